Background: an optimization exercise with open tools, aiming at small area, a short achievable clock period and few clock cycles per item. Do not read the settings as production practice. In this exercise RTL edits were held to simulation tests only and were not proved equivalent to the original. Runs are listed by start time; runs that overlapped did not see each other's results, and the first one shown may already differ from the original design. Some runs may be left out. An edit can pass the tests and still lose a function that they never use.

$ cat flow/config.mk
export PLATFORM = sky130hd
export DESIGN_NAME = cfimu_update
export DESIGN_NICKNAME = cfimu_update
export VERILOG_FILES = /design/flow/design.v
export SDC_FILE = /design/flow/constraint.sdc
export NUM_CORES = 4
export LEC_CHECK = 0
export CAP_MARGIN = 20
export CELL_PAD_IN_SITES_DETAIL_PLACEMENT = 1
export CELL_PAD_IN_SITES_GLOBAL_PLACEMENT = 2
export CORE_MARGIN = 2
export CORE_UTILIZATION = 25
export PLACE_DENSITY = 0.4
export SLEW_MARGIN = 20
$ cat flow/constraint.sdc
create_clock -name core_clock -period 28.0 [get_ports {clk}]
set_input_delay 5.6000 -clock core_clock [delete_from_list [all_inputs] [get_ports {clk}]]
set_output_delay 5.6000 -clock core_clock [all_outputs]
set_load 0.01 [all_outputs]
$ cat flow/design.v
module fp_add (
    input  wire [31:0] a,
    input  wire [31:0] b,
    output reg  [31:0] y
);
    function [4:0] clz27(input [26:0] v);
        integer i;
        reg found;
        begin
            clz27 = 5'd27;
            found = 1'b0;
            for (i = 26; i >= 0; i = i - 1)
                if (!found && v[i]) begin
                    clz27 = 5'd26 - i[4:0];
                    found = 1'b1;
                end
        end
    endfunction
    wire       a_inf = (a[30:23] == 8'hFF) && (a[22:0] == 0);
    wire       b_inf = (b[30:23] == 8'hFF) && (b[22:0] == 0);
    wire       a_nan = (a[30:23] == 8'hFF) && (a[22:0] != 0);
    wire       b_nan = (b[30:23] == 8'hFF) && (b[22:0] != 0);
    wire       swap = (b[30:0] > a[30:0]);
    wire [31:0] x = swap ? b : a;
    wire [31:0] z = swap ? a : b;
    wire [7:0]  ex = (x[30:23] == 0) ? 8'd1 : x[30:23];
    wire [7:0]  ez = (z[30:23] == 0) ? 8'd1 : z[30:23];
    wire [23:0] mx = {x[30:23] != 0, x[22:0]};
    wire [23:0] mz = {z[30:23] != 0, z[22:0]};
    wire [7:0]  d  = ex - ez;
    wire        sub = x[31] ^ z[31];
    reg  [26:0] zs;       
    reg  [27:0] s;        
    reg  [26:0] n;        
    reg  [4:0]  lz;
    reg  [4:0]  sh;
    reg  [9:0]  e;
    reg  [24:0] mr;
    reg         up;
    reg  [49:0] wide;
    always @* begin
        wide = {mz, 26'b0} >> d;
        if (d > 8'd26)
            zs = {26'b0, mz != 0};
        else
            zs = {wide[49:24], wide[23:0] != 0};
        if (sub) s = {1'b0, mx, 3'b0} - {1'b0, zs};
        else     s = {1'b0, mx, 3'b0} + {1'b0, zs};
        e = {2'b0, ex};
        lz = clz27(s[26:0]);
        sh = 5'd0;
        if (s[27]) begin
            n = {s[27:2], s[1] | s[0]};
            e = e + 10'd1;
        end else begin
            sh = (e - 10'd1 < {5'b0, lz}) ? e[4:0] - 5'd1 : lz;
            n = s[26:0] << sh;
            e = e - {5'b0, sh};
        end
        up = n[2] & (n[1] | n[0] | n[3]);
        mr = {1'b0, n[26:3]} + {24'b0, up};
        if (mr[24]) begin
            mr = mr >> 1;
            e = e + 10'd1;
        end
        if (a_nan || b_nan || (a_inf && b_inf && (a[31] != b[31])))
            y = 32'h7FC00000;
        else if (a_inf)
            y = a;
        else if (b_inf)
            y = b;
        else if (s == 0)
            y = {(a[31] & b[31]), 31'b0};
        else if (e >= 10'd255)
            y = {x[31], 8'hFF, 23'b0};
        else
            y = {x[31], (mr[23] ? e[7:0] : 8'd0), mr[22:0]};
    end
endmodule
module fp_mul (
    input  wire [31:0] a,
    input  wire [31:0] b,
    output reg  [31:0] y
);
    function [5:0] clz48(input [47:0] v);
        integer i;
        reg found;
        begin
            clz48 = 6'd48;
            found = 1'b0;
            for (i = 47; i >= 0; i = i - 1)
                if (!found && v[i]) begin
                    clz48 = 6'd47 - i[5:0];
                    found = 1'b1;
                end
        end
    endfunction
    wire        sign  = a[31] ^ b[31];
    wire        a_inf = (a[30:23] == 8'hFF) && (a[22:0] == 0);
    wire        b_inf = (b[30:23] == 8'hFF) && (b[22:0] == 0);
    wire        a_nan = (a[30:23] == 8'hFF) && (a[22:0] != 0);
    wire        b_nan = (b[30:23] == 8'hFF) && (b[22:0] != 0);
    wire        a_zero = (a[30:0] == 0);
    wire        b_zero = (b[30:0] == 0);
    wire [23:0] ma = {a[30:23] != 0, a[22:0]};
    wire [23:0] mb = {b[30:23] != 0, b[22:0]};
    wire [9:0]  ea = (a[30:23] == 0) ? 10'd1 : {2'b0, a[30:23]};
    wire [9:0]  eb = (b[30:23] == 0) ? 10'd1 : {2'b0, b[30:23]};
    wire [47:0] p  = ma * mb;
    reg  [5:0]  lz;
    reg  [47:0] pn;
    reg  [9:0]  e;         
    reg  [9:0]  rsh;
    reg  [97:0] ext;
    reg  [26:0] n;
    reg         up;
    reg  [24:0] mr;
    always @* begin
        lz  = clz48(p);
        pn  = p << lz;
        e   = ea + eb - 10'd126 - {4'b0, lz};
        rsh = 10'd0;
        if (e[9] || e == 10'd0) begin
            rsh = 10'd1 - e;
            e   = 10'd1;
        end
        if (rsh > 10'd50)
            ext = {97'b0, pn != 0};
        else
            ext = {pn, 50'b0} >> rsh;
        n  = {ext[97:72], ext[71:0] != 0};
        up = n[2] & (n[1] | n[0] | n[3]);
        mr = {1'b0, n[26:3]} + {24'b0, up};
        if (mr[24]) begin
            mr = mr >> 1;
            e  = e + 10'd1;
        end
        if (a_nan || b_nan || (a_inf && b_zero) || (b_inf && a_zero))
            y = 32'h7FC00000;
        else if (a_inf || b_inf)
            y = {sign, 8'hFF, 23'b0};
        else if (a_zero || b_zero)
            y = {sign, 31'b0};
        else if (!e[9] && e >= 10'd255)
            y = {sign, 8'hFF, 23'b0};
        else
            y = {sign, (mr[23] ? e[7:0] : 8'd0), mr[22:0]};
    end
endmodule
module fp_div (
    input  wire        clk,
    input  wire        rst,
    input  wire        start,
    input  wire [31:0] a,
    input  wire [31:0] b,
    output reg         busy,
    output reg         done,
    output reg  [31:0] q
);
    reg [24:0] rem;
    reg [23:0] den;
    reg [25:0] quo;
    reg [4:0]  cnt;
    reg [9:0]  e;
    wire [23:0] ma = {1'b1, a[22:0]};
    wire [23:0] mb = {1'b1, b[22:0]};
    wire [24:0] diff = rem - {1'b0, den};
    wire        ge   = (rem >= {1'b0, den});
    wire        sticky = (rem != 0);
    wire        up     = quo[1] & (quo[0] | sticky | quo[2]);
    wire [24:0] mr     = {1'b0, quo[25:2]} + {24'b0, up};
    wire [9:0]  ef     = mr[24] ? e + 10'd1 : e;
    wire [22:0] ff     = mr[24] ? mr[23:1] : mr[22:0];
    always @(posedge clk) begin
        if (rst) begin
            busy <= 1'b0;
            done <= 1'b0;
            q    <= 32'b0;
            rem  <= 25'b0;
            den  <= 24'b0;
            quo  <= 26'b0;
            cnt  <= 5'd0;
            e    <= 10'd0;
        end else begin
            done <= 1'b0;
            if (!busy) begin
                if (start) begin
                    busy <= 1'b1;
                    den  <= mb;
                    quo  <= 26'b0;
                    cnt  <= 5'd0;
                    if (ma < mb) begin
                        rem <= {ma, 1'b0};
                        e   <= {2'b0, a[30:23]} - {2'b0, b[30:23]} + 10'd126;
                    end else begin
                        rem <= {1'b0, ma};
                        e   <= {2'b0, a[30:23]} - {2'b0, b[30:23]} + 10'd127;
                    end
                end
            end else if (cnt == 5'd26) begin
                busy <= 1'b0;
                done <= 1'b1;
                q    <= {1'b0, ef[7:0], ff};
            end else begin
                quo <= {quo[24:0], ge};
                rem <= ge ? {diff[23:0], 1'b0} : {rem[23:0], 1'b0};
                cnt <= cnt + 5'd1;
            end
        end
    end
endmodule
module fp_sqrt (
    input  wire        clk,
    input  wire        rst,
    input  wire        start,
    input  wire [31:0] a,
    output reg         busy,
    output reg         done,
    output reg  [31:0] y
);
    function [4:0] clz24(input [23:0] v);
        integer i;
        reg found;
        begin
            clz24 = 5'd24;
            found = 1'b0;
            for (i = 23; i >= 0; i = i - 1)
                if (!found && v[i]) begin
                    clz24 = 5'd23 - i[4:0];
                    found = 1'b1;
                end
        end
    endfunction
    reg [49:0] rad;      
    reg [27:0] rem;
    reg [24:0] root;
    reg [4:0]  cnt;
    reg [7:0]  e;
    reg        zero;
    wire [23:0] m0  = {a[30:23] != 0, a[22:0]};
    wire [4:0]  lz  = clz24(m0);
    wire [23:0] mn  = m0 << lz;
    wire [9:0]  eu  = ((a[30:23] == 0) ? 10'd1 : {2'b0, a[30:23]}) - 10'd127 - {5'b0, lz};
    wire [49:0] r0  = eu[0] ? {mn, 26'b0} : {1'b0, mn, 25'b0};
    wire [9:0]  eh  = (eu - {9'b0, eu[0]});    
    wire [7:0]  eb  = eh[8:1] + 8'd127;        
    wire [27:0] trial = {rem[25:0], rad[49:48]};
    wire [27:0] sub   = {1'b0, root, 2'b01};
    wire        ge    = (trial >= sub);
    wire        up  = root[0] & ((rem != 0) | root[1]);
    wire [24:0] mr  = {1'b0, root[24:1]} + {24'b0, up};
    always @(posedge clk) begin
        if (rst) begin
            busy <= 1'b0;
            done <= 1'b0;
            y    <= 32'b0;
            rad  <= 50'b0;
            rem  <= 28'b0;
            root <= 25'b0;
            cnt  <= 5'd0;
            e    <= 8'd0;
            zero <= 1'b0;
        end else begin
            done <= 1'b0;
            if (!busy) begin
                if (start) begin
                    busy <= 1'b1;
                    rad  <= r0;
                    rem  <= 28'b0;
                    root <= 25'b0;
                    cnt  <= 5'd0;
                    e    <= eb;
                    zero <= (a[30:0] == 0);
                end
            end else if (cnt == 5'd25) begin
                busy <= 1'b0;
                done <= 1'b1;
                if (zero)
                    y <= 32'b0;
                else if (mr[24])
                    y <= {1'b0, e + 8'd1, 23'b0};
                else
                    y <= {1'b0, e, mr[22:0]};
            end else begin
                rad  <= {rad[47:0], 2'b00};
                rem  <= ge ? trial - sub : trial;
                root <= {root[23:0], ge};
                cnt  <= cnt + 5'd1;
            end
        end
    end
endmodule
module fp_wrap (
    input  wire        clk,
    input  wire        rst,
    input  wire        start,
    input  wire        lim90,      
    input  wire [31:0] a,
    output reg         busy,
    output reg         done,
    output reg  [31:0] y
);
    localparam [30:0] L180_BITS = 31'h43340000;
    localparam [30:0] L90_BITS  = 31'h42B40000;
    localparam [26:0] MOD180 = 27'd360 << 17;    
    localparam [26:0] MOD90  = 27'd180 << 17;
    function [4:0] clz26(input [25:0] v);
        integer i;
        reg found;
        begin
            clz26 = 5'd26;
            found = 1'b0;
            for (i = 25; i >= 0; i = i - 1)
                if (!found && v[i]) begin
                    clz26 = 5'd25 - i[4:0];
                    found = 1'b1;
                end
        end
    endfunction
    reg  [26:0] rem;
    reg  [26:0] modv;
    reg  [7:0]  steps;
    reg         neg;
    wire [30:0] lim_bits = lim90 ? L90_BITS : L180_BITS;
    wire        in_range   = (a[30:0] <= lim_bits);
    wire [27:0] dbl  = {rem, 1'b0};
    wire [27:0] red  = (dbl >= {1'b0, modv}) ? dbl - {1'b0, modv} : dbl;
    wire [26:0] half = {1'b0, modv[26:1]};
    wire        low  = (rem <= half);
    wire [26:0] mag  = low ? rem : modv - rem;
    wire        rneg = low ? neg : ~neg;
    wire [4:0]  lz   = clz26(mag[25:0]);
    wire [25:0] nm   = mag[25:0] << lz;
    wire [7:0]  ef   = 8'd135 - {3'b0, lz};
    always @(posedge clk) begin
        if (rst) begin
            busy  <= 1'b0;
            done  <= 1'b0;
            y     <= 32'b0;
            rem   <= 27'b0;
            modv  <= 27'b0;
            steps <= 8'd0;
            neg   <= 1'b0;
        end else begin
            done <= 1'b0;
            if (!busy) begin
                if (start) begin
                    if (in_range) begin
                        done <= 1'b1;
                        y    <= a;
                    end else begin
                        busy  <= 1'b1;
                        neg   <= a[31];
                        modv  <= lim90 ? MOD90 : MOD180;
                        rem   <= {3'b0, 1'b1, a[22:0]};
                        steps <= a[30:23] - 8'd133;        
                    end
                end
            end else if (steps == 8'd0) begin
                busy <= 1'b0;
                done <= 1'b1;
                if (mag == 0)
                    y <= 32'b0;
                else
                    y <= {rneg, ef, nm[24:2]};
            end else begin
                rem   <= red[26:0];
                steps <= steps - 8'd1;
            end
        end
    end
endmodule
module cfimu_update #(
    parameter [63:0] TIME_HZ = 64'd1000000
) (
    input  wire        clk,
    input  wire        rst,
    input  wire        start,        
    input  wire        load,         
    input  wire [31:0] ld_roll,
    input  wire [31:0] ld_pitch,
    input  wire [31:0] ld_yaw,
    input  wire [31:0] ld_bias,
    input  wire [31:0] acc_roll,     
    input  wire [31:0] acc_pitch,    
    input  wire [31:0] ax,           
    input  wire [31:0] ay,
    input  wire [31:0] az,
    input  wire [31:0] gx,           
    input  wire [31:0] gy,
    input  wire [31:0] gz,
    input  wire [63:0] t_now,        
    input  wire [31:0] alpha,
    input  wire [31:0] beta,
    input  wire [31:0] acc_th,
    input  wire [31:0] gz_th,
    output reg         busy,
    output reg         done,
    output reg  [31:0] roll,
    output reg  [31:0] pitch,
    output reg  [31:0] yaw,
    output reg  [31:0] bias,
    output reg  [63:0] t_last,
    output reg         t_valid
);
    localparam [31:0] ONE = 32'h3F800000;
    function [31:0] u64_to_f32(input [63:0] v);
        integer i;
        reg [6:0]  lz;
        reg        found;
        reg [63:0] n;
        reg        up;
        reg [24:0] m;
        reg [7:0]  e;
        begin
            lz = 7'd64;
            found = 1'b0;
            for (i = 63; i >= 0; i = i - 1)
                if (!found && v[i]) begin
                    lz = 7'd63 - i[6:0];
                    found = 1'b1;
                end
            n  = v << lz[5:0];
            up = n[39] & ((n[38:0] != 0) | n[40]);
            m  = {1'b0, n[63:40]} + {24'b0, up};
            e  = 8'd190 - {1'b0, lz};
            if (v == 0)
                u64_to_f32 = 32'b0;
            else if (m[24])
                u64_to_f32 = {1'b0, e + 8'd1, 23'b0};
            else
                u64_to_f32 = {1'b0, e, m[22:0]};
        end
    endfunction
    localparam [31:0] HZ_F = u64_to_f32(TIME_HZ);
    localparam [5:0]
        S_IDLE  = 6'd0,
        S_DIV   = 6'd1,    
        S_R_GX  = 6'd2,    
        S_R_INT = 6'd3,    
        S_R_SUB = 6'd4,    
        S_R_W1  = 6'd5,    
        S_R_ADD = 6'd6,    
        S_R_MA  = 6'd7,    
        S_OMA   = 6'd8,    
        S_R_MB  = 6'd9,    
        S_R_SUM = 6'd10,   
        S_R_W2  = 6'd11,   
        S_P_GY  = 6'd12,   
        S_P_INT = 6'd13,   
        S_P_SUB = 6'd14,   
        S_P_W1  = 6'd15,   
        S_P_ADD = 6'd16,   
        S_P_MA  = 6'd17,   
        S_P_MB  = 6'd18,   
        S_P_SUM = 6'd19,   
        S_P_W2  = 6'd20,   
        S_M_XX  = 6'd21,   
        S_M_YY  = 6'd22,   
        S_M_S1  = 6'd23,   
        S_M_ZZ  = 6'd24,   
        S_M_S2  = 6'd25,   
        S_M_SQ  = 6'd26,   
        S_M_D1  = 6'd27,   
        S_B_OMB = 6'd28,   
        S_B_M1  = 6'd29,   
        S_B_M2  = 6'd30,   
        S_B_SUM = 6'd31,   
        S_Y_SUB = 6'd32,   
        S_Y_MUL = 6'd33,   
        S_Y_ADD = 6'd34,   
        S_DONE  = 6'd35;   
    reg [5:0]  step;
    reg [31:0] dt;
    reg        dtpos;
    reg        s_neg;        
    reg [31:0] t1, t2, oma;
    reg [31:0] new_roll, new_pitch, new_bias, new_yaw;
    reg        stationary;
    reg  [31:0] add_a, add_b, mul_a, mul_b;
    wire [31:0] add_y, mul_y;
    fp_add u_add (.a(add_a), .b(add_b), .y(add_y));
    fp_mul u_mul (.a(mul_a), .b(mul_b), .y(mul_y));
    wire [63:0] d      = t_now - t_last;
    wire        d_pos  = !d[63] && (d != 64'd0);
    wire [31:0] d_f    = u64_to_f32(d);
    reg         div_start, sqrt_start, wrap_start, wrap_lim90;
    reg  [31:0] wrap_in;
    wire        div_busy, div_done, sqrt_busy, sqrt_done, wrap_busy, wrap_done;
    wire [31:0] div_q, sqrt_y, wrap_y;
    fp_div  u_div  (.clk(clk), .rst(rst), .start(div_start), .a(d_f), .b(HZ_F),
                    .busy(div_busy), .done(div_done), .q(div_q));
    fp_sqrt u_sqrt (.clk(clk), .rst(rst), .start(sqrt_start), .a(t1),
                    .busy(sqrt_busy), .done(sqrt_done), .y(sqrt_y));
    fp_wrap u_wrap (.clk(clk), .rst(rst), .start(wrap_start), .lim90(wrap_lim90), .a(wrap_in),
                    .busy(wrap_busy), .done(wrap_done), .y(wrap_y));
    reg unit_run;
    always @* begin
        add_a = t1;
        add_b = t2;
        mul_a = t1;
        mul_b = dt;
        case (step)
            S_R_GX:  begin mul_a = gx;                 mul_b = dt;        end
            S_R_INT: begin add_a = roll;               add_b = t1;        end
            S_R_SUB: begin add_a = t1;                 add_b = {~acc_roll[31], acc_roll[30:0]}; end
            S_R_ADD: begin add_a = acc_roll;           add_b = t1;        end
            S_R_MA:  begin mul_a = alpha;              mul_b = t1;        end
            S_OMA:   begin add_a = ONE;                add_b = {~alpha[31], alpha[30:0]}; end
            S_R_MB:  begin mul_a = oma;                mul_b = acc_roll;  end
            S_R_SUM: begin add_a = t1;                 add_b = t2;        end
            S_P_GY:  begin mul_a = {gy[31] ^ s_neg, gy[30:0]}; mul_b = dt; end
            S_P_INT: begin add_a = pitch;              add_b = t1;        end
            S_P_SUB: begin add_a = t1;                 add_b = {~acc_pitch[31], acc_pitch[30:0]}; end
            S_P_ADD: begin add_a = acc_pitch;          add_b = t1;        end
            S_P_MA:  begin mul_a = alpha;              mul_b = t1;        end
            S_P_MB:  begin mul_a = oma;                mul_b = acc_pitch; end
            S_P_SUM: begin add_a = t1;                 add_b = t2;        end
            S_M_XX:  begin mul_a = ax;                 mul_b = ax;        end
            S_M_YY:  begin mul_a = ay;                 mul_b = ay;        end
            S_M_S1:  begin add_a = t1;                 add_b = t2;        end
            S_M_ZZ:  begin mul_a = az;                 mul_b = az;        end
            S_M_S2:  begin add_a = t1;                 add_b = t2;        end
            S_M_D1:  begin add_a = t1;                 add_b = {~ONE[31], ONE[30:0]}; end
            S_B_OMB: begin add_a = ONE;                add_b = {~beta[31], beta[30:0]}; end
            S_B_M1:  begin mul_a = t1;                 mul_b = bias;      end
            S_B_M2:  begin mul_a = beta;               mul_b = gz;        end
            S_B_SUM: begin add_a = t1;                 add_b = t2;        end
            S_Y_SUB: begin add_a = gz;                 add_b = {~new_bias[31], new_bias[30:0]}; end
            S_Y_MUL: begin mul_a = t1;                 mul_b = dt;        end
            S_Y_ADD: begin add_a = yaw;                add_b = t1;        end
            default: ;
        endcase
    end
    function flt(input [31:0] x, input [31:0] y);
        begin
            if (x[30:0] == 0 && y[30:0] == 0)
                flt = 1'b0;
            else if (x[31] != y[31])
                flt = x[31];
            else if (!x[31])
                flt = x[30:0] < y[30:0];
            else
                flt = x[30:0] > y[30:0];
        end
    endfunction
    wire stat_now = flt({1'b0, add_y[30:0]}, acc_th) && flt({1'b0, gz[30:0]}, gz_th);
    always @* begin
        div_start  = 1'b0;
        sqrt_start = 1'b0;
        wrap_start = 1'b0;
        wrap_lim90 = 1'b0;
        wrap_in    = t1;
        case (step)
            S_DIV:  div_start  = !unit_run;
            S_M_SQ: sqrt_start = !unit_run;
            S_R_W1, S_R_W2: wrap_start = !unit_run;
            S_P_W1, S_P_W2: begin wrap_start = !unit_run; wrap_lim90 = 1'b1; end
            default: ;
        endcase
    end
    always @(posedge clk) begin
        if (rst) begin
            step       <= S_IDLE;
            busy       <= 1'b0;
            done       <= 1'b0;
            roll       <= 32'b0;
            pitch      <= 32'b0;
            yaw        <= 32'b0;
            bias       <= 32'b0;
            t_last     <= 64'b0;
            t_valid    <= 1'b0;
            dt         <= 32'b0;
            dtpos      <= 1'b0;
            s_neg      <= 1'b0;
            t1         <= 32'b0;
            t2         <= 32'b0;
            oma        <= 32'b0;
            new_roll   <= 32'b0;
            new_pitch  <= 32'b0;
            new_bias   <= 32'b0;
            new_yaw    <= 32'b0;
            stationary <= 1'b0;
            unit_run   <= 1'b0;
        end else begin
            done <= 1'b0;
            case (step)
                S_IDLE: begin
                    if (load) begin
                        roll  <= ld_roll;
                        pitch <= ld_pitch;
                        yaw   <= ld_yaw;
                        bias  <= ld_bias;
                    end else if (start) begin
                        busy  <= 1'b1;
                        dtpos <= t_valid && d_pos;
                        s_neg <= az[31] && (az[30:0] != 0);
                        step  <= (t_valid && d_pos) ? S_DIV : S_R_INT;
                    end
                end
                S_DIV: begin
                    unit_run <= 1'b1;
                    if (div_done) begin
                        dt       <= div_q;
                        unit_run <= 1'b0;
                        step     <= S_R_GX;
                    end
                end
                S_R_GX:  begin t1 <= mul_y; step <= S_R_INT; end
                S_R_INT: begin t1 <= dtpos ? add_y : roll; step <= S_R_SUB; end
                S_R_SUB: begin t1 <= add_y; step <= S_R_W1; end
                S_R_W1, S_P_W1: begin
                    unit_run <= 1'b1;
                    if (wrap_done) begin
                        t1       <= wrap_y;
                        unit_run <= 1'b0;
                        step     <= step + 6'd1;
                    end
                end
                S_R_ADD: begin t1 <= add_y; step <= S_R_MA; end
                S_R_MA:  begin t1 <= mul_y; step <= S_OMA; end
                S_OMA:   begin oma <= add_y; step <= S_R_MB; end
                S_R_MB:  begin t2 <= mul_y; step <= S_R_SUM; end
                S_R_SUM: begin t1 <= add_y; step <= S_R_W2; end
                S_R_W2: begin
                    unit_run <= 1'b1;
                    if (wrap_done) begin
                        new_roll <= wrap_y;
                        unit_run <= 1'b0;
                        step     <= dtpos ? S_P_GY : S_P_INT;
                    end
                end
                S_P_GY:  begin t1 <= mul_y; step <= S_P_INT; end
                S_P_INT: begin t1 <= dtpos ? add_y : pitch; step <= S_P_SUB; end
                S_P_SUB: begin t1 <= add_y; step <= S_P_W1; end
                S_P_ADD: begin t1 <= add_y; step <= S_P_MA; end
                S_P_MA:  begin t1 <= mul_y; step <= S_P_MB; end
                S_P_MB:  begin t2 <= mul_y; step <= S_P_SUM; end
                S_P_SUM: begin t1 <= add_y; step <= S_P_W2; end
                S_P_W2: begin
                    unit_run <= 1'b1;
                    if (wrap_done) begin
                        new_pitch <= wrap_y;
                        unit_run  <= 1'b0;
                        step      <= S_M_XX;
                    end
                end
                S_M_XX:  begin t1 <= mul_y; step <= S_M_YY; end
                S_M_YY:  begin t2 <= mul_y; step <= S_M_S1; end
                S_M_S1:  begin t1 <= add_y; step <= S_M_ZZ; end
                S_M_ZZ:  begin t2 <= mul_y; step <= S_M_S2; end
                S_M_S2:  begin t1 <= add_y; step <= S_M_SQ; end
                S_M_SQ: begin
                    unit_run <= 1'b1;
                    if (sqrt_done) begin
                        t1       <= sqrt_y;
                        unit_run <= 1'b0;
                        step     <= S_M_D1;
                    end
                end
                S_M_D1: begin
                    stationary <= stat_now;
                    if (stat_now) begin
                        step <= S_B_OMB;
                    end else begin
                        new_bias <= bias;
                        step     <= dtpos ? S_Y_SUB : S_DONE;
                    end
                end
                S_B_OMB: begin t1 <= add_y; step <= S_B_M1; end
                S_B_M1:  begin t1 <= mul_y; step <= S_B_M2; end
                S_B_M2:  begin t2 <= mul_y; step <= S_B_SUM; end
                S_B_SUM: begin new_bias <= add_y; step <= dtpos ? S_Y_SUB : S_DONE; end
                S_Y_SUB: begin t1 <= add_y; step <= S_Y_MUL; end
                S_Y_MUL: begin t1 <= mul_y; step <= S_Y_ADD; end
                S_Y_ADD: begin new_yaw <= add_y; step <= S_DONE; end
                S_DONE: begin
                    roll    <= new_roll;
                    pitch   <= new_pitch;
                    bias    <= new_bias;
                    yaw     <= dtpos ? new_yaw : yaw;
                    t_last  <= t_now;
                    t_valid <= 1'b1;
                    busy    <= 1'b0;
                    done    <= 1'b1;
                    step    <= S_IDLE;
                end
                default: step <= S_IDLE;
            endcase
        end
    end
endmodule
$ cat flow/run.sh
#!/bin/bash
# synth_recipe.tcl (not shown) runs the flow's synth.tcl, then flattens the netlist and writes it again
# the make line also repeats each setting of config.mk as NAME=value (left out here)
make -C /OpenROAD-flow-scripts/flow DESIGN_CONFIG=/design/flow/config.mk WORK_HOME=/design/flow/orfs CLKGATE_MAP_FILE= SYNTH_SCRIPT=/design/flow/synth_recipe.tcl finish
==> results of run 1 <==
[worst reg2reg max path: cells and delay by family, from the launching register on]
family | cells | cell delay [ns]
AND/OR/NAND/NOR | 25 | 6.63
adder cells (fa/ha/maj) | 13 | 5.50
flip-flops | 1 | 0.32
XOR/XNOR | 1 | 0.18
AO/OA/AOI/OAI | 23 | 6.67
multiplexers | 2 | 0.63
buffers and inverters | 21 | 3.58
[kinds of logic (layout without fill, tap and decap cells)]
| group | count (synthesis) | in the layout |
|---|---|---|
| buf+inv | 1989 | 3133 |
| fa+ha+maj | 1006 | 1006 |
| flops | 755 | 755 |
| other cells | 0 | 53 |
| compound gates | 4082 | 4082 |
| xor+xnor | 357 | 357 |
| simple gates | 5420 | 5420 |
| mux | 370 | 370 |
[area by class of cell]
type | instances | area, um^2 | share of cell area
diodes | 53 | 133 | 0.00108
clock buffers | 152 | 3040 | 0.0247
clock inverters | 31 | 357 | 0.00289
inverters | 993 | 3730 | 0.0303
multi-input cells | 11200 | 77400 | 0.628
flip-flops and latches | 755 | 15100 | 0.123
well taps | 5242 | 6560 | 0.0532
repair buffers | 1957 | 16900 | 0.137
[flip-flops by register name, summed over array words and instances (netlist names), 32 cells and up]
register	flops
roll	32
yaw	32
new_pitch	32
t_last	64
pitch	32
new_bias	32
oma	32
new_yaw	32
u_wrap.y	32
new_roll	32
bias	32
t2	32
t1	32
[per-stage QoR]
step | hold WS [ns] | std cells
final | 0.431 | 20400
after global routing | 0.470 | 20400
after CTS | 0.440 | 20400
after detailed placement | 0.447 | 20200
after global placement | 0.441 | 20200
after floorplan | 0.429 | 14000
[Yosys cell counts (all sizes together), types with 76 or more instances]
master / count
clkbuf: 809
a222oi: 80
a21oi: 1086
o211ai: 166
o221ai: 79
nand2: 2096
a211oi: 260
a221oi: 113
nand2b: 108
a21o: 187
xor2: 134
nor2b: 109
or3: 85
o22ai: 76
ha: 511
and2: 162
fa: 495
nor3: 312
a22oi: 317
nor4: 178
a31oi: 119
mux2i: 281
and3: 128
nor2: 1352
a311oi: 170
inv: 988
xnor2: 221
o21ai: 606
nand4: 192
nand3: 446
dfxtp: 755
buf: 187
[routing by layer]
| metal | track usage | wire length [um] | up-vias |
|---|---|---|---|
| met1 | 0.418 | 296000 | 61100 |
| met5 | 0 | 229 | - |
| li1 | - | - | 52600 |
| met2 | 0.551 | 325000 | 4302 |
| met4 | 0.229 | 56600 | 32 |
| met3 | 0.0596 | 41900 | 1328 |
[worst max-delay path by stage]
stage                                      endpoint  startpoint  slack, ns  cells after the start
final                            t1[8]$_SDFFE_PP0P_      ax[16]       1.25                     82
after global routing             t1[1]$_SDFFE_PP0P_      ax[16]       0.38                     79
after CTS                       t2[12]$_SDFFE_PP0P_      ax[11]       1.50                     82
after detailed placement        t2[12]$_SDFFE_PP0P_      ax[11]       0.74                     82
after global placement          t2[12]$_SDFFE_PP0P_       ax[4]       0.89                     78
after floorplan           new_bias[12]$_SDFFE_PP0P_       gz[0]       3.46                     84
==> impl_metrics.ini, run 1 <==
[placed_design]
io_buffers = 772
globalplace.congestion = 1.07
hpwl_um = 593000
place_ws_ns = 0.743
postPlaceCellArea_um2 = 119000

[detailed_routing]
vias = 119000
firstDrtPassIters = 10
post_drt_wl_per_cell_um = 35.2
vias_per_cell = 5.85
drt_first_iter_violations = 10500
postRouteAntennaNets = 0
wirelength_um = 720000
drc = 0

[worst_setup_path]
arrival_ns = 27.52
crit_family = compound AO/OA/AOI/OAI gates
r2r_cells = 85
worst_path_most_repeated_cell = buf_4
rr_endpoint = t1[8]$_SDFFE_PP0P_
required_ns = 28.77
cp_num_buf_inv = 20
cp_slowest_cell = a221oi_1
cp_max_fo = 19
start_kind = primary input
worst-setup-path-type = in2reg
reg2reg_slack_ns = 4.39
crit_path_end_kind = register
slowest_delay_ns = 0.82
timing.rr.start = step[5]$_SDFFE_PP0P_

[floorplan]
die_height_um = 635
pin_count = 775
die_w_um = 635
num_rows = 231
core-area_um2 = 396000
die_area_um2 = 403000
initial_core_util = 0.251

[clocking]
cts_buffer_depth = 4
holdBufCountCts = 0
cts-buffers-inserted = 105
path_clk_slew_ns = 0.06
cts_tree = done
numClockSinks = 755
cts_setup_buffers = 0
clk_latency_ns = 0.90
cts-htree-levels = 3
cts_resized = 0
cts_root_buf = clkbuf_16

[synth]
synth_area_leader_cell = dfxtp_1
synthCells = 14000
synth_mux_area_frac = 0.0413
synthSimpleGateAreaFrac = 0.251
synth_compound_area_frac = 0.283
synthDistinctLibCells = 138
synth-seq-area-share = 0.152
async_flop_share = 0
synth_comb_area_leader = compound AO/OA/AOI/OAI gates
syn_area_per_cell_um2 = 7.12
yosys.area.top_type_share = 0.152
ys_ff_latch = 755
synth_area_um2 = 99500
synth_edf_count = 0
synth_xor_xnor_area_share = 0.0318
yosysWarnings = 6
ys.flop_type = dfxtp_1
synthAdderAreaFrac = 0.164
synthTopCellsByArea = dfxtp_1 (15%), fa_1 (10%), nand2_1 (7.9%)

[layout]
area_delta_synth_final_pct = 23.7
mostFrequentLayoutCell = nand2_1
layout_common_cells = nand2_1 (2085), nor2_1 (1325), buf_4 (1156), a21oi_1 (1055), inv_1 (978)
post_route_cells_drive_above_1_share = 0.116
fin_area_um2 = 123000
fin_util = 0.311
layout.nets = 16600
n_fill_cell = 48100

[sta]
clock_skew_ns = 0.0993
slew_headroom = 0.0281
fmax_ghz = 0.0374
final_max_slew_viol_count = 0
worst_pin_slew_ns = 1.44
rsz0062_at_grt = no
worst_slack_ns = 1.25
setup_viol = 0
hold_violations = 0
fin_tns_setup_ns = 0
period_share = 0.955
layout_min_cycle_time_ns = 26.75

[min_path]
hold_depth = 2
hold_start = u_sqrt.root[9]$_SDFFE_PP0P_
hp-class = reg2reg
hold_end = u_sqrt.root[10]$_SDFFE_PP0P_

[global_route]
track_usage = 0.342
grt_pass1_wl_um = 993000
grt_overflow = 0
grt_max_degree = 191
antenna_found_initial = 86
grt_pass1_vias = 121000

[flow_run]
max_cap_violations = 0

[run_status]
status = finished clean
Testbench counts, summed over its fixed seeds: cycles 228,247, updates 2,400.
Power of run 1 is left out: the tool's default activity adds up to more than one toggle a clock period on the data nets, which glitch-free logic cannot reach.
==> run 2: changes to the inputs <==
==> flow/design.v (replaced) <==
module fp_add (
    input  wire [31:0] a,
    input  wire [31:0] b,
    output reg  [31:0] y
);
    function [4:0] clz27(input [26:0] v);
        integer i;
        reg found;
        begin
            clz27 = 5'd27;
            found = 1'b0;
            for (i = 26; i >= 0; i = i - 1)
                if (!found && v[i]) begin
                    clz27 = 5'd26 - i[4:0];
                    found = 1'b1;
                end
        end
    endfunction
    wire       a_inf = (a[30:23] == 8'hFF) && (a[22:0] == 0);
    wire       b_inf = (b[30:23] == 8'hFF) && (b[22:0] == 0);
    wire       a_nan = (a[30:23] == 8'hFF) && (a[22:0] != 0);
    wire       b_nan = (b[30:23] == 8'hFF) && (b[22:0] != 0);
    wire       swap = (b[30:0] > a[30:0]);
    wire [31:0] x = swap ? b : a;
    wire [31:0] z = swap ? a : b;
    wire [7:0]  ex = (x[30:23] == 0) ? 8'd1 : x[30:23];
    wire [7:0]  ez = (z[30:23] == 0) ? 8'd1 : z[30:23];
    wire [23:0] mx = {x[30:23] != 0, x[22:0]};
    wire [23:0] mz = {z[30:23] != 0, z[22:0]};
    wire [7:0]  d  = ex - ez;
    wire        sub = x[31] ^ z[31];
    reg  [26:0] zs;       
    reg  [27:0] s;        
    reg  [26:0] n;        
    reg  [4:0]  lz;
    reg  [4:0]  sh;
    reg  [9:0]  e;
    reg  [24:0] mr;
    reg         up;
    reg  [49:0] wide;
    always @* begin
        wide = {mz, 26'b0} >> d;
        if (d > 8'd26)
            zs = {26'b0, mz != 0};
        else
            zs = {wide[49:24], wide[23:0] != 0};
        if (sub) s = {1'b0, mx, 3'b0} - {1'b0, zs};
        else     s = {1'b0, mx, 3'b0} + {1'b0, zs};
        e = {2'b0, ex};
        lz = clz27(s[26:0]);
        sh = 5'd0;
        if (s[27]) begin
            n = {s[27:2], s[1] | s[0]};
            e = e + 10'd1;
        end else begin
            sh = (e - 10'd1 < {5'b0, lz}) ? e[4:0] - 5'd1 : lz;
            n = s[26:0] << sh;
            e = e - {5'b0, sh};
        end
        up = n[2] & (n[1] | n[0] | n[3]);
        mr = {1'b0, n[26:3]} + {24'b0, up};
        if (mr[24]) begin
            mr = mr >> 1;
            e = e + 10'd1;
        end
        if (a_nan || b_nan || (a_inf && b_inf && (a[31] != b[31])))
            y = 32'h7FC00000;
        else if (a_inf)
            y = a;
        else if (b_inf)
            y = b;
        else if (s == 0)
            y = {(a[31] & b[31]), 31'b0};
        else if (e >= 10'd255)
            y = {x[31], 8'hFF, 23'b0};
        else
            y = {x[31], (mr[23] ? e[7:0] : 8'd0), mr[22:0]};
    end
endmodule
module fp_mul (
    input  wire [31:0] a,
    input  wire [31:0] b,
    output reg  [31:0] y
);
    function [5:0] clz48(input [47:0] v);
        integer i;
        reg found;
        begin
            clz48 = 6'd48;
            found = 1'b0;
            for (i = 47; i >= 0; i = i - 1)
                if (!found && v[i]) begin
                    clz48 = 6'd47 - i[5:0];
                    found = 1'b1;
                end
        end
    endfunction
    wire        sign  = a[31] ^ b[31];
    wire        a_inf = (a[30:23] == 8'hFF) && (a[22:0] == 0);
    wire        b_inf = (b[30:23] == 8'hFF) && (b[22:0] == 0);
    wire        a_nan = (a[30:23] == 8'hFF) && (a[22:0] != 0);
    wire        b_nan = (b[30:23] == 8'hFF) && (b[22:0] != 0);
    wire        a_zero = (a[30:0] == 0);
    wire        b_zero = (b[30:0] == 0);
    wire [23:0] ma = {a[30:23] != 0, a[22:0]};
    wire [23:0] mb = {b[30:23] != 0, b[22:0]};
    wire [9:0]  ea = (a[30:23] == 0) ? 10'd1 : {2'b0, a[30:23]};
    wire [9:0]  eb = (b[30:23] == 0) ? 10'd1 : {2'b0, b[30:23]};
    wire [47:0] p  = ma * mb;
    reg  [5:0]  lz;
    reg  [47:0] pn;
    reg  [9:0]  e;         
    reg  [9:0]  rsh;
    reg  [97:0] ext;
    reg  [26:0] n;
    reg         up;
    reg  [24:0] mr;
    always @* begin
        lz  = clz48(p);
        pn  = p << lz;
        e   = ea + eb - 10'd126 - {4'b0, lz};
        rsh = 10'd0;
        if (e[9] || e == 10'd0) begin
            rsh = 10'd1 - e;
            e   = 10'd1;
        end
        if (rsh > 10'd50)
            ext = {97'b0, pn != 0};
        else
            ext = {pn, 50'b0} >> rsh;
        n  = {ext[97:72], ext[71:0] != 0};
        up = n[2] & (n[1] | n[0] | n[3]);
        mr = {1'b0, n[26:3]} + {24'b0, up};
        if (mr[24]) begin
            mr = mr >> 1;
            e  = e + 10'd1;
        end
        if (a_nan || b_nan || (a_inf && b_zero) || (b_inf && a_zero))
            y = 32'h7FC00000;
        else if (a_inf || b_inf)
            y = {sign, 8'hFF, 23'b0};
        else if (a_zero || b_zero)
            y = {sign, 31'b0};
        else if (!e[9] && e >= 10'd255)
            y = {sign, 8'hFF, 23'b0};
        else
            y = {sign, (mr[23] ? e[7:0] : 8'd0), mr[22:0]};
    end
endmodule
module fp_div #(
    parameter NS = 9
) (
    input  wire        clk,
    input  wire        ld,
    input  wire        step,
    input  wire        fin,
    input  wire [63:0] d,
    output reg  [31:0] dt
);
    localparam [14:0] DEN = 15'd15625;
    function [6:0] clz64(input [63:0] v);
        integer i;
        reg found;
        begin
            clz64 = 7'd64;
            found = 1'b0;
            for (i = 63; i >= 0; i = i - 1)
                if (!found && v[i]) begin
                    clz64 = 7'd63 - i[6:0];
                    found = 1'b1;
                end
        end
    endfunction
    reg [13:0] rem;
    reg [26:0] qd;
    reg [6:0]  ex;
    wire [6:0]  lz = clz64(d);
    wire [63:0] n  = d << lz[5:0];
    wire        up = n[39] & ((n[38:0] != 0) | n[40]);
    wire [24:0] m  = {1'b0, n[63:40]} + {24'b0, up};
    wire [23:0] mx = m[24] ? 24'h800000 : m[23:0];
    wire [6:0]  e0 = m[24] ? 7'd64 - lz : 7'd63 - lz;
    reg [13:0] r [0:NS];
    reg [26:0] q [0:NS];
    reg [14:0] t;
    integer k;
    always @* begin
        r[0] = rem;
        q[0] = qd;
        for (k = 0; k < NS; k = k + 1) begin
            t = {r[k], q[k][26]};
            if (t >= DEN) begin
                r[k+1] = t - DEN;
                q[k+1] = {q[k][25:0], 1'b1};
            end else begin
                r[k+1] = t[13:0];
                q[k+1] = {q[k][25:0], 1'b0};
            end
        end
    end
    wire [13:0] rf = r[NS];
    wire [26:0] qf = q[NS];
    wire        hi  = qf[26];
    wire [23:0] mq  = hi ? qf[26:3] : qf[25:2];
    wire        g   = hi ? qf[2] : qf[1];
    wire        st  = (hi ? (qf[1] | qf[0]) : qf[0]) | (rf != 0);
    wire        rup = g & (st | mq[0]);
    wire [24:0] mr  = {1'b0, mq} + {24'b0, rup};
    wire [7:0]  eb  = {1'b0, ex} + (hi ? 8'd108 : 8'd107) + {7'b0, mr[24]};
    always @(posedge clk) begin
        if (ld) begin
            rem <= {1'b0, mx[23:11]};
            qd  <= {mx[10:0], 16'b0};
            ex  <= e0;
        end else if (step) begin
            rem <= rf;
            qd  <= qf;
            if (fin)
                dt <= {1'b0, eb, mr[24] ? 23'b0 : mr[22:0]};
        end
    end
endmodule
module fp_sqrt #(
    parameter N0 = 4,
    parameter NS = 7
) (
    input  wire        clk,
    input  wire        ld,
    input  wire        step,
    input  wire [31:0] a,
    output wire [31:0] y
);
    function [4:0] clz24(input [23:0] v);
        integer i;
        reg found;
        begin
            clz24 = 5'd24;
            found = 1'b0;
            for (i = 23; i >= 0; i = i - 1)
                if (!found && v[i]) begin
                    clz24 = 5'd23 - i[4:0];
                    found = 1'b1;
                end
        end
    endfunction
    reg [49:0] rad;
    reg [25:0] rem;
    reg [24:0] root;
    reg [7:0]  e;
    reg        zero;
    wire [23:0] m0 = {a[30:23] != 0, a[22:0]};
    wire [4:0]  lz = clz24(m0);
    wire [23:0] mn = m0 << lz;
    wire [9:0]  eu = ((a[30:23] == 0) ? 10'd1 : {2'b0, a[30:23]}) - 10'd127 - {5'b0, lz};
    wire [49:0] r0 = eu[0] ? {mn, 26'b0} : {1'b0, mn, 25'b0};
    wire [9:0]  eh = eu - {9'b0, eu[0]};
    wire [7:0]  eb = eh[8:1] + 8'd127;
    reg [49:0] sr [0:NS];
    reg [25:0] sm [0:NS];
    reg [24:0] sq [0:NS];
    reg [27:0] trial, sub;
    integer k;
    always @* begin
        sr[0] = ld ? r0 : rad;
        sm[0] = ld ? 26'b0 : rem;
        sq[0] = ld ? 25'b0 : root;
        for (k = 0; k < NS; k = k + 1) begin
            trial = {sm[k], sr[k][49:48]};
            sub   = {1'b0, sq[k], 2'b01};
            sr[k+1] = {sr[k][47:0], 2'b00};
            if (trial >= sub) begin
                sm[k+1] = trial - sub;
                sq[k+1] = {sq[k][23:0], 1'b1};
            end else begin
                sm[k+1] = trial[25:0];
                sq[k+1] = {sq[k][23:0], 1'b0};
            end
        end
    end
    wire [49:0] nr = ld ? sr[N0] : sr[NS];
    wire [25:0] nm = ld ? sm[N0] : sm[NS];
    wire [24:0] nq = ld ? sq[N0] : sq[NS];
    always @(posedge clk) begin
        if (ld || step) begin
            rad  <= nr;
            rem  <= nm;
            root <= nq;
        end
        if (ld) begin
            e    <= eb;
            zero <= (a[30:0] == 0);
        end
    end
    wire        up = nq[0] & ((nm != 0) | nq[1]);
    wire [24:0] mr = {1'b0, nq[24:1]} + {24'b0, up};
    assign y = zero ? 32'b0 : (mr[24] ? {1'b0, e + 8'd1, 23'b0} : {1'b0, e, mr[22:0]});
endmodule
module fp_wrap (
    input  wire        clk,
    input  wire        rst,
    input  wire        go,
    input  wire        lim90,      
    input  wire [31:0] a,
    output wire        ok,
    output wire [31:0] y
);
    localparam [30:0] L180_BITS = 31'h43340000;
    localparam [30:0] L90_BITS  = 31'h42B40000;
    localparam [26:0] MOD180 = 27'd360 << 17;
    localparam [26:0] MOD90  = 27'd180 << 17;
    function [4:0] clz26(input [25:0] v);
        integer i;
        reg found;
        begin
            clz26 = 5'd26;
            found = 1'b0;
            for (i = 25; i >= 0; i = i - 1)
                if (!found && v[i]) begin
                    clz26 = 5'd25 - i[4:0];
                    found = 1'b1;
                end
        end
    endfunction
    function [26:0] dr(input [26:0] r, input [26:0] m);
        reg [27:0] d2;
        begin
            d2 = {r, 1'b0};
            dr = (d2 >= {1'b0, m}) ? d2 - {1'b0, m} : d2[26:0];
        end
    endfunction
    reg        wbusy;
    reg [26:0] rem_r;
    reg [7:0]  st_r;
    wire [26:0] modv     = lim90 ? MOD90 : MOD180;
    wire [30:0] lim_bits = lim90 ? L90_BITS : L180_BITS;
    wire        in_range = (a[30:0] <= lim_bits);
    wire [26:0] rem_s = wbusy ? rem_r : {3'b0, 1'b1, a[22:0]};
    wire [7:0]  st_s  = wbusy ? st_r  : a[30:23] - 8'd133;
    wire [26:0] s1    = (st_s != 0) ? dr(rem_s, modv) : rem_s;
    wire [26:0] s2    = (st_s > 8'd1) ? dr(s1, modv) : s1;
    wire        fin   = (st_s <= 8'd2);
    wire [26:0] half = {1'b0, modv[26:1]};
    wire        low  = (s2 <= half);
    wire [26:0] mag  = low ? s2 : modv - s2;
    wire        rneg = low ? a[31] : ~a[31];
    wire [4:0]  lz   = clz26(mag[25:0]);
    wire [25:0] nm   = mag[25:0] << lz;
    wire [7:0]  ef   = 8'd135 - {3'b0, lz};
    wire [31:0] yw   = (mag == 0) ? 32'b0 : {rneg, ef, nm[24:2]};
    wire pass = !wbusy && in_range;
    assign ok = pass || fin;
    assign y  = pass ? a : yw;
    always @(posedge clk) begin
        if (rst) begin
            wbusy <= 1'b0;
        end else if (go && !ok) begin
            wbusy <= 1'b1;
            rem_r <= s2;
            st_r  <= st_s - 8'd2;
        end else begin
            wbusy <= 1'b0;
        end
    end
endmodule
module cfimu_update #(
    parameter [63:0] TIME_HZ = 64'd1000000
) (
    input  wire        clk,
    input  wire        rst,
    input  wire        start,
    input  wire        load,
    input  wire [31:0] ld_roll,
    input  wire [31:0] ld_pitch,
    input  wire [31:0] ld_yaw,
    input  wire [31:0] ld_bias,
    input  wire [31:0] acc_roll,
    input  wire [31:0] acc_pitch,
    input  wire [31:0] ax,
    input  wire [31:0] ay,
    input  wire [31:0] az,
    input  wire [31:0] gx,
    input  wire [31:0] gy,
    input  wire [31:0] gz,
    input  wire [63:0] t_now,
    input  wire [31:0] alpha,
    input  wire [31:0] beta,
    input  wire [31:0] acc_th,
    input  wire [31:0] gz_th,
    output reg         busy,
    output reg         done,
    output reg  [31:0] roll,
    output reg  [31:0] pitch,
    output reg  [31:0] yaw,
    output reg  [31:0] bias,
    output reg  [63:0] t_last,
    output reg         t_valid
);
    localparam [31:0] ONE  = 32'h3F800000;
    localparam [31:0] MONE = 32'hBF800000;
    function [31:0] neg(input [31:0] x);
        neg = {~x[31], x[30:0]};
    endfunction
    function flt(input [31:0] x, input [31:0] y);
        begin
            if (x[30:0] == 0 && y[30:0] == 0)
                flt = 1'b0;
            else if (x[31] != y[31])
                flt = x[31];
            else if (!x[31])
                flt = x[30:0] < y[30:0];
            else
                flt = x[30:0] > y[30:0];
        end
    endfunction
    reg  [3:0]  st;           
    reg         dtpos;
    reg  [31:0] aa0, ab0, aa1, ab1, ma, mb;
    reg         msel_dt;
    reg  [31:0] wi;
    reg         wlim;
    reg  [31:0] t1, t2, t3, t4;
    wire [31:0] add0_y, add1_y, mul_y, wrap_y, dt, mag;
    wire        wrap_ok;
    fp_add u_add0 (.a(aa0), .b(ab0), .y(add0_y));
    fp_add u_add1 (.a(aa1), .b(ab1), .y(add1_y));
    fp_mul u_mul  (.a(ma), .b(msel_dt ? dt : mb), .y(mul_y));
    wire wgo = (st == 4'd8) || (st == 4'd9) || (st == 4'd12) || (st == 4'd13);
    fp_wrap u_wrap (.clk(clk), .rst(rst), .go(wgo), .lim90(wlim), .a(wi),
                    .ok(wrap_ok), .y(wrap_y));
    wire adv = !(wgo && !wrap_ok);
    wire [63:0] d = t_now - t_last;
    fp_div #(.NS(9)) u_div (.clk(clk), .ld(st == 4'd1), .step(st == 4'd2 || st == 4'd3 || st == 4'd4),
                            .fin(st == 4'd4), .d(t_last), .dt(dt));
    fp_sqrt #(.N0(4), .NS(7)) u_sqrt (.clk(clk), .ld(st == 4'd5),
                            .step(adv && (st == 4'd6 || st == 4'd7 || st == 4'd8)),
                            .a(t4), .y(mag));
    wire stat = flt({1'b0, t4[30:0]}, acc_th) && flt({1'b0, gz[30:0]}, gz_th);
    wire [31:0] nbias = stat ? t3 : bias;
    always @(posedge clk) begin
        if (rst) begin
            st      <= 4'd0;
            busy    <= 1'b0;
            done    <= 1'b0;
            roll    <= 32'b0;
            pitch   <= 32'b0;
            yaw     <= 32'b0;
            bias    <= 32'b0;
            t_last  <= 64'b0;
            t_valid <= 1'b0;
            msel_dt <= 1'b0;
        end else begin
            done <= 1'b0;
            if (adv && st != 4'd0)
                st <= (st == 4'd13) ? 4'd0 : st + 4'd1;
            case (st)
                4'd0: begin
                    if (load) begin
                        roll  <= ld_roll;
                        pitch <= ld_pitch;
                        yaw   <= ld_yaw;
                        bias  <= ld_bias;
                    end else if (start) begin
                        busy   <= 1'b1;
                        st     <= 4'd1;
                        t_last <= d;
                        dtpos  <= t_valid && !d[63] && (d != 64'd0);
                        ma     <= ax;
                        mb     <= ax;
                        aa0    <= ONE;
                        ab0    <= neg(alpha);
                    end
                end
                4'd1: begin    
                    t1  <= add0_y;
                    aa1 <= mul_y;
                    ma  <= ay;
                    mb  <= ay;
                end
                4'd2: begin    
                    ab1 <= mul_y;
                    ma  <= az;
                    mb  <= az;
                    aa0 <= ONE;
                    ab0 <= neg(beta);
                end
                4'd3: begin    
                    ma  <= add0_y;
                    mb  <= bias;
                    aa1 <= add1_y;
                    ab1 <= mul_y;
                end
                4'd4: begin    
                    t2      <= mul_y;
                    t4      <= add1_y;
                    ma      <= gx;
                    msel_dt <= 1'b1;
                end
                4'd5: begin    
                    aa0 <= roll;
                    ab0 <= mul_y;
                    ma  <= {gy[31] ^ (az[31] && (az[30:0] != 0)), gy[30:0]};
                end
                4'd6: begin    
                    if (dtpos) aa0 <= add0_y;
                    ab0     <= neg(acc_roll);
                    aa1     <= pitch;
                    ab1     <= mul_y;
                    ma      <= beta;
                    mb      <= gz;
                    msel_dt <= 1'b0;
                end
                4'd7: begin    
                    wi   <= add0_y;
                    wlim <= 1'b0;
                    aa0  <= t2;
                    ab0  <= mul_y;
                    if (dtpos) aa1 <= add1_y;
                    ab1  <= neg(acc_pitch);
                    ma   <= t1;
                    mb   <= acc_roll;
                end
                4'd8: if (adv) begin    
                    aa0  <= acc_roll;
                    ab0  <= wrap_y;
                    t3   <= add0_y;
                    t2   <= mul_y;
                    wi   <= add1_y;
                    wlim <= 1'b1;
                    aa1  <= mag;
                    ab1  <= MONE;
                    ma   <= t1;
                    mb   <= acc_pitch;
                end
                4'd9: if (adv) begin    
                    ma  <= add0_y;
                    mb  <= alpha;
                    t1  <= mul_y;
                    t4  <= add1_y;
                    aa1 <= acc_pitch;
                    ab1 <= wrap_y;
                end
                4'd10: begin   
                    bias <= nbias;
                    aa0  <= mul_y;
                    ab0  <= t2;
                    ma   <= add1_y;
                    mb   <= alpha;
                    aa1  <= gz;
                    ab1  <= neg(nbias);
                end
                4'd11: begin   
                    wi      <= add0_y;
                    wlim    <= 1'b0;
                    aa1     <= mul_y;
                    ab1     <= t1;
                    ma      <= add1_y;
                    msel_dt <= 1'b1;
                end
                4'd12: if (adv) begin   
                    roll    <= wrap_y;
                    wi      <= add1_y;
                    wlim    <= 1'b1;
                    aa0     <= yaw;
                    ab0     <= mul_y;
                    msel_dt <= 1'b0;
                end
                4'd13: if (adv) begin   
                    pitch   <= wrap_y;
                    if (dtpos) yaw <= add0_y;
                    t_last  <= t_now;
                    t_valid <= 1'b1;
                    busy    <= 1'b0;
                    done    <= 1'b1;
                end
                default: ;
            endcase
        end
    end
endmodule
==> run 2 against run 1 <==
Effect of this change: critical path depth rose by 40; synthesized cell count rose by 16%; fmax rose by 1.7%; die area rose by 23%; worst setup slack improved by 0.44 ns; synthesized area rose by 23%; clock skew rose by 0.069 ns; sequential cell count fell by 10; largest cell class unchanged.
==> impl_metrics.ini, run 2 <==
[worst_setup_path]
timing.rr.start = t4[15]$_DFFE_PP_
start_kind = register
required_ns = 28.67
reg2reg_slack_ns = 1.69
crit_path_end_kind = register
cp_max_fo = 22
slowest_delay_ns = 0.83
crit_family = compound AO/OA/AOI/OAI gates
rr_endpoint = aa1[30]$_DFFE_PP_
r2r_cells = 122
worst-setup-path-type = reg2reg
arrival_ns = 26.98
cp_num_buf_inv = 8
worst_path_most_repeated_cell = o21ai_0
cp_slowest_cell = a311oi_1

[synth]
synthDistinctLibCells = 133
ys.flop_type = edfxtp_1
synth_compound_area_frac = 0.268
synth.most_common_cell = nand2_1
yosys.area.top_type_share = 0.129
synth-seq-area-share = 0.165
synth_xor_xnor_area_share = 0.0467
synthTopCellsByArea = edfxtp_1 (13%), fa_1 (8.2%), ha_1 (8.0%)
syn_area_per_cell_um2 = 7.54
synth_area_um2 = 122000
synth_area_leader_cell = edfxtp_1
synthSimpleGateAreaFrac = 0.230
synth_mux_area_frac = 0.0622
yosys-top-cells-count = nand2_1 (1807), nor2_1 (1471), a21oi_1 (1261)
synth_edf_count = 527
synthCells = 16200
ys_ff_latch = 745
yosysWarnings = 11
synth_comb_area_leader = compound AO/OA/AOI/OAI gates
synthAdderAreaFrac = 0.162
async_flop_share = 0

[clocking]
clk_latency_ns = 0.98
holdBufCountCts = 0
cts-htree-levels = 3
cts-buffers-inserted = 114
numClockSinks = 745
cts_buffer_depth = 4
cts_root_buf = clkbuf_16
cts_tree = done
path_clk_slew_ns = 0.07

[floorplan]
num_rows = 256
core-area_um2 = 487000
die_w_um = 703
die_height_um = 703
pin_count = 775
initial_core_util = 0.251
die_area_um2 = 494000

[detailed_routing]
wirelength_um = 880000
vias = 138000
post_drt_wl_per_cell_um = 37.6
drc = 0
postRouteAntennaNets = 0
firstDrtPassIters = 10
drt_first_iter_violations = 14600
vias_per_cell = 5.88

[global_route]
met1_usage = 0.463
grt_use_met2 = 0.524
grt_overflow = 0
busiest_layer = met2
grt_pass1_wl_um = 1190000
met3_usage = 0.0636
grt_max_degree = 98
track_usage = 0.343
antenna_found_initial = 139
grt_pass1_vias = 136000

[sta]
fmax_ghz = 0.0380
fin_hold_ws_ns = 0.525
worst_pin_slew_ns = 1.30
slew_headroom = 0.108
layout_min_cycle_time_ns = 26.31
final_max_slew_viol_count = 0
hold_violations = 0
setup_viol = 0
clock_skew_ns = 0.168
period_share = 0.940

[min_path]
hold_start = u_div.qd[12]$_SDFFE_PP0N_
hp-class = reg2reg
hold_end = u_div.qd[12]$_SDFFE_PP0N_
hold_depth = 2

[layout]
mostFrequentLayoutCell = nand2_1
fin_util = 0.297
layout_common_cells = nand2_1 (1798), nor2_1 (1441), a21oi_1 (1235), inv_1 (1139)
largest_reg_flops = 64
layout.nets = 18700
post_route_cells_drive_above_1_share = 0.0878
multi_input_area_um2 = 95200
n_fill_cell = 58300
top_register = t_last
regArea_um2 = 20200
area_delta_synth_final_pct = 18.4

[placed_design]
globalplace.congestion = 1.02
io_buffers = 774
hpwl_um = 730000

[run_status]
status = finished clean

[flow_run]
max_cap_violations = 0
-- run 2: cell count changes in the layout (fill, tap and decap cells not counted), moves of 130 or more --
| cell | delta |
|---|---|
| dfxtp_1 | -539 |
| edfxtp_1 | +527 |
| buf_4 | -516 |
| nand2_1 | -287 |
| ha_1 | +266 |
| o21ai_0 | +219 |
| xnor2_1 | +211 |
| mux2i_1 | +194 |
| a21oi_1 | +180 |
| nor2b_1 | +179 |
| inv_1 | +161 |
| a311oi_1 | -130 |
-- run 2: cell families after synthesis --
group,count (synthesis)
AND/OR/NAND/NOR,5896
AO/OA/AOI/OAI,4828
flip-flops,745
adder cells (fa/ha/maj),1280
buffers and inverters,2118
XOR/XNOR,649
multiplexers,683
-- run 2: repair_timing --
action,4_1_cts,5_1_grt
cloned,0,2
endpoints found under the setup margin,8,57
resized for setup,7,80
pin swaps,2,8
setup buffers,3,10
-- run 2: worst max path at each step --
| stage | from | endpoint | slack (ns) | cells past startpoint |
|---|---|---|---|---|
| after detailed placement | t4[12]$_DFFE_PP_ | aa1[30]$_DFFE_PP_ | -0.29 | 130 |
| after CTS | t4[12]$_DFFE_PP_ | aa1[30]$_DFFE_PP_ | 0.01 | 129 |
| after floorplan | t4[14]$_DFFE_PP_ | aa1[30]$_DFFE_PP_ | 0.54 | 137 |
| after global placement | t4[12]$_DFFE_PP_ | aa1[30]$_DFFE_PP_ | -0.33 | 129 |
| final | t4[15]$_DFFE_PP_ | aa1[30]$_DFFE_PP_ | 1.69 | 122 |
| after global routing | t4[15]$_DFFE_PP_ | aa1[30]$_DFFE_PP_ | -0.002 | 125 |
-- run 2: layout make-up --
cell class                 count  area share
multi-input combinational  13300       0.658
inverter                    1166      0.0304
sequential                   745       0.140
tap                         6450      0.0558
timing repair buffer        1431      0.0885
antenna                       61     0.00105
clock buffer                 141      0.0211
clock inverter                68     0.00564
-- run 2: tightest hold or removal path, cell delays in order (launching register included) --
cell     delay [ns]
dfxtp_1        0.35
nand2_1        0.07
a21oi_1        0.06
-- run 2: layer usage --
metal  share of wire  up-vias
li1                -    60800
met1            0.44    70600
met2            0.43     5152
met3           0.071     1101
met4           0.057       44
met5         0.00059        -
-- run 2: through the flow --
| stage | cells | TNS (ns) | setup WS [ns] | area, um^2 |
|---|---|---|---|---|
| floorplan | 16200 | 0 | 0.543 | 122000 |
| global placement | 23100 | -1.09 | -0.325 | 140000 |
| detailed placement | 23100 | -0.830 | -0.290 | 140000 |
| CTS | 23300 | 0 | 0.0141 | 144000 |
| global route | 23400 | -0.00222 | -0.00222 | 145000 |
| finish | 23400 | 0 | 1.69 | 145000 |
Testbench counts for the RTL of run 2, summed over its fixed seeds: cycles 33,608, updates 2,400.
Power of run 2 is left out for the same reason.
==> run 3: changes to the inputs <==
--- a/flow/design.v
+++ b/flow/design.v
@@ -80,79 +80,94 @@
 module fp_mul (
+    input  wire        clk,
+    input  wire        rst,
+    input  wire        go,
+    input  wire        adv,
     input  wire [31:0] a,
     input  wire [31:0] b,
-    output reg  [31:0] y
+    output wire        ok,
+    output wire [31:0] y
 );
-    function [5:0] clz48(input [47:0] v);
-        integer i;
-        reg found;
-        begin
-            clz48 = 6'd48;
-            found = 1'b0;
-            for (i = 47; i >= 0; i = i - 1)
-                if (!found && v[i]) begin
-                    clz48 = 6'd47 - i[5:0];
-                    found = 1'b1;
-                end
-        end
-    endfunction
     wire        sign  = a[31] ^ b[31];
-    wire        a_inf = (a[30:23] == 8'hFF) && (a[22:0] == 0);
-    wire        b_inf = (b[30:23] == 8'hFF) && (b[22:0] == 0);
-    wire        a_nan = (a[30:23] == 8'hFF) && (a[22:0] != 0);
-    wire        b_nan = (b[30:23] == 8'hFF) && (b[22:0] != 0);
-    wire        a_zero = (a[30:0] == 0);
-    wire        b_zero = (b[30:0] == 0);
-    wire [23:0] ma = {a[30:23] != 0, a[22:0]};
-    wire [23:0] mb = {b[30:23] != 0, b[22:0]};
-    wire [9:0]  ea = (a[30:23] == 0) ? 10'd1 : {2'b0, a[30:23]};
-    wire [9:0]  eb = (b[30:23] == 0) ? 10'd1 : {2'b0, b[30:23]};
+    wire [7:0]  ea    = a[30:23];
+    wire [7:0]  eb    = b[30:23];
+    wire        a_z   = (a[30:0] == 0);
+    wire        b_z   = (b[30:0] == 0);
+    wire        a_sp  = (ea == 8'hFF);
+    wire        b_sp  = (eb == 8'hFF);
+    wire        a_nan = a_sp && (a[22:0] != 0);
+    wire        b_nan = b_sp && (b[22:0] != 0);
+    wire [23:0] ma = {ea != 0, a[22:0]};
+    wire [23:0] mb = {eb != 0, b[22:0]};
     wire [47:0] p  = ma * mb;
-    reg  [5:0]  lz;
-    reg  [47:0] pn;
-    reg  [9:0]  e;         
-    reg  [9:0]  rsh;
-    reg  [97:0] ext;
-    reg  [26:0] n;
-    reg         up;
-    reg  [24:0] mr;
+    wire [9:0]  es   = {2'b0, ea} + {2'b0, eb};
+    wire        fast = (ea != 0) && (eb != 0) && (es >= 10'd128);
+    wire        hi   = p[47];
+    wire [23:0] m24  = hi ? p[47:24] : p[46:23];
+    wire        g    = hi ? p[23] : p[22];
+    wire        s    = hi ? (p[22:0] != 0) : (p[21:0] != 0);
+    wire [9:0]  E    = es - 10'd127 + {9'b0, hi};
+    wire        up   = g & (s | m24[0]);
+    wire [30:0] rf   = {E[7:0], m24[22:0]} + {30'b0, up};
+    reg  [31:0] yf;
     always @* begin
-        lz  = clz48(p);
-        pn  = p << lz;
-        e   = ea + eb - 10'd126 - {4'b0, lz};
-        rsh = 10'd0;
-        if (e[9] || e == 10'd0) begin
-            rsh = 10'd1 - e;
-            e   = 10'd1;
-        end
-        if (rsh > 10'd50)
-            ext = {97'b0, pn != 0};
+        if (a_nan || b_nan || (a_sp && b_z) || (b_sp && a_z))
+            yf = 32'h7FC00000;
+        else if (a_sp || b_sp)
+            yf = {sign, 8'hFF, 23'b0};
+        else if (a_z || b_z)
+            yf = {sign, 31'b0};
+        else if (E >= 10'd255)
+            yf = {sign, 8'hFF, 23'b0};
         else
-            ext = {pn, 50'b0} >> rsh;
-        n  = {ext[97:72], ext[71:0] != 0};
-        up = n[2] & (n[1] | n[0] | n[3]);
-        mr = {1'b0, n[26:3]} + {24'b0, up};
-        if (mr[24]) begin
-            mr = mr >> 1;
-            e  = e + 10'd1;
-        end
-        if (a_nan || b_nan || (a_inf && b_zero) || (b_inf && a_zero))
-            y = 32'h7FC00000;
-        else if (a_inf || b_inf)
-            y = {sign, 8'hFF, 23'b0};
-        else if (a_zero || b_zero)
-            y = {sign, 31'b0};
-        else if (!e[9] && e >= 10'd255)
-            y = {sign, 8'hFF, 23'b0};
-        else
-            y = {sign, (mr[23] ? e[7:0] : 8'd0), mr[22:0]};
+            yf = {sign, rf};
+    end
+    wire special = a_sp || b_sp || a_z || b_z;
+    wire need_slow = !special && !fast;
+    reg         sbusy;
+    reg  [47:0] sp;
+    reg  [10:0] se;         
+    reg         sst;
+    wire        se_neg = se[10];
+    wire        sl   = !sp[47] && !se_neg && (se > 11'd1);
+    wire        sr   = se_neg || (se == 11'd0);
+    wire        sfin = sbusy && !sl && !sr;
+    wire [7:0]  sfld = sp[47] ? se[7:0] : 8'd0;
+    wire        sup  = sp[23] & ((sp[22:0] != 0) | sst | sp[24]);
+    wire [30:0] rs   = {sfld, sp[46:24]} + {30'b0, sup};
+    wire [31:0] ys   = (!se_neg && se >= 11'd255) ? {sign, 8'hFF, 23'b0} : {sign, rs};
+    assign ok = !need_slow || sfin;
+    assign y  = sbusy ? ys : yf;
+    always @(posedge clk) begin
+        if (rst) begin
+            sbusy <= 1'b0;
+        end else if (sbusy) begin
+            if (sfin) begin
+                if (adv) sbusy <= 1'b0;
+            end else if (sl) begin
+                sp <= {sp[46:0], 1'b0};
+                se <= se - 11'd1;
+            end else if (se_neg && se < 11'h7E2) begin    
+                sst <= sst | (sp != 0);
+                sp  <= 48'b0;
+                se  <= 11'd1;
+            end else begin
+                sst <= sst | sp[0];
+                sp  <= {1'b0, sp[47:1]};
+                se  <= se + 11'd1;
+            end
+        end else if (go && need_slow) begin
+            sbusy <= 1'b1;
+            sp    <= p;
+            se    <= {1'b0, es} - 11'd126 + {10'b0, ea == 0} + {10'b0, eb == 0};
+            sst   <= 1'b0;
+        end
     end
 endmodule
-module fp_div #(
-    parameter NS = 9
-) (
+module fp_div (
     input  wire        clk,
-    input  wire        ld,
-    input  wire        step,
+    input  wire        ld,         
     input  wire        fin,
+    input  wire        en,         
     input  wire [63:0] d,
+    input  wire [6:0]  lz,
     output reg  [31:0] dt
@@ -160,15 +175,3 @@
     localparam [14:0] DEN = 15'd15625;
-    function [6:0] clz64(input [63:0] v);
-        integer i;
-        reg found;
-        begin
-            clz64 = 7'd64;
-            found = 1'b0;
-            for (i = 63; i >= 0; i = i - 1)
-                if (!found && v[i]) begin
-                    clz64 = 7'd63 - i[6:0];
-                    found = 1'b1;
-                end
-        end
-    endfunction
+    localparam NS = 8;
     reg [13:0] rem;
@@ -176,5 +179,6 @@
     reg [6:0]  ex;
-    wire [6:0]  lz = clz64(d);
     wire [63:0] n  = d << lz[5:0];
-    wire        up = n[39] & ((n[38:0] != 0) | n[40]);
+    wire [63:0] lowmask = 64'h0000007FFFFFFFFF >> lz[5:0];
+    wire        sticky  = (d & lowmask) != 0;
+    wire        up = n[39] & (sticky | n[40]);
     wire [24:0] m  = {1'b0, n[63:40]} + {24'b0, up};
@@ -187,4 +191,4 @@
     always @* begin
-        r[0] = rem;
-        q[0] = qd;
+        r[0] = ld ? {1'b0, mx[23:11]} : rem;
+        q[0] = ld ? {mx[10:0], 16'b0} : qd;
         for (k = 0; k < NS; k = k + 1) begin
@@ -200,8 +204,10 @@
     end
-    wire [13:0] rf = r[NS];
-    wire [26:0] qf = q[NS];
-    wire        hi  = qf[26];
-    wire [23:0] mq  = hi ? qf[26:3] : qf[25:2];
-    wire        g   = hi ? qf[2] : qf[1];
-    wire        st  = (hi ? (qf[1] | qf[0]) : qf[0]) | (rf != 0);
+    wire [13:0] rf = ld ? r[4] : r[8];
+    wire [26:0] qf = ld ? q[4] : q[8];
+    wire [13:0] rl  = r[7];
+    wire [26:0] ql  = q[7];
+    wire        hi  = ql[26];
+    wire [23:0] mq  = hi ? ql[26:3] : ql[25:2];
+    wire        g   = hi ? ql[2] : ql[1];
+    wire        st  = (hi ? (ql[1] | ql[0]) : ql[0]) | (rl != 0);
     wire        rup = g & (st | mq[0]);
@@ -210,9 +216,7 @@
     always @(posedge clk) begin
-        if (ld) begin
-            rem <= {1'b0, mx[23:11]};
-            qd  <= {mx[10:0], 16'b0};
-            ex  <= e0;
-        end else if (step) begin
+        if (en) begin
             rem <= rf;
             qd  <= qf;
+            if (ld)
+                ex <= e0;
             if (fin)
@@ -222,6 +226,3 @@
 endmodule
-module fp_sqrt #(
-    parameter N0 = 4,
-    parameter NS = 7
-) (
+module fp_sqrt (
     input  wire        clk,
@@ -232,16 +233,5 @@
 );
-    function [4:0] clz24(input [23:0] v);
-        integer i;
-        reg found;
-        begin
-            clz24 = 5'd24;
-            found = 1'b0;
-            for (i = 23; i >= 0; i = i - 1)
-                if (!found && v[i]) begin
-                    clz24 = 5'd23 - i[4:0];
-                    found = 1'b1;
-                end
-        end
-    endfunction
-    reg [49:0] rad;
+    localparam N0 = 9;
+    localparam NS = 4;
+    reg [13:0] rad;        
     reg [25:0] rem;
@@ -250,10 +240,25 @@
     reg        zero;
-    wire [23:0] m0 = {a[30:23] != 0, a[22:0]};
-    wire [4:0]  lz = clz24(m0);
-    wire [23:0] mn = m0 << lz;
-    wire [9:0]  eu = ((a[30:23] == 0) ? 10'd1 : {2'b0, a[30:23]}) - 10'd127 - {5'b0, lz};
-    wire [49:0] r0 = eu[0] ? {mn, 26'b0} : {1'b0, mn, 25'b0};
-    wire [9:0]  eh = eu - {9'b0, eu[0]};
-    wire [7:0]  eb = eh[8:1] + 8'd127;
-    reg [49:0] sr [0:NS];
+    wire        odd = ~a[23];
+    wire [23:0] m0  = {1'b1, a[22:0]};
+    wire [31:0] r0  = odd ? {m0, 8'b0} : {1'b0, m0, 7'b0};
+    wire [7:0]  eb  = {1'b0, a[30:24]} + 8'd63 + {7'b0, a[23]};
+    wire [N0:0]   lrem [0:N0];
+    wire [N0-1:0] lroot [0:N0];
+    assign lrem[0]  = 0;
+    assign lroot[0] = 0;
+    genvar j;
+    generate
+        for (j = 0; j < N0; j = j + 1) begin : g_first
+            sq_step #(.K(j)) u_s (.rem(lrem[j][j:0]), .root(lroot[j][(j > 0 ? j - 1 : 0):0]),
+                                  .rb(r0[31 - 2*j -: 2]),
+                                  .rem_o(lrem[j+1][j+1:0]), .root_o(lroot[j+1][j:0]));
+            if (j + 2 <= N0) begin : g_pad_r
+                assign lrem[j+1][N0:j+2] = 0;
+            end
+            if (j + 1 <= N0 - 1) begin : g_pad_q
+                assign lroot[j+1][N0-1:j+1] = 0;
+            end
+        end
+    endgenerate
+    reg [13:0] sr [0:NS];
     reg [25:0] sm [0:NS];
@@ -263,9 +268,9 @@
     always @* begin
-        sr[0] = ld ? r0 : rad;
-        sm[0] = ld ? 26'b0 : rem;
-        sq[0] = ld ? 25'b0 : root;
+        sr[0] = rad;
+        sm[0] = rem;
+        sq[0] = root;
         for (k = 0; k < NS; k = k + 1) begin
-            trial = {sm[k], sr[k][49:48]};
+            trial = {sm[k], sr[k][13:12]};
             sub   = {1'b0, sq[k], 2'b01};
-            sr[k+1] = {sr[k][47:0], 2'b00};
+            sr[k+1] = {sr[k][11:0], 2'b00};
             if (trial >= sub) begin
@@ -279,16 +284,17 @@
     end
-    wire [49:0] nr = ld ? sr[N0] : sr[NS];
-    wire [25:0] nm = ld ? sm[N0] : sm[NS];
-    wire [24:0] nq = ld ? sq[N0] : sq[NS];
     always @(posedge clk) begin
-        if (ld || step) begin
-            rad  <= nr;
-            rem  <= nm;
-            root <= nq;
-        end
         if (ld) begin
+            rad  <= r0[31 - 2*N0 -: 14];
+            rem  <= {{(25-N0){1'b0}}, lrem[N0]};
+            root <= {{(25-N0){1'b0}}, lroot[N0]};
             e    <= eb;
-            zero <= (a[30:0] == 0);
+            zero <= (a[30:23] == 8'd0);
+        end else if (step) begin
+            rad  <= sr[NS];
+            rem  <= sm[NS];
+            root <= sq[NS];
         end
     end
+    wire [25:0] nm = sm[NS];
+    wire [24:0] nq = sq[NS];
     wire        up = nq[0] & ((nm != 0) | nq[1]);
@@ -297,2 +303,18 @@
 endmodule
+module sq_step #(
+    parameter K = 0
+) (
+    input  wire [K:0]   rem,
+    input  wire [(K > 0 ? K - 1 : 0):0] root,
+    input  wire [1:0]   rb,
+    output wire [K+1:0] rem_o,
+    output wire [K:0]   root_o
+);
+    wire [K+2:0] trial = {rem, rb};
+    wire [K+2:0] sub   = (K > 0) ? {1'b0, root, 2'b01} : {{K+2{1'b0}}, 1'b1};
+    wire         ge    = (trial >= sub);
+    wire [K+2:0] diff  = trial - sub;
+    assign rem_o  = ge ? diff[K+1:0] : trial[K+1:0];
+    assign root_o = (K > 0) ? {root, ge} : ge;
+endmodule
 module fp_wrap (
@@ -301,2 +323,3 @@
     input  wire        go,
+    input  wire        adv,        
     input  wire        lim90,      
@@ -355,2 +378,9 @@
             wbusy <= 1'b0;
+        end else if (wbusy) begin
+            if (fin) begin
+                if (adv) wbusy <= 1'b0;
+            end else begin
+                rem_r <= s2;
+                st_r  <= st_s - 8'd2;
+            end
         end else if (go && !ok) begin
@@ -359,4 +389,2 @@
             st_r  <= st_s - 8'd2;
-        end else begin
-            wbusy <= 1'b0;
         end
@@ -399,2 +427,15 @@
     localparam [31:0] MONE = 32'hBF800000;
+    function [6:0] clz64(input [63:0] v);
+        integer i;
+        reg found;
+        begin
+            clz64 = 7'd64;
+            found = 1'b0;
+            for (i = 63; i >= 0; i = i - 1)
+                if (!found && v[i]) begin
+                    clz64 = 7'd63 - i[6:0];
+                    found = 1'b1;
+                end
+        end
+    endfunction
     function [31:0] neg(input [31:0] x);
@@ -416,2 +457,3 @@
     reg         dtpos;
+    reg  [6:0]  dlz;          
     reg  [31:0] aa0, ab0, aa1, ab1, ma, mb;
@@ -420,20 +462,23 @@
     reg         wlim;
-    reg  [31:0] t1, t2, t3, t4;
+    reg  [31:0] t1, t2, t3, t4, t5;
     wire [31:0] add0_y, add1_y, mul_y, wrap_y, dt, mag;
-    wire        wrap_ok;
+    wire        wrap_ok, mul_ok;
     fp_add u_add0 (.a(aa0), .b(ab0), .y(add0_y));
     fp_add u_add1 (.a(aa1), .b(ab1), .y(add1_y));
-    fp_mul u_mul  (.a(ma), .b(msel_dt ? dt : mb), .y(mul_y));
+    wire adv;
+    wire mgo = (st != 4'd0) && (st != 4'd13);
+    fp_mul u_mul  (.clk(clk), .rst(rst), .go(mgo), .adv(adv), .a(ma), .b(msel_dt ? dt : mb),
+                   .ok(mul_ok), .y(mul_y));
     wire wgo = (st == 4'd8) || (st == 4'd9) || (st == 4'd12) || (st == 4'd13);
-    fp_wrap u_wrap (.clk(clk), .rst(rst), .go(wgo), .lim90(wlim), .a(wi),
+    fp_wrap u_wrap (.clk(clk), .rst(rst), .go(wgo), .adv(adv), .lim90(wlim), .a(wi),
                     .ok(wrap_ok), .y(wrap_y));
-    wire adv = !(wgo && !wrap_ok);
+    assign adv = !(wgo && !wrap_ok) && !(mgo && !mul_ok);
     wire [63:0] d = t_now - t_last;
-    fp_div #(.NS(9)) u_div (.clk(clk), .ld(st == 4'd1), .step(st == 4'd2 || st == 4'd3 || st == 4'd4),
-                            .fin(st == 4'd4), .d(t_last), .dt(dt));
-    fp_sqrt #(.N0(4), .NS(7)) u_sqrt (.clk(clk), .ld(st == 4'd5),
-                            .step(adv && (st == 4'd6 || st == 4'd7 || st == 4'd8)),
+    fp_div u_div (.clk(clk), .ld(st == 4'd1), .fin(st == 4'd4),
+                  .en(adv && (st == 4'd1 || st == 4'd2 || st == 4'd3 || st == 4'd4)),
+                  .d(t_last), .lz(dlz), .dt(dt));
+    fp_sqrt u_sqrt (.clk(clk), .ld(adv && st == 4'd5),
+                            .step(adv && (st == 4'd6 || st == 4'd7 || st == 4'd8 || st == 4'd9)),
                             .a(t4), .y(mag));
     wire stat = flt({1'b0, t4[30:0]}, acc_th) && flt({1'b0, gz[30:0]}, gz_th);
-    wire [31:0] nbias = stat ? t3 : bias;
     always @(posedge clk) begin
@@ -454,3 +499,3 @@
                 st <= (st == 4'd13) ? 4'd0 : st + 4'd1;
-            case (st)
+            if (st == 4'd0 || adv) case (st)
                 4'd0: begin
@@ -465,2 +510,3 @@
                         t_last <= d;
+                        dlz    <= clz64(d);
                         dtpos  <= t_valid && !d[63] && (d != 64'd0);
@@ -494,2 +540,4 @@
                     t4      <= add1_y;
+                    aa1     <= gz;
+                    ab1     <= neg(bias);
                     ma      <= gx;
@@ -498,2 +546,3 @@
                 4'd5: begin    
+                    t5  <= add1_y;
                     aa0 <= roll;
@@ -521,3 +570,3 @@
                 end
-                4'd8: if (adv) begin    
+                4'd8: begin    
                     aa0  <= acc_roll;
@@ -528,4 +577,2 @@
                     wlim <= 1'b1;
-                    aa1  <= mag;
-                    ab1  <= MONE;
                     ma   <= t1;
@@ -533,3 +580,3 @@
                 end
-                4'd9: if (adv) begin    
+                4'd9: begin    
                     ma  <= add0_y;
@@ -537,3 +584,4 @@
                     t1  <= mul_y;
-                    t4  <= add1_y;
+                    aa0 <= mag;
+                    ab0 <= MONE;
                     aa1 <= acc_pitch;
@@ -542,3 +590,3 @@
                 4'd10: begin   
-                    bias <= nbias;
+                    t4   <= add0_y;
                     aa0  <= mul_y;
@@ -548,5 +596,6 @@
                     aa1  <= gz;
-                    ab1  <= neg(nbias);
+                    ab1  <= neg(t3);
                 end
                 4'd11: begin   
+                    bias    <= stat ? t3 : bias;
                     wi      <= add0_y;
@@ -555,6 +604,6 @@
                     ab1     <= t1;
-                    ma      <= add1_y;
+                    ma      <= stat ? add1_y : t5;
                     msel_dt <= 1'b1;
                 end
-                4'd12: if (adv) begin   
+                4'd12: begin   
                     roll    <= wrap_y;
@@ -566,3 +615,3 @@
                 end
-                4'd13: if (adv) begin   
+                4'd13: begin   
                     pitch   <= wrap_y;
==> run 3 against run 2 <==
Effect of this change: still clean; clock skew shrank 0.059 ns; synthesized area shrank 8.1%; design area shrank 7.9%; non-clock buffer count shrank 225; register-to-register slack gained 3.4 ns; clock-buffer cell count grew 3; first-iteration DRC count shrank 11%; fmax grew 15%; routed wire length shrank 8.1%; sequential share of layout area grew 3.1 points; worst setup slack gained 3.4 ns; global-route usage grew 0.18 points.
==> impl_metrics.ini, run 3 <==
[run_status]
status = finished clean

[clocking]
cts_setup_buffers = 0
cts_resized = 0
cts_tree = done
holdBufCountCts = 0
clk_latency_ns = 1.00
cts-buffers-inserted = 125
cts-htree-levels = 3
cts_root_buf = clkbuf_16
numClockSinks = 835
path_clk_slew_ns = 0.07
cts_buffer_depth = 4

[floorplan]
core-area_um2 = 448000
num_rows = 246
pin_count = 775
initial_core_util = 0.251
die_w_um = 674
die_height_um = 674
die_area_um2 = 455000

[synth]
synth-seq-area-share = 0.202
async_flop_share = 0
synthSimpleGateAreaFrac = 0.210
synth_area_leader_cell = edfxtp_1
synth_comb_area_leader = compound AO/OA/AOI/OAI gates
yosys.area.top_type_share = 0.161
yosysWarnings = 14
synth.most_common_cell = nand2_1
synthCells = 14100
synth_area_um2 = 112000
synth_mux_area_frac = 0.0729
synthAdderAreaFrac = 0.169
yosys-top-cells-count = nand2_1 (1701), nor2_1 (1240), inv_1 (1164)
ys_ff_latch = 835
synth_xor_xnor_area_share = 0.0483
syn_area_per_cell_um2 = 7.98
synth_compound_area_frac = 0.227
synth_edf_count = 601
synthDistinctLibCells = 142
synthTopCellsByArea = edfxtp_1 (16%), fa_1 (8.8%), ha_1 (8.1%)
ys.flop_type = edfxtp_1

[layout]
multi_input_area_um2 = 82900
top_register = t_last
largest_reg_flops = 64
reg_top3 = t_last x64, u_mul.sp x48
post_route_cells_drive_above_1_share = 0.0813
area_delta_synth_final_pct = 18.6
mostFrequentLayoutCell = nand2_1
layout_common_cells = nand2_1 (1692), nor2_1 (1216), inv_1 (1163), a21oi_1 (905), clkdlybuf4s50_1 (772)
regArea_um2 = 22700
n_fill_cell = 53000
layout.nets = 16400

[worst_setup_path]
cp_slowest_cell = a21oi_1
start_kind = register
worst-setup-path-type = reg2reg
worst_path_most_repeated_cell = a21oi_1
required_ns = 28.69
crit_path_end_kind = register
cp_max_fo = 86
slowest_delay_ns = 1.01
arrival_ns = 23.59

[detailed_routing]
firstDrtPassIters = 12
wirelength_um = 809000
postRouteAntennaNets = 0
highest_layer = met5
vias_per_cell = 5.87
drt_first_iter_violations = 13100
post_drt_wl_per_cell_um = 38.9
wl_met2_um = 364000
wl_met3_um = 55100
wl_met1_um = 326000
vias = 122000
drc = 0

[sta]
fmax_ghz = 0.0437
clock_skew_ns = 0.110
hold_violations = 0
final_max_slew_viol_count = 0
slew_headroom = 0.118
setup_viol = 0
period_share = 0.818
layout_min_cycle_time_ns = 22.89
worst_pin_slew_ns = 1.32
rsz0062_at_grt = no
fin_tns_setup_ns = 0

[global_route]
antenna_found_initial = 136
grt_max_degree = 129
grt_pass1_wl_um = 1080000
grt_overflow = 0
track_usage = 0.345
grt_pass1_vias = 121000

[flow_run]
max_cap_violations = 0

[placed_design]
hpwl_um = 659000
io_buffers = 774
globalplace.congestion = 1.01

[min_path]
hp-class = reg2reg
## run 3: through the flow
stage               instance area [um^2]  utilization  setup WS [ns]  hold WS (ns)  std cells
floorplan                         112000            -           8.27         0.426      14100
global placement                  128000        0.286           6.21         0.443      20400
detailed placement                128000        0.286           6.01         0.449      20400
CTS                               133000        0.296           5.84         0.457      20700
global route                      133000        0.297           3.34         0.479      20700
finish                            133000        0.297           5.11         0.456      20800
## run 3: routing by layer
layer / track usage / vias to the layer above
li1: - / 52300
met1: 0.421 / 62800
met2: 0.548 / 5271
met3: 0.0680 / 1453
met4: 0.231 / 40
met5: 0 / -
## run 3: layout make-up
cell class | instances | share of cell area
multi-input combinational | 11300 | 0.622
sequential | 835 | 0.171
inverter | 1174 | 0.0331
tap | 5952 | 0.0559
clock inverter | 89 | 0.00858
clock buffer | 144 | 0.0247
timing repair buffer | 1206 | 0.0833
antenna | 84 | 0.00158
## run 3: critical path, delay by kind of cell, from the launching register on
family,cells,cell delay [ns]
xor gates and xnor gates,1,0.09
DFF,1,0.67
AOI/OAI and AO/OA,39,10.77
and+or+nand+nor,23,7.72
adders and majority gates,5,1.75
buffers and inverters,5,1.50
## run 3: worst paths after layout
check	from	to	slack [ns]	cells after the start
setup / recovery	aa0[26]$_DFFE_PP_	ma[22]$_DFFE_PP_	5.11	73
hold / removal	u_sqrt.root[11]$_SDFFE_PP0P_	u_sqrt.root[11]$_SDFFE_PP0P_	0.46	2
setup reg to reg	aa0[26]$_DFFE_PP_	ma[22]$_DFFE_PP_	5.11	73
hold reg to reg	u_sqrt.root[11]$_SDFFE_PP0P_	u_sqrt.root[11]$_SDFFE_PP0P_	0.46	2
## run 3: cells by family after synthesis
kind of cell,Yosys count
fa+ha+maj,1223
mux,686
compound gates,3725
xor+xnor,616
simple gates,5024
buf+inv,1967
flops,835
other cells,1
Testbench counts for the RTL of run 3, summed over its fixed seeds: cycles 33,614, updates 2,400.
Power of run 3 is left out for the same reason.
==> run 4: changes to the inputs <==
--- a/flow/design.v
+++ b/flow/design.v
@@ -5,3 +5,3 @@
 );
-    function [4:0] clz27(input [26:0] v);
+    function [4:0] clz25(input [24:0] v);
         integer i;
@@ -9,7 +9,7 @@
         begin
-            clz27 = 5'd27;
+            clz25 = 5'd25;
             found = 1'b0;
-            for (i = 26; i >= 0; i = i - 1)
+            for (i = 24; i >= 0; i = i - 1)
                 if (!found && v[i]) begin
-                    clz27 = 5'd26 - i[4:0];
+                    clz25 = 5'd24 - i[4:0];
                     found = 1'b1;
@@ -22,38 +22,58 @@
     wire       b_nan = (b[30:23] == 8'hFF) && (b[22:0] != 0);
-    wire       swap = (b[30:0] > a[30:0]);
-    wire [31:0] x = swap ? b : a;
-    wire [31:0] z = swap ? a : b;
-    wire [7:0]  ex = (x[30:23] == 0) ? 8'd1 : x[30:23];
-    wire [7:0]  ez = (z[30:23] == 0) ? 8'd1 : z[30:23];
-    wire [23:0] mx = {x[30:23] != 0, x[22:0]};
-    wire [23:0] mz = {z[30:23] != 0, z[22:0]};
-    wire [7:0]  d  = ex - ez;
-    wire        sub = x[31] ^ z[31];
-    reg  [26:0] zs;       
-    reg  [27:0] s;        
-    reg  [26:0] n;        
-    reg  [4:0]  lz;
-    reg  [4:0]  sh;
-    reg  [9:0]  e;
+    wire [7:0]  ea = (a[30:23] == 0) ? 8'd1 : a[30:23];
+    wire [7:0]  eb = (b[30:23] == 0) ? 8'd1 : b[30:23];
+    wire [23:0] ma = {a[30:23] != 0, a[22:0]};
+    wire [23:0] mb = {b[30:23] != 0, b[22:0]};
+    wire [8:0]  dab = {1'b0, ea} - {1'b0, eb};
+    wire [8:0]  dba = {1'b0, eb} - {1'b0, ea};
+    wire        age = !dab[8];                  
+    wire        sub = a[31] ^ b[31];
+    wire        zero_sign = a[31] & b[31];
+    wire        e0  = (dab == 9'd0);
+    wire        ap1 = (dab == 9'd1);
+    wire        bp1 = (dba == 9'd1);
+    wire [24:0] np  = {ma, 1'b0} - (ap1 ? {1'b0, mb} : {mb, 1'b0});
+    wire [24:0] nq  = {mb, 1'b0} - (bp1 ? {1'b0, ma} : {ma, 1'b0});
+    wire        bneg = e0 ? (mb > ma) : !age;           
+    wire [24:0] nd  = bneg ? nq : np;
+    wire [7:0]  nex = age ? ea : eb;
+    wire        nsg = bneg ? b[31] : a[31];
+    wire [4:0]  nlz = clz25(nd);
+    wire [7:0]  nlim = nex - 8'd1;
+    wire [4:0]  nsh = ({3'b0, nlz} > nlim) ? nlim[4:0] : nlz;
+    wire [24:0] nn  = nd << nsh;
+    wire [7:0]  nfe = nn[24] ? nex - {3'b0, nsh} : 8'd0;
+    wire [31:0] near_y = (nd == 0) ? {zero_sign, 31'b0} : {nsg, nfe, nn[23:1]};
+    wire        use_near = sub && (e0 || ((ap1 || bp1) && !nd[24]));
+    wire [7:0]  ex = age ? ea : eb;
+    wire [23:0] mx = age ? ma : mb;
+    wire [23:0] mz = age ? mb : ma;
+    wire [8:0]  d  = age ? dab : dba;
+    wire        xs = age ? a[31] : b[31];
+    reg  [26:0] zs;
+    reg  [27:0] s;
+    reg  [26:0] n;
+    reg  [8:0]  e;
     reg  [24:0] mr;
     reg         up;
-    reg  [49:0] wide;
+    reg  [25:0] al;
+    wire [25:0] lowm = ((26'd1 << d[4:0]) - 26'd1) >> 2;
+    reg  [31:0] far_y;
     always @* begin
-        wide = {mz, 26'b0} >> d;
-        if (d > 8'd26)
+        al = {mz, 2'b0} >> d[4:0];
+        if (d > 9'd26)
             zs = {26'b0, mz != 0};
         else
-            zs = {wide[49:24], wide[23:0] != 0};
+            zs = {al, (mz & lowm[23:0]) != 0};
         if (sub) s = {1'b0, mx, 3'b0} - {1'b0, zs};
         else     s = {1'b0, mx, 3'b0} + {1'b0, zs};
-        e = {2'b0, ex};
-        lz = clz27(s[26:0]);
-        sh = 5'd0;
+        e = {1'b0, ex};
         if (s[27]) begin
             n = {s[27:2], s[1] | s[0]};
-            e = e + 10'd1;
+            e = e + 9'd1;
+        end else if (!s[26] && sub) begin
+            n = {s[25:0], 1'b0};
+            e = e - 9'd1;
         end else begin
-            sh = (e - 10'd1 < {5'b0, lz}) ? e[4:0] - 5'd1 : lz;
-            n = s[26:0] << sh;
-            e = e - {5'b0, sh};
+            n = s[26:0];
         end
@@ -63,4 +83,12 @@
             mr = mr >> 1;
-            e = e + 10'd1;
+            e = e + 9'd1;
         end
+        if (s == 0)
+            far_y = {zero_sign, 31'b0};
+        else if (e >= 9'd255)
+            far_y = {xs, 8'hFF, 23'b0};
+        else
+            far_y = {xs, (mr[23] ? e[7:0] : 8'd0), mr[22:0]};
+    end
+    always @* begin
         if (a_nan || b_nan || (a_inf && b_inf && (a[31] != b[31])))
@@ -71,8 +99,6 @@
             y = b;
-        else if (s == 0)
-            y = {(a[31] & b[31]), 31'b0};
-        else if (e >= 10'd255)
-            y = {x[31], 8'hFF, 23'b0};
+        else if (use_near)
+            y = near_y;
         else
-            y = {x[31], (mr[23] ? e[7:0] : 8'd0), mr[22:0]};
+            y = far_y;
     end
@@ -175,3 +201,3 @@
     localparam [14:0] DEN = 15'd15625;
-    localparam NS = 8;
+    localparam NS = 4;
     reg [13:0] rem;
@@ -188,3 +214,6 @@
     reg [26:0] q [0:NS];
-    reg [14:0] t;
+    reg [15:0] t;
+    reg [14:0] t2;
+    reg [13:0] rl;
+    reg [26:0] ql;
     integer k;
@@ -194,16 +223,28 @@
         for (k = 0; k < NS; k = k + 1) begin
-            t = {r[k], q[k][26]};
-            if (t >= DEN) begin
+            t = {r[k], q[k][26:25]};
+            if (t >= 3 * DEN) begin
+                r[k+1] = t - 3 * DEN;
+                q[k+1] = {q[k][24:0], 2'd3};
+            end else if (t >= 2 * DEN) begin
+                r[k+1] = t - 2 * DEN;
+                q[k+1] = {q[k][24:0], 2'd2};
+            end else if (t >= DEN) begin
                 r[k+1] = t - DEN;
-                q[k+1] = {q[k][25:0], 1'b1};
+                q[k+1] = {q[k][24:0], 2'd1};
             end else begin
                 r[k+1] = t[13:0];
-                q[k+1] = {q[k][25:0], 1'b0};
+                q[k+1] = {q[k][24:0], 2'd0};
             end
         end
+        t2 = {r[3], q[3][26]};
+        if (t2 >= DEN) begin
+            rl = t2 - DEN;
+            ql = {q[3][25:0], 1'b1};
+        end else begin
+            rl = t2[13:0];
+            ql = {q[3][25:0], 1'b0};
+        end
     end
-    wire [13:0] rf = ld ? r[4] : r[8];
-    wire [26:0] qf = ld ? q[4] : q[8];
-    wire [13:0] rl  = r[7];
-    wire [26:0] ql  = q[7];
+    wire [13:0] rf = ld ? r[2] : r[4];
+    wire [26:0] qf = ld ? q[2] : q[4];
     wire        hi  = ql[26];
@@ -246,7 +287,10 @@
     wire [N0-1:0] lroot [0:N0];
-    assign lrem[0]  = 0;
-    assign lroot[0] = 0;
+    wire [3:0]    troot;
+    wire [4:0]    trem;
+    sq_top4 u_top (.v(r0[31:24]), .root(troot), .rem(trem));
+    assign lrem[4]  = {{(N0-4){1'b0}}, trem};
+    assign lroot[4] = {{(N0-4){1'b0}}, troot};
     genvar j;
     generate
-        for (j = 0; j < N0; j = j + 1) begin : g_first
+        for (j = 4; j < N0; j = j + 1) begin : g_first
             sq_step #(.K(j)) u_s (.rem(lrem[j][j:0]), .root(lroot[j][(j > 0 ? j - 1 : 0):0]),
@@ -292,11 +336,11 @@
         end else if (step) begin
-            rad  <= sr[NS];
-            rem  <= sm[NS];
-            root <= sq[NS];
+            rad  <= sr[4];
+            rem  <= sm[4];
+            root <= sq[4];
         end
     end
-    wire [25:0] nm = sm[NS];
-    wire [24:0] nq = sq[NS];
-    wire        up = nq[0] & ((nm != 0) | nq[1]);
-    wire [24:0] mr = {1'b0, nq[24:1]} + {24'b0, up};
+    wire [25:0] nm = sm[3];
+    wire [23:0] nq = sq[3][23:0];
+    wire        up = ({1'b0, nm} > {3'b0, nq});
+    wire [24:0] mr = {1'b0, nq} + {24'b0, up};
     assign y = zero ? 32'b0 : (mr[24] ? {1'b0, e + 8'd1, 23'b0} : {1'b0, e, mr[22:0]});
@@ -319,2 +363,269 @@
 endmodule
+module sq_top4 (
+    input  wire [7:0] v,
+    output reg  [3:0] root,
+    output reg  [4:0] rem
+);
+    always @* begin
+        case (v)
+            8'd0: begin root = 4'd0; rem = 5'd0; end
+            8'd1: begin root = 4'd1; rem = 5'd0; end
+            8'd2: begin root = 4'd1; rem = 5'd1; end
+            8'd3: begin root = 4'd1; rem = 5'd2; end
+            8'd4: begin root = 4'd2; rem = 5'd0; end
+            8'd5: begin root = 4'd2; rem = 5'd1; end
+            8'd6: begin root = 4'd2; rem = 5'd2; end
+            8'd7: begin root = 4'd2; rem = 5'd3; end
+            8'd8: begin root = 4'd2; rem = 5'd4; end
+            8'd9: begin root = 4'd3; rem = 5'd0; end
+            8'd10: begin root = 4'd3; rem = 5'd1; end
+            8'd11: begin root = 4'd3; rem = 5'd2; end
+            8'd12: begin root = 4'd3; rem = 5'd3; end
+            8'd13: begin root = 4'd3; rem = 5'd4; end
+            8'd14: begin root = 4'd3; rem = 5'd5; end
+            8'd15: begin root = 4'd3; rem = 5'd6; end
+            8'd16: begin root = 4'd4; rem = 5'd0; end
+            8'd17: begin root = 4'd4; rem = 5'd1; end
+            8'd18: begin root = 4'd4; rem = 5'd2; end
+            8'd19: begin root = 4'd4; rem = 5'd3; end
+            8'd20: begin root = 4'd4; rem = 5'd4; end
+            8'd21: begin root = 4'd4; rem = 5'd5; end
+            8'd22: begin root = 4'd4; rem = 5'd6; end
+            8'd23: begin root = 4'd4; rem = 5'd7; end
+            8'd24: begin root = 4'd4; rem = 5'd8; end
+            8'd25: begin root = 4'd5; rem = 5'd0; end
+            8'd26: begin root = 4'd5; rem = 5'd1; end
+            8'd27: begin root = 4'd5; rem = 5'd2; end
+            8'd28: begin root = 4'd5; rem = 5'd3; end
+            8'd29: begin root = 4'd5; rem = 5'd4; end
+            8'd30: begin root = 4'd5; rem = 5'd5; end
+            8'd31: begin root = 4'd5; rem = 5'd6; end
+            8'd32: begin root = 4'd5; rem = 5'd7; end
+            8'd33: begin root = 4'd5; rem = 5'd8; end
+            8'd34: begin root = 4'd5; rem = 5'd9; end
+            8'd35: begin root = 4'd5; rem = 5'd10; end
+            8'd36: begin root = 4'd6; rem = 5'd0; end
+            8'd37: begin root = 4'd6; rem = 5'd1; end
+            8'd38: begin root = 4'd6; rem = 5'd2; end
+            8'd39: begin root = 4'd6; rem = 5'd3; end
+            8'd40: begin root = 4'd6; rem = 5'd4; end
+            8'd41: begin root = 4'd6; rem = 5'd5; end
+            8'd42: begin root = 4'd6; rem = 5'd6; end
+            8'd43: begin root = 4'd6; rem = 5'd7; end
+            8'd44: begin root = 4'd6; rem = 5'd8; end
+            8'd45: begin root = 4'd6; rem = 5'd9; end
+            8'd46: begin root = 4'd6; rem = 5'd10; end
+            8'd47: begin root = 4'd6; rem = 5'd11; end
+            8'd48: begin root = 4'd6; rem = 5'd12; end
+            8'd49: begin root = 4'd7; rem = 5'd0; end
+            8'd50: begin root = 4'd7; rem = 5'd1; end
+            8'd51: begin root = 4'd7; rem = 5'd2; end
+            8'd52: begin root = 4'd7; rem = 5'd3; end
+            8'd53: begin root = 4'd7; rem = 5'd4; end
+            8'd54: begin root = 4'd7; rem = 5'd5; end
+            8'd55: begin root = 4'd7; rem = 5'd6; end
+            8'd56: begin root = 4'd7; rem = 5'd7; end
+            8'd57: begin root = 4'd7; rem = 5'd8; end
+            8'd58: begin root = 4'd7; rem = 5'd9; end
+            8'd59: begin root = 4'd7; rem = 5'd10; end
+            8'd60: begin root = 4'd7; rem = 5'd11; end
+            8'd61: begin root = 4'd7; rem = 5'd12; end
+            8'd62: begin root = 4'd7; rem = 5'd13; end
+            8'd63: begin root = 4'd7; rem = 5'd14; end
+            8'd64: begin root = 4'd8; rem = 5'd0; end
+            8'd65: begin root = 4'd8; rem = 5'd1; end
+            8'd66: begin root = 4'd8; rem = 5'd2; end
+            8'd67: begin root = 4'd8; rem = 5'd3; end
+            8'd68: begin root = 4'd8; rem = 5'd4; end
+            8'd69: begin root = 4'd8; rem = 5'd5; end
+            8'd70: begin root = 4'd8; rem = 5'd6; end
+            8'd71: begin root = 4'd8; rem = 5'd7; end
+            8'd72: begin root = 4'd8; rem = 5'd8; end
+            8'd73: begin root = 4'd8; rem = 5'd9; end
+            8'd74: begin root = 4'd8; rem = 5'd10; end
+            8'd75: begin root = 4'd8; rem = 5'd11; end
+            8'd76: begin root = 4'd8; rem = 5'd12; end
+            8'd77: begin root = 4'd8; rem = 5'd13; end
+            8'd78: begin root = 4'd8; rem = 5'd14; end
+            8'd79: begin root = 4'd8; rem = 5'd15; end
+            8'd80: begin root = 4'd8; rem = 5'd16; end
+            8'd81: begin root = 4'd9; rem = 5'd0; end
+            8'd82: begin root = 4'd9; rem = 5'd1; end
+            8'd83: begin root = 4'd9; rem = 5'd2; end
+            8'd84: begin root = 4'd9; rem = 5'd3; end
+            8'd85: begin root = 4'd9; rem = 5'd4; end
+            8'd86: begin root = 4'd9; rem = 5'd5; end
+            8'd87: begin root = 4'd9; rem = 5'd6; end
+            8'd88: begin root = 4'd9; rem = 5'd7; end
+            8'd89: begin root = 4'd9; rem = 5'd8; end
+            8'd90: begin root = 4'd9; rem = 5'd9; end
+            8'd91: begin root = 4'd9; rem = 5'd10; end
+            8'd92: begin root = 4'd9; rem = 5'd11; end
+            8'd93: begin root = 4'd9; rem = 5'd12; end
+            8'd94: begin root = 4'd9; rem = 5'd13; end
+            8'd95: begin root = 4'd9; rem = 5'd14; end
+            8'd96: begin root = 4'd9; rem = 5'd15; end
+            8'd97: begin root = 4'd9; rem = 5'd16; end
+            8'd98: begin root = 4'd9; rem = 5'd17; end
+            8'd99: begin root = 4'd9; rem = 5'd18; end
+            8'd100: begin root = 4'd10; rem = 5'd0; end
+            8'd101: begin root = 4'd10; rem = 5'd1; end
+            8'd102: begin root = 4'd10; rem = 5'd2; end
+            8'd103: begin root = 4'd10; rem = 5'd3; end
+            8'd104: begin root = 4'd10; rem = 5'd4; end
+            8'd105: begin root = 4'd10; rem = 5'd5; end
+            8'd106: begin root = 4'd10; rem = 5'd6; end
+            8'd107: begin root = 4'd10; rem = 5'd7; end
+            8'd108: begin root = 4'd10; rem = 5'd8; end
+            8'd109: begin root = 4'd10; rem = 5'd9; end
+            8'd110: begin root = 4'd10; rem = 5'd10; end
+            8'd111: begin root = 4'd10; rem = 5'd11; end
+            8'd112: begin root = 4'd10; rem = 5'd12; end
+            8'd113: begin root = 4'd10; rem = 5'd13; end
+            8'd114: begin root = 4'd10; rem = 5'd14; end
+            8'd115: begin root = 4'd10; rem = 5'd15; end
+            8'd116: begin root = 4'd10; rem = 5'd16; end
+            8'd117: begin root = 4'd10; rem = 5'd17; end
+            8'd118: begin root = 4'd10; rem = 5'd18; end
+            8'd119: begin root = 4'd10; rem = 5'd19; end
+            8'd120: begin root = 4'd10; rem = 5'd20; end
+            8'd121: begin root = 4'd11; rem = 5'd0; end
+            8'd122: begin root = 4'd11; rem = 5'd1; end
+            8'd123: begin root = 4'd11; rem = 5'd2; end
+            8'd124: begin root = 4'd11; rem = 5'd3; end
+            8'd125: begin root = 4'd11; rem = 5'd4; end
+            8'd126: begin root = 4'd11; rem = 5'd5; end
+            8'd127: begin root = 4'd11; rem = 5'd6; end
+            8'd128: begin root = 4'd11; rem = 5'd7; end
+            8'd129: begin root = 4'd11; rem = 5'd8; end
+            8'd130: begin root = 4'd11; rem = 5'd9; end
+            8'd131: begin root = 4'd11; rem = 5'd10; end
+            8'd132: begin root = 4'd11; rem = 5'd11; end
+            8'd133: begin root = 4'd11; rem = 5'd12; end
+            8'd134: begin root = 4'd11; rem = 5'd13; end
+            8'd135: begin root = 4'd11; rem = 5'd14; end
+            8'd136: begin root = 4'd11; rem = 5'd15; end
+            8'd137: begin root = 4'd11; rem = 5'd16; end
+            8'd138: begin root = 4'd11; rem = 5'd17; end
+            8'd139: begin root = 4'd11; rem = 5'd18; end
+            8'd140: begin root = 4'd11; rem = 5'd19; end
+            8'd141: begin root = 4'd11; rem = 5'd20; end
+            8'd142: begin root = 4'd11; rem = 5'd21; end
+            8'd143: begin root = 4'd11; rem = 5'd22; end
+            8'd144: begin root = 4'd12; rem = 5'd0; end
+            8'd145: begin root = 4'd12; rem = 5'd1; end
+            8'd146: begin root = 4'd12; rem = 5'd2; end
+            8'd147: begin root = 4'd12; rem = 5'd3; end
+            8'd148: begin root = 4'd12; rem = 5'd4; end
+            8'd149: begin root = 4'd12; rem = 5'd5; end
+            8'd150: begin root = 4'd12; rem = 5'd6; end
+            8'd151: begin root = 4'd12; rem = 5'd7; end
+            8'd152: begin root = 4'd12; rem = 5'd8; end
+            8'd153: begin root = 4'd12; rem = 5'd9; end
+            8'd154: begin root = 4'd12; rem = 5'd10; end
+            8'd155: begin root = 4'd12; rem = 5'd11; end
+            8'd156: begin root = 4'd12; rem = 5'd12; end
+            8'd157: begin root = 4'd12; rem = 5'd13; end
+            8'd158: begin root = 4'd12; rem = 5'd14; end
+            8'd159: begin root = 4'd12; rem = 5'd15; end
+            8'd160: begin root = 4'd12; rem = 5'd16; end
+            8'd161: begin root = 4'd12; rem = 5'd17; end
+            8'd162: begin root = 4'd12; rem = 5'd18; end
+            8'd163: begin root = 4'd12; rem = 5'd19; end
+            8'd164: begin root = 4'd12; rem = 5'd20; end
+            8'd165: begin root = 4'd12; rem = 5'd21; end
+            8'd166: begin root = 4'd12; rem = 5'd22; end
+            8'd167: begin root = 4'd12; rem = 5'd23; end
+            8'd168: begin root = 4'd12; rem = 5'd24; end
+            8'd169: begin root = 4'd13; rem = 5'd0; end
+            8'd170: begin root = 4'd13; rem = 5'd1; end
+            8'd171: begin root = 4'd13; rem = 5'd2; end
+            8'd172: begin root = 4'd13; rem = 5'd3; end
+            8'd173: begin root = 4'd13; rem = 5'd4; end
+            8'd174: begin root = 4'd13; rem = 5'd5; end
+            8'd175: begin root = 4'd13; rem = 5'd6; end
+            8'd176: begin root = 4'd13; rem = 5'd7; end
+            8'd177: begin root = 4'd13; rem = 5'd8; end
+            8'd178: begin root = 4'd13; rem = 5'd9; end
+            8'd179: begin root = 4'd13; rem = 5'd10; end
+            8'd180: begin root = 4'd13; rem = 5'd11; end
+            8'd181: begin root = 4'd13; rem = 5'd12; end
+            8'd182: begin root = 4'd13; rem = 5'd13; end
+            8'd183: begin root = 4'd13; rem = 5'd14; end
+            8'd184: begin root = 4'd13; rem = 5'd15; end
+            8'd185: begin root = 4'd13; rem = 5'd16; end
+            8'd186: begin root = 4'd13; rem = 5'd17; end
+            8'd187: begin root = 4'd13; rem = 5'd18; end
+            8'd188: begin root = 4'd13; rem = 5'd19; end
+            8'd189: begin root = 4'd13; rem = 5'd20; end
+            8'd190: begin root = 4'd13; rem = 5'd21; end
+            8'd191: begin root = 4'd13; rem = 5'd22; end
+            8'd192: begin root = 4'd13; rem = 5'd23; end
+            8'd193: begin root = 4'd13; rem = 5'd24; end
+            8'd194: begin root = 4'd13; rem = 5'd25; end
+            8'd195: begin root = 4'd13; rem = 5'd26; end
+            8'd196: begin root = 4'd14; rem = 5'd0; end
+            8'd197: begin root = 4'd14; rem = 5'd1; end
+            8'd198: begin root = 4'd14; rem = 5'd2; end
+            8'd199: begin root = 4'd14; rem = 5'd3; end
+            8'd200: begin root = 4'd14; rem = 5'd4; end
+            8'd201: begin root = 4'd14; rem = 5'd5; end
+            8'd202: begin root = 4'd14; rem = 5'd6; end
+            8'd203: begin root = 4'd14; rem = 5'd7; end
+            8'd204: begin root = 4'd14; rem = 5'd8; end
+            8'd205: begin root = 4'd14; rem = 5'd9; end
+            8'd206: begin root = 4'd14; rem = 5'd10; end
+            8'd207: begin root = 4'd14; rem = 5'd11; end
+            8'd208: begin root = 4'd14; rem = 5'd12; end
+            8'd209: begin root = 4'd14; rem = 5'd13; end
+            8'd210: begin root = 4'd14; rem = 5'd14; end
+            8'd211: begin root = 4'd14; rem = 5'd15; end
+            8'd212: begin root = 4'd14; rem = 5'd16; end
+            8'd213: begin root = 4'd14; rem = 5'd17; end
+            8'd214: begin root = 4'd14; rem = 5'd18; end
+            8'd215: begin root = 4'd14; rem = 5'd19; end
+            8'd216: begin root = 4'd14; rem = 5'd20; end
+            8'd217: begin root = 4'd14; rem = 5'd21; end
+            8'd218: begin root = 4'd14; rem = 5'd22; end
+            8'd219: begin root = 4'd14; rem = 5'd23; end
+            8'd220: begin root = 4'd14; rem = 5'd24; end
+            8'd221: begin root = 4'd14; rem = 5'd25; end
+            8'd222: begin root = 4'd14; rem = 5'd26; end
+            8'd223: begin root = 4'd14; rem = 5'd27; end
+            8'd224: begin root = 4'd14; rem = 5'd28; end
+            8'd225: begin root = 4'd15; rem = 5'd0; end
+            8'd226: begin root = 4'd15; rem = 5'd1; end
+            8'd227: begin root = 4'd15; rem = 5'd2; end
+            8'd228: begin root = 4'd15; rem = 5'd3; end
+            8'd229: begin root = 4'd15; rem = 5'd4; end
+            8'd230: begin root = 4'd15; rem = 5'd5; end
+            8'd231: begin root = 4'd15; rem = 5'd6; end
+            8'd232: begin root = 4'd15; rem = 5'd7; end
+            8'd233: begin root = 4'd15; rem = 5'd8; end
+            8'd234: begin root = 4'd15; rem = 5'd9; end
+            8'd235: begin root = 4'd15; rem = 5'd10; end
+            8'd236: begin root = 4'd15; rem = 5'd11; end
+            8'd237: begin root = 4'd15; rem = 5'd12; end
+            8'd238: begin root = 4'd15; rem = 5'd13; end
+            8'd239: begin root = 4'd15; rem = 5'd14; end
+            8'd240: begin root = 4'd15; rem = 5'd15; end
+            8'd241: begin root = 4'd15; rem = 5'd16; end
+            8'd242: begin root = 4'd15; rem = 5'd17; end
+            8'd243: begin root = 4'd15; rem = 5'd18; end
+            8'd244: begin root = 4'd15; rem = 5'd19; end
+            8'd245: begin root = 4'd15; rem = 5'd20; end
+            8'd246: begin root = 4'd15; rem = 5'd21; end
+            8'd247: begin root = 4'd15; rem = 5'd22; end
+            8'd248: begin root = 4'd15; rem = 5'd23; end
+            8'd249: begin root = 4'd15; rem = 5'd24; end
+            8'd250: begin root = 4'd15; rem = 5'd25; end
+            8'd251: begin root = 4'd15; rem = 5'd26; end
+            8'd252: begin root = 4'd15; rem = 5'd27; end
+            8'd253: begin root = 4'd15; rem = 5'd28; end
+            8'd254: begin root = 4'd15; rem = 5'd29; end
+            8'd255: begin root = 4'd15; rem = 5'd30; end
+            default: begin root = 4'd0; rem = 5'd0; end
+        endcase
+    end
+endmodule
 module fp_wrap (
==> run 4 against run 3 <==
Effect of this change: fmax rose by 22%; die area grew 5.8%; via count grew 7.4%; non-clock buffer count increased by 46; sequential cell count stayed put; synthesized cell count grew 6.6%; sequential share of layout area is 0.78 points lower; highest routed layer unchanged; still clean; register-to-register slack improved by 4.1 ns; worst hold slack improved by 0.029 ns.
==> impl_metrics.ini, run 4 <==
[sta]
rsz0062_at_grt = no
hold_violations = 0
setup_viol = 0
clock_skew_ns = 0.0676
fin_tns_setup_ns = 0
period_share = 0.670
slew_headroom = 0.0849
fmax_ghz = 0.0533
worst_pin_slew_ns = 1.36
worst_slack_ns = 9.23
layout_min_cycle_time_ns = 18.77
final_max_slew_viol_count = 0

[synth]
async_flop_share = 0
synth.most_common_cell = nand2_1
synth_area_um2 = 119000
yosys-top-cells-count = nand2_1 (1732), nor2_1 (1291), inv_1 (1273)
synthTopCellsByArea = edfxtp_1 (15%), ha_1 (8.8%), fa_1 (8.4%)
synth_area_leader_cell = edfxtp_1
synthCells = 15000
yosys.area.top_type_share = 0.152
ys.flop_type = edfxtp_1
ys_ff_latch = 835
syn_area_per_cell_um2 = 7.92
yosysWarnings = 15
synth_edf_count = 601
synthDistinctLibCells = 142
synth-seq-area-share = 0.191

[global_route]
grt_pass1_vias = 129000
track_usage = 0.347
grt_pass1_wl_um = 1160000
antenna_found_initial = 174
grt_max_degree = 105
grt_overflow = 0

[layout]
mostFrequentLayoutCell = nand2_1
area_delta_synth_final_pct = 17.5
layout.nets = 17500
layout_common_cells = nand2_1 (1722), inv_1 (1273), nor2_1 (1266), a21oi_1 (1002), ha_1 (837)
post_route_cells_drive_above_1_share = 0.0782
fin_util = 0.294
reg_top3 = t_last x64, u_mul.sp x48
largest_reg_flops = 64
regArea_um2 = 22700
multi_input_area_um2 = 88800
n_fill_cell = 56000
top_register = t_last

[run_status]
status = finished clean

[floorplan]
initial_core_util = 0.251
num_rows = 253
die_area_um2 = 481000
die_w_um = 693
die_height_um = 693
pin_count = 775
core-area_um2 = 474000

[clocking]
path_clk_slew_ns = 0.07
clk_latency_ns = 0.85
holdBufCountCts = 0
cts_setup_buffers = 0
cts_buffer_depth = 3
cts-htree-levels = 3
cts-buffers-inserted = 110
numClockSinks = 835
cts_resized = 0
cts_tree = done
cts_root_buf = clkbuf_16

[detailed_routing]
wirelength_um = 866000
highest_layer = met5
postRouteAntennaNets = 0
drc = 0
wl_met2_um = 366000
vias_per_cell = 5.96
wl_met3_um = 70900
post_drt_wl_per_cell_um = 39.4
drt_first_iter_violations = 15000
wl_met1_um = 369000
firstDrtPassIters = 13
vias = 131000

[placed_design]
hpwl_um = 712000
place_ws_ns = 9.79
io_buffers = 774
globalplace.congestion = 1.01

[worst_setup_path]
slowest_delay_ns = 0.60
worst_path_most_repeated_cell = o21ai_0
worst-setup-path-type = reg2reg
crit_path_end_kind = register
cp_slowest_cell = a21boi_0
arrival_ns = 19.42
start_kind = register
required_ns = 28.65
cp_max_fo = 49

[flow_run]
max_cap_violations = 0

[min_path]
hp-class = reg2reg
## run 4: final cells by class
class	instances	share of cell area
clock inverter	88	0.00683
multi-input combinational	12000	0.636
timing repair buffer	1252	0.0815
clock buffer	121	0.0205
antenna	87	0.00156
sequential	835	0.163
inverter	1294	0.0348
tap	6247	0.0560
## run 4: final timing paths
path | from | end | slack, ns | cells after the start
worst max-delay path | u_sqrt.root[0]$_DFFE_PP_ | aa0[5]$_DFFE_PP_ | 9.23 | 66
worst min-delay path | u_sqrt.root[10]$_SDFFE_PP0P_ | u_sqrt.root[10]$_SDFFE_PP0P_ | 0.48 | 2
worst max register to register | u_sqrt.root[0]$_DFFE_PP_ | aa0[5]$_DFFE_PP_ | 9.23 | 66
worst min register to register | u_sqrt.root[10]$_SDFFE_PP0P_ | u_sqrt.root[10]$_SDFFE_PP0P_ | 0.48 | 2
## run 4: per-stage QoR
step / std cells / area (um^2) / hold slack (ns)
finish: 22000 / 140000 / 0.485
global route: 21900 / 139000 / 0.525
CTS: 21900 / 139000 / 0.481
detailed placement: 21700 / 136000 / 0.472
global placement: 21700 / 135000 / 0.463
floorplan: 15000 / 119000 / 0.429
## run 4: critical path: cells and delay by family (launching register included)
kind | cells | cell delay (ns)
AND/OR/NAND/NOR | 17 | 4.02
flip-flops | 1 | 0.42
buffers and inverters | 5 | 2.27
AO/OA/AOI/OAI | 38 | 9.53
adder cells (fa/ha/maj) | 6 | 2.26
## run 4: logic make-up (layout without fill, tap and decap cells)
group / after synthesis / in the layout / share of synthesized area
AND/OR/NAND/NOR: 5095 / 5095 / 0.201
AO/OA/AOI/OAI: 4156 / 4156 / 0.239
buffers and inverters: 2127 / 2755 / 0.0691
adder cells (fa/ha/maj): 1343 / 1343 / 0.173
flip-flops: 835 / 835 / 0.191
multiplexers: 770 / 770 / 0.0765
XOR/XNOR: 674 / 674 / 0.0499
other: 1 / 92 / 0.0000316
## run 4: layer usage
metal / global-route usage / vias up
li1: - / 55700
met1: 0.456 / 67500
met2: 0.517 / 6190
met3: 0.0771 / 1381
met4: 0.208 / 56
met5: 0 / -
Testbench counts for the RTL of run 4, summed over its fixed seeds: cycles 33,614, updates 2,400.
Power of run 4 is left out for the same reason.
==> run 5: changes to the inputs <==
--- a/flow/design.v
+++ b/flow/design.v
@@ -34,5 +34,6 @@
     wire        bp1 = (dba == 9'd1);
-    wire [24:0] np  = {ma, 1'b0} - (ap1 ? {1'b0, mb} : {mb, 1'b0});
+    wire [25:0] npw = {1'b0, ma, 1'b0} - (ap1 ? {2'b0, mb} : {1'b0, mb, 1'b0});
+    wire [24:0] np  = npw[24:0];
     wire [24:0] nq  = {mb, 1'b0} - (bp1 ? {1'b0, ma} : {ma, 1'b0});
-    wire        bneg = e0 ? (mb > ma) : !age;           
+    wire        bneg = e0 ? npw[25] : !age;             
     wire [24:0] nd  = bneg ? nq : np;
@@ -341,7 +342,13 @@
     end
-    wire [25:0] nm = sm[3];
-    wire [23:0] nq = sq[3][23:0];
-    wire        up = ({1'b0, nm} > {3'b0, nq});
-    wire [24:0] mr = {1'b0, nq} + {24'b0, up};
-    assign y = zero ? 32'b0 : (mr[24] ? {1'b0, e + 8'd1, 23'b0} : {1'b0, e, mr[22:0]});
+    wire [25:0] nm   = sm[3];
+    wire [23:0] nq   = sq[3][23:0];
+    wire        up   = ({1'b0, nm} > {3'b0, nq});
+    wire [2:0]  lo   = nq[2:0];
+    wire [21:0] hinc = {1'b0, root[20:0]} + 22'd1;
+    wire [22:0] m_lo = {root[19:0], lo + 3'd1};      
+    wire [22:0] m_hi = {hinc[19:0], 3'b0};           
+    wire [31:0] y_dn = {1'b0, e, nq[22:0]};
+    wire [31:0] y_up = (lo != 3'd7) ? {1'b0, e, m_lo}
+                     : (hinc[21] ? {1'b0, e + 8'd1, 23'b0} : {1'b0, e, m_hi});
+    assign y = zero ? 32'b0 : (up ? y_up : y_dn);
 endmodule
==> run 5 against run 4 <==
Effect of this change: sequential share of layout area down 0.17 points; fmax up 9.9%; highest routed layer unchanged; die area grew 0.26%; worst setup slack improved by 1.7 ns; sequential cell count unchanged; clock-buffer cell count up 55; critical path depth is 14 lower; first-iteration DRC count shrank 2.1%; via count is 0.77% higher; design area grew 1.1%; still clean; synthesized area increased by 0.27%.
==> impl_metrics.ini, run 5 <==
[sta]
setup_viol = 0
worst_pin_slew_ns = 1.31
hold_violations = 0
fmax_ghz = 0.0585
period_share = 0.610
clock_skew_ns = 0.132
fin_tns_setup_ns = 0
rsz0062_at_grt = no
final_max_slew_viol_count = 0
layout_min_cycle_time_ns = 17.09
slew_headroom = 0.129

[detailed_routing]
drc = 0
postRouteAntennaNets = 0
drt_first_iter_violations = 14700
vias_per_cell = 5.95
firstDrtPassIters = 16
vias = 132000
post_drt_wl_per_cell_um = 40.0
wirelength_um = 887000

[placed_design]
io_buffers = 774
hpwl_um = 730000
globalplace.congestion = 0.998
postPlaceCellArea_um2 = 136000

[synth]
synthDistinctLibCells = 131
ys.flop_type = edfxtp_1
synth_edf_count = 601
synthTopCellsByArea = edfxtp_1 (15%), fa_1 (8.4%), ha_1 (8.3%)
synth.most_common_cell = nand2_1
synth_area_um2 = 119000
synth-seq-area-share = 0.191
ys_ff_latch = 835
synth_area_leader_cell = edfxtp_1
async_flop_share = 0
syn_area_per_cell_um2 = 7.87
yosysWarnings = 15
yosys-top-cells-count = nand2_1 (1987), nor2_1 (1235), inv_1 (1225)
synthCells = 15100
yosys.area.top_type_share = 0.151

[worst_setup_path]
timing.rr.start = msel_dt$_SDFFE_PP0P_
slowest_delay_ns = 0.84
rr_endpoint = aa0[4]$_DFFE_PP_
reg2reg_slack_ns = 10.91
r2r_cells = 52
crit_family = compound AO/OA/AOI/OAI gates
crit_path_end_kind = register
worst-path-stages = 52
cp_num_buf_inv = 9
cp_slowest_cell = o311ai_0
worst_path_most_repeated_cell = a21oi_1
worstSetupStartpoint = msel_dt$_SDFFE_PP0P_
cp_max_fo = 25
start_kind = register
cp-endpoint = aa0[4]$_DFFE_PP_
worst-setup-path-type = reg2reg
arrival_ns = 17.66
required_ns = 28.58

[clocking]
path_clk_slew_ns = 0.06
numClockSinks = 835
clk_latency_ns = 0.95
cts_resized = 0
cts-htree-levels = 4
cts_root_buf = clkbuf_16
cts_buffer_depth = 4
cts-buffers-inserted = 134
cts_tree = done
cts_setup_buffers = 0
holdBufCountCts = 0

[floorplan]
die_w_um = 694
die_height_um = 694
die_area_um2 = 482000
initial_core_util = 0.251
core-area_um2 = 475000
pin_count = 775
num_rows = 253

[global_route]
grt_pass1_vias = 132000
grt_overflow = 0
grt_use_met2 = 0.547
grt_pass1_wl_um = 1190000
grt_max_degree = 143
antenna_found_initial = 157
met1_usage = 0.454
track_usage = 0.356
met3_usage = 0.0793
busiest_layer = met2

[layout]
reg_top3 = t_last x64, u_mul.sp x48
fin_area_um2 = 141000
top_register = t_last
area_delta_synth_final_pct = 18.5
post_route_cells_drive_above_1_share = 0.0843
layout.nets = 17600
mostFrequentLayoutCell = nand2_1
largest_reg_flops = 64
n_fill_cell = 56000
layout_common_cells = nand2_1 (1979), inv_1 (1224), nor2_1 (1209), a21oi_1 (1029), ha_1 (792)

[flow_run]
max_cap_violations = 0

[run_status]
status = finished clean

[min_path]
hp-class = reg2reg
hold_depth = 2
run 5: changes by cell type in the layout (fill, tap and decap cells not counted), moves of 49 or more:
cell	before	now
nor2_1	1266	1209
and2_1	174	229
inv_1	1273	1224
a311oi_1	56	105
nand2_1	1722	1979
run 5: cells by family (layout without fill, tap and decap cells):
family,after synthesis,count (layout),synth area share
adder cells (fa/ha/maj),1294,1294,0.167
other,1,86,0.0000315
AO/OA/AOI/OAI,4121,4121,0.234
flip-flops,835,835,0.191
buffers and inverters,2071,2766,0.0670
XOR/XNOR,674,674,0.0500
multiplexers,831,831,0.0836
AND/OR/NAND/NOR,5315,5315,0.207
run 5: per-stage QoR:
stage	util	setup WS (ns)	hold WS, ns	cells
6_report	0.297	10.91	0.465	22200
5_1_grt	0.297	9.74	0.481	22100
4_1_cts	0.296	10.80	0.461	22100
3_5_place_dp	0.287	10.89	0.452	21800
3_3_place_gp	0.287	10.32	0.444	21800
2_1_floorplan	-	14.41	0.429	15100
run 5: tightest hold or removal path, cell delays in order, from the launching register on:
cell     delay (ns)
dfxtp_1        0.31
nand2_1        0.05
a21oi_1        0.06
run 5: final cells by class:
class	count	area (um^2)	area share
inverter	1239	4650	0.0330
timing repair buffer	1290	11700	0.0832
sequential	835	22700	0.161
tap	6247	7820	0.0554
clock inverter	61	757	0.00536
antenna	81	203	0.00144
multi-input combinational	12200	89500	0.634
clock buffer	176	3740	0.0265
run 5: metal layers:
metal | part of all wire | wire (um)
met5 | 0.00074 | 656
met4 | 0.069 | 61600
met3 | 0.077 | 68500
met2 | 0.44 | 386000
met1 | 0.42 | 370000
run 5: how the worst min path moves through the flow:
stage / slack, ns / startpoint / endpoint
6_report: 0.46 / u_sqrt.root[10]$_SDFFE_PP0P_ / u_sqrt.root[10]$_SDFFE_PP0P_
5_1_grt: 0.48 / u_sqrt.root[10]$_SDFFE_PP0P_ / u_sqrt.root[10]$_SDFFE_PP0P_
4_1_cts: 0.46 / u_sqrt.root[10]$_SDFFE_PP0P_ / u_sqrt.root[10]$_SDFFE_PP0P_
3_5_place_dp: 0.45 / u_sqrt.root[10]$_SDFFE_PP0P_ / u_sqrt.root[10]$_SDFFE_PP0P_
3_3_place_gp: 0.44 / u_sqrt.root[10]$_SDFFE_PP0P_ / u_sqrt.root[10]$_SDFFE_PP0P_
2_1_floorplan: 0.43 / u_sqrt.rem[24]$_SDFFE_PP0P_ / u_sqrt.rem[24]$_SDFFE_PP0P_
Testbench counts for the RTL of run 5, summed over its fixed seeds: cycles 33,614, updates 2,400.
Power of run 5 is left out for the same reason.

[afterwards: timing with drivers on the ports]
The results above use ideal ports. As a check the final layouts listed here were re-extracted and re-timed, cells and wires unchanged. Step 1: set_driving_cell puts a clkbuf_16 on clk and a buf_2 on each other input, an assumption about the parent block. Step 2 adds t to the input delays and takes it off the output delays; t is the mean of the earliest and latest rising clock arrival at the registers after step 1. Input paths then give back, and output paths get back, about the clock's delay inside the block. Three values: ideal, step 1, step 2; two values: the first two.
| run | shift t [ns] | slack for setup (ns) | hold WS [ns] | worst setup path after step 2 | pins driven straight from the clock port |
|---|---|---|---|---|---|
| run 1 | 0.931 | 1.248 / 1.270 / 0.339 | 0.431 / 0.431 / 0.431 | input to register | 1 |
| run 2 | 1.010 | 1.693 / 1.693 / 1.693 | 0.525 / 0.525 / 0.525 | register to register | 1 |
| run 3 | 1.078 | 5.106 / 5.106 / 5.106 | 0.456 / 0.456 / 0.456 | register to register | 1 |
| run 4 | 0.929 | 9.230 / 9.230 / 9.230 | 0.485 / 0.485 / 0.485 | register to register | 1 |
| run 5 | 1.025 | 10.913 / 10.913 / 10.913 | 0.465 / 0.465 / 0.465 | register to register | 1 |
After both steps every run listed still meets setup and hold. The setup slack of run 1, which loses most, moves by +0.022 ns with the drivers and by -0.909 ns with both steps.
